Source: an optimization exercise on an open RTL-to-GDS flow (aim: small area, a short achievable clock period and few clock cycles per item). Production flows keep margins and buffers that such runs may drop. In this exercise RTL edits were held to simulation tests only and were not proved equivalent to the original. Runs are listed by start time; runs that overlapped did not see each other's results, and the first one shown may already differ from the original design. Some runs may be left out. An edit can pass the tests and still lose a function that they never use. No activity file was given, so power comes from the tool's default toggle rates.

$ cat flow/config.mk
export PLATFORM = sky130hd
export DESIGN_NAME = bmr_blockrot
export DESIGN_NICKNAME = bmr_blockrot
export VERILOG_FILES = /design/flow/design.v
export SDC_FILE = /design/flow/constraint.sdc
export NUM_CORES = 4
export LEC_CHECK = 0
export CAP_MARGIN = 20
export CORE_MARGIN = 2
export CORE_UTILIZATION = 45
export PLACE_DENSITY = 0.6
export SLEW_MARGIN = 20
$ cat flow/constraint.sdc
create_clock -name core_clock -period 8.0 [get_ports {clk}]
set_input_delay 1.6000 -clock core_clock [delete_from_list [all_inputs] [get_ports {clk}]]
set_output_delay 1.6000 -clock core_clock [all_outputs]
set_load 0.01 [all_outputs]
$ cat flow/design.v
module bmr_blockrot (
    input  wire        clk,
    input  wire        rst,         
    input  wire        in_valid,
    output wire        in_ready,
    input  wire [63:0] in_data,
    input  wire        in_tpose,    
    output wire        out_valid,
    input  wire        out_ready,
    output wire [63:0] out_data
);
    reg [64:0] iq0, iq1;            
    reg        iwp, irp;
    reg [1:0]  icnt;
    reg [5:0]  in_row;              
    reg        in_op;               
    wire       ifull   = icnt[1];
    wire       in_fire = in_valid && !ifull;
    wire       op_in   = (in_row == 6'd0) ? in_tpose : in_op;
    assign in_ready = !ifull;
    reg        dir;                 
    reg [5:0]  ph;                  
    reg        ev;                  
    reg [5:0]  e;                   
    reg        eop;                 
    reg [5:0]  l;                   
    reg [63:0] oh, ot;              
    reg        ohv, otv;
    wire [64:0] ihead = irp ? iq1 : iq0;
    wire        hop   = ihead[64];
    wire [63:0] hd    = ihead[63:0];
    wire emit = ev && (e == ph) && !otv;
    wire slot_free = !ev || (l < e) || ((l == e) && emit);
    wire ld   = (icnt != 2'd0) && (l == ph) && slot_free;
    wire sw   = ld && (l == 6'd63);
    wire [4095:0] a;
    wire [63:0] in_h, in_v;
    wire [63:0] ex_h, ex_v;
    genvar gp, gq;
    generate
        for (gp = 0; gp < 64; gp = gp + 1) begin : g_perm
            assign in_h[gp] = hop ? hd[gp]      : hd[gp ^ 56];
            assign in_v[gp] = hop ? hd[63 - gp] : hd[gp ^ 7];
            assign ex_h[gp] = eop ? a[64*gp + 0] : a[64*(gp ^ 7) + 0];
            assign ex_v[gp] = eop ? a[64*63 + 63 - gp] : a[64*63 + (gp ^ 56)];
        end
        for (gp = 0; gp < 64; gp = gp + 1) begin : g_row
            reg [63:0] q;
            wire [63:0] nh = {(ld ? in_h[gp] : q[0]), q[63:1]};
            wire [63:0] nv;
            if (gp == 0) begin : g_top
                assign nv = ld ? in_v : a[64*(63) +: 64];
            end else begin : g_mid
                assign nv = a[64*(gp - 1) +: 64];
            end
            always @(posedge clk)
                q <= dir ? nv : nh;
            assign a[64*(gp) +: 64] = q;
        end
    endgenerate
    wire [63:0] ex = dir ? ex_v : ex_h;
    wire opop = ohv && out_ready;
    always @(posedge clk) begin
        if (!ifull) begin
            if (iwp) iq1 <= {op_in, in_data};
            else     iq0 <= {op_in, in_data};
        end
        if (otv) begin
            if (opop) oh <= ot;
        end else if (emit) begin
            if (!ohv || opop) oh <= ex;
            else              ot <= ex;
        end
        if (rst) begin
            iwp <= 1'b0; irp <= 1'b0; icnt <= 2'd0;
            in_row <= 6'd0; in_op <= 1'b0;
            dir <= 1'b0; ph <= 6'd0; ev <= 1'b0; e <= 6'd0; eop <= 1'b0; l <= 6'd0;
            ohv <= 1'b0; otv <= 1'b0;
        end else begin
            if (in_fire) begin
                iwp <= !iwp;
                in_row <= in_row + 6'd1;
                if (in_row == 6'd0) in_op <= in_tpose;
            end
            if (ld) irp <= !irp;
            icnt <= icnt + {1'b0, in_fire} - {1'b0, ld};
            if (!ev && l == 6'd0 && !ld) ph <= 6'd0;
            else                         ph <= ph + 6'd1;
            if (emit) begin
                e <= e + 6'd1;
                if (e == 6'd63) ev <= 1'b0;
            end
            if (ld) l <= l + 6'd1;
            if (sw) begin
                ev  <= 1'b1;
                e   <= 6'd0;
                eop <= hop;
                dir <= !dir;
            end
            if (otv) begin
                if (opop) otv <= 1'b0;
            end else if (emit) begin
                if (!ohv || opop) ohv <= 1'b1;
                else              otv <= 1'b1;
            end else if (opop) begin
                ohv <= 1'b0;
            end
        end
    end
    assign out_valid = ohv;
    assign out_data  = oh;
endmodule
$ cat flow/run.sh
#!/bin/bash
# synth_recipe.tcl (not shown) runs the flow's synth.tcl, then flattens the netlist and writes it again
# the make line also repeats each setting of config.mk as NAME=value (left out here)
make -C /OpenROAD-flow-scripts/flow DESIGN_CONFIG=/design/flow/config.mk WORK_HOME=/design/flow/orfs CLKGATE_MAP_FILE= SYNTH_SCRIPT=/design/flow/synth_recipe.tcl finish
==> flow_metrics.tcl, run 1 <==
set metrics [dict create \
    synthCells 10100 \
    cts_resized 0 \
    num_rows 209 \
    cts_tree "built" \
    synth.top_cell.area_share 0.563 \
    gr-usage-all-layers 0.167 \
    final_util 0.511 \
    antenna_found_initial 9 \
    cts_buffers 433 \
    yosysTopAreaCell "dfxtp_1" \
    dpl-instance-area_um2 152000 \
    drv_cap 0 \
    clock.fmax_mhz 271 \
    clk_latency_ns 0.95 \
    syn_area_um2 147000 \
    yosys.cell_count.top_type "dfxtp_1" \
    hold_buffers 0 \
    ys_types 49 \
    tightest_slew_ns 1.19 \
    cts_buffer_depth 4 \
    gp_congestion 0.813 \
    holdCritStartpoint "g_row[4].q[25]" \
    synth_edf_count 258 \
    clk_pin_slew_ns 0.06 \
    final_nets 10200 \
    drive_gt1_frac 0.465 \
    cp_max_fo 5 \
    cpPeakStageDelay_ns 0.51 \
    core_area_um2 325000 \
    port_buffers 134 \
    period_minus_slack_ns 3.69 \
    cp_slowest_cell "dfxtp_1" \
    io_pins 135 \
    drc_errors 0 \
    worstPathArrival_ns 2.09 \
    nFillCells 27200 \
    status "complete, no violations" \
    via_count 72800 \
    wirelength_um 283000 \
    die_area_um2 331000 \
    slew_headroom 0.208 \
    power.total_w 0.0577 \
    antenna_left 0 \
    syn_avg_cell_area_um2 14.5 \
    hp-class "reg -> reg" \
    firstDrtPassIters 5 \
    cp-start-kind "flop" \
    grt_pass1_vias 78500 \
    synth.area.top_cells "dfxtp_1, mux2_2, edfxtp_1, buf_2, mux4_2" \
    setup_viol 0 \
    worstSetupPathType "reg -> out" \
    viasPerCell 4.92 \
    grt_setup_unrepaired "false" \
    final.setup.tns_ns 0 \
    cts_sinks 4388 \
    grt_pass1_wl_um 448000 \
    async_reset_ff_frac 0 \
    final.setup_skew_ns 0.0661 \
    required_ns 6.40 \
    cellPowerDensity_nw_per_um2 348 \
    hpwl_um 179000 \
    synth_nets 10200 \
    die_y_um 575 \
    chipWidth_um 575 \
    h-tree-depth 5 \
    synthFlopType "dfxtp_1" \
    post-cts-setup-buffers 0 \
    grt_max_degree 201 \
    hold_viol 0 \
    irDropWorstVdd_v 0.000213 \
    drtIter0Drc 4095 \
    crit_chain "inv_1 -> clkdlybuf4s50_1" \
    min_period_over_period 0.461 \
    wl_per_cell_um 19.1 \
    cts-root-buf "clkbuf_16" \
    ys_ff_latch 4388 \
    leakage_nw 66.7 \
    yosys-top-cells-count "dfxtp_1, mux2_2, buf_2" \
    yosysWarnings 1 \
    slew_viol_final 0 \
    seq_area_frac_synth 0.616 \
    grt_overflow 0 \
    start_util 0.453 \
    stdcell_area_um2 166000 \
    setup.worst_path.end_class "primary output" \
    areaGrowthSynthToFinish_pct 13.0 \
    crit_start "icnt[1]" \
    reg2reg_from "e[3]" \
]
[final cells by class]
type	count	area [um^2]	share of cell area
repair buffers	193	2030	0.0122
clock buffers	657	13000	0.0785
flip-flops and latches	4388	90400	0.545
inverters	15	58.8	0.000354
multi-input cells	5090	53600	0.323
clock inverters	136	1360	0.00819
well taps	4325	5410	0.0326
diodes	4	10.0	0.0000603
[per-layer routing]
layer  wire, um  vias to the layer above  part of all wire  track usage
met3       9820                      501             0.035       0.0262
met4       8520                        0             0.030       0.0523
met2     126000                     1055              0.44        0.259
met5          0                        -                 0            0
met1     139000                    35000              0.49        0.237
li1           -                    36300                 -            -
[critical path: cells and delay by family (launching register included)]
family                 cells  cell delay [ns]
buffers and inverters      2             0.63
DFF                        1             0.51
[logic make-up (layout without fill, tap and decap cells)]
family / count (synthesis) / in the layout / share of synthesized area
fa+ha+maj: 14 / 14 / 0.00119
other cells: 0 / 4 / 0
flops: 4388 / 4388 / 0.616
compound gates: 464 / 464 / 0.0225
mux: 4176 / 4176 / 0.324
buf+inv: 624 / 1001 / 0.0198
xor+xnor: 28 / 28 / 0.00177
simple gates: 408 / 408 / 0.0147
[cells in the final DEF, fill, tap and decap left out, types with 7 or more instances in the layout]
cell / count
a211oi_1: 66
a21oi_1: 69
a31oi_1: 127
a32oi_1: 125
and2_1: 126
buf_12: 19
buf_4: 38
bufinv_16: 15
clkbuf_1: 99
clkbuf_16: 442
clkbuf_8: 115
clkdlybuf4s50_1: 134
clkinv_1: 9
clkinv_2: 76
clkinv_8: 8
clkinvlp_4: 9
dfxtp_1: 4125
edfxtp_1: 258
ha_1: 14
inv_1: 14
mux2_2: 4040
mux2i_1: 71
mux4_2: 62
nand2_1: 7
nand3_1: 11
nor2_1: 150
nor2b_1: 74
nor3_1: 13
o211ai_1: 63
xnor2_1: 14
xor2_1: 12
[where the power goes]
part	switching [W]	leakage, nW	total (W)	internal, W
clock network	0.00842	7.11	0.0201	0.0117
registers	0.00315	36.3	0.0308	0.0277
logic	0.00263	23.3	0.00675	0.00411
total	0.0142	66.7	0.0577	0.0435
[per-stage QoR]
stage               setup WS [ns]  std cells  hold slack, ns
global route                 4.20      14800           0.460
CTS                          4.21      14800           0.443
detailed placement           4.10      14000           0.460
finish                       4.31      14800           0.443
floorplan                    2.74      10100           0.447
global placement             4.00      14000           0.461
[sequential cells by signal, summed over array words and instances (netlist names)]
name / cells
g_row.q: 4096
iq0: 65
iq1: 65
oh: 64
ot: 64
e: 6
in_row: 6
l: 6
ph: 6
icnt: 2
dir: 1
eop: 1
ev: 1
in_op: 1
irp: 1
iwp: 1
ohv: 1
otv: 1
[final timing paths]
path | endpoint | slack (ns) | depth (start not counted)
max | in_ready | 4.31 | 2
min reg2reg | g_row[4].q[24] | 0.44 | 1
max reg2reg | icnt[1] | 4.59 | 13
min | g_row[4].q[24] | 0.44 | 1
Testbench counts, summed over its fixed seeds: cycles 8,720, blocks 128.
==> run 2, diff against run 1 <==
==> flow/design.v (replaced) <==
module bmr_blockrot (
    input  wire        clk,
    input  wire        rst,         
    input  wire        in_valid,
    output wire        in_ready,
    input  wire [63:0] in_data,
    input  wire        in_tpose,    
    output wire        out_valid,
    input  wire        out_ready,
    output wire [63:0] out_data
);
    reg        dir;                 
    reg        hz, vt;              
    reg [5:0]  ph;                  
    reg        ev;                  
    reg [5:0]  e;                   
    reg        eop;                 
    reg [5:0]  l;                   
    reg        lop;                 
    reg        rdy;                 
    reg [63:0] rd;                  
    reg        rt;                  
    reg        rv;                  
    reg [63:0] oh, ot;              
    reg        ohv, otv;
    wire emit = ev && (e == ph) && !otv;
    wire ld   = rv && (l == ph) && (!ev || (l < e) || ((l == e) && emit));
    wire sw   = ld && (l == 6'd63);
    wire opop = ohv && out_ready;
    wire in_fire = in_valid && rdy;
    wire        op_in = (l == 6'd0) ? rt : lop;
    wire [63:0] dw;                 
    genvar gp;
    generate
        for (gp = 0; gp < 64; gp = gp + 1) begin : g_in
            assign dw[gp] = op_in ? rd[gp ^ 56] : rd[gp];
        end
    endgenerate
    wire [5:0] ph_n  = (!ev && l == 6'd0 && !ld) ? 6'd0 : ph + 6'd1;
    wire [5:0] l_n   = ld ? l + 6'd1 : l;
    wire       ev_n  = sw ? 1'b1 : (emit && e == 6'd63) ? 1'b0 : ev;
    wire [5:0] e_n   = sw ? 6'd0 : emit ? e + 6'd1 : e;
    wire       otv_n = otv ? !opop : (emit && ohv && !opop);
    wire       emit_n = ev_n && (e_n == ph_n) && !otv_n;
    wire       rv_n  = in_fire || (rv && !ld);
    wire       ld_n  = rv_n && (l_n == ph_n) &&
                       (!ev_n || (l_n < e_n) || ((l_n == e_n) && emit_n));
    wire       rdy_n = !rv_n || ld_n;
    wire [4095:0] s;                
    wire [63:0] ex_h, ex_v;         
    generate
        for (gp = 0; gp < 64; gp = gp + 1) begin : g_row
            localparam [63:0] INV = (gp % 2) ? 64'h5555555555555555 : 64'hAAAAAAAAAAAAAAAA;
            reg [63:0] q;
            wire in_bit = dw[gp ^ 56] ^ ~INV[63];
            wire [63:0] nh = ~{(ld ? in_bit : q[0]), q[63:1]};
            wire [63:0] nv;
            if (gp == 0) begin : g_top
                wire [63:0] in_row;
                genvar gq;
                for (gq = 0; gq < 64; gq = gq + 1) begin : g_q
                    assign in_row[gq] = dw[gq ^ 7] ^ ~INV[gq];
                end
                assign nv = ~(ld ? in_row : s[64*63 +: 64]);
            end else begin : g_mid
                assign nv = ~s[64*(gp-1) +: 64];
            end
            always @(posedge clk)
                q <= ~((~nh | {64{vt}}) & (~nv | {64{hz}}));
            assign s[64*gp +: 64] = q;
            assign ex_h[gp ^ 7] = q[0] ^ INV[0];
        end
        for (gp = 0; gp < 64; gp = gp + 1) begin : g_exv
            localparam integer INV63 = (63 + gp) % 2;
            assign ex_v[gp ^ 56] = s[64*63 + gp] ^ INV63;
        end
    endgenerate
    wire [63:0] ex_r = dir ? ex_v : ex_h;
    wire [63:0] ex;
    generate
        for (gp = 0; gp < 64; gp = gp + 1) begin : g_out
            assign ex[gp] = eop ? ex_r[gp ^ 7] : ex_r[gp];
        end
    endgenerate
    always @(posedge clk) begin
        if (rdy) begin
            rd <= in_data;
            rt <= in_tpose;
        end
        if (otv) begin
            if (opop) oh <= ot;
        end else if (emit) begin
            if (!ohv || opop) oh <= ex;
            else              ot <= ex;
        end
        if (rst) begin
            dir <= 1'b0; hz <= 1'b1; vt <= 1'b0; ph <= 6'd0; ev <= 1'b0; e <= 6'd0; eop <= 1'b0;
            l <= 6'd0; lop <= 1'b0; rdy <= 1'b0; rv <= 1'b0;
            ohv <= 1'b0; otv <= 1'b0;
        end else begin
            ph  <= ph_n;
            l   <= l_n;
            ev  <= ev_n;
            e   <= e_n;
            otv <= otv_n;
            rdy <= rdy_n;
            rv  <= rv_n;
            if (ld && l == 6'd0) lop <= rt;
            if (sw) begin
                eop <= lop;
                dir <= !dir;
                hz  <= dir;
                vt  <= !dir;
            end
            if (!otv && emit) begin
                if (!ohv || opop) ohv <= 1'b1;
            end else if (opop) begin
                ohv <= otv;
            end
        end
    end
    assign in_ready  = rdy;
    assign out_valid = ohv;
    assign out_data  = oh;
endmodule
--- a/flow/config.mk
+++ b/flow/config.mk
@@ -11,2 +11,4 @@
 export PLACE_DENSITY = 0.6
+export SETUP_SLACK_MARGIN = 5
 export SLEW_MARGIN = 20
+export TNS_END_PERCENT = 100
==> flow_metrics.tcl, run 2 <==
set metrics [dict create \
    status "complete, no violations" \
    synth_edf_count 193 \
    slew_viol_final 0 \
    die_y_um 528 \
    start_util 0.452 \
    gp_congestion 0.824 \
    seq_area_frac_synth 0.716 \
    stdcell_area_um2 141000 \
    final_util 0.516 \
    drive_gt1_frac 0.0999 \
    slew_headroom 0.236 \
    grt_pass1_vias 80300 \
    period_minus_slack_ns 3.22 \
    grt_setup_unrepaired "true" \
    final.setup.tns_ns 0 \
    hp-class "reg -> reg" \
    worstSetupPathType "reg -> reg" \
    wl_per_cell_um 21.2 \
    via_count 79000 \
    cts-root-buf "clkbuf_16" \
    setup.worst_path.end_class "flop" \
    final_nets 9858 \
    yosysTopAreaCell "dfxtp_1" \
    h-tree-depth 5 \
    cellPowerDensity_nw_per_um2 413 \
    ys_types 63 \
    syn_area_um2 123000 \
    ys_ff_latch 4316 \
    final_cell_mix "dfxtp_1, o22ai_1, clkbuf_16" \
    core_area_um2 273000 \
    cpPeakStageDelay_ns 0.49 \
    worstPathArrival_ns 4.04 \
    cts_buffers 411 \
    irDropWorstVdd_v 0.000216 \
    syn_avg_cell_area_um2 12.2 \
    antenna_found_initial 1 \
    gr-usage-all-layers 0.199 \
    synth.top_cell.area_share 0.669 \
    met1_usage 0.284 \
    final_common_cell "dfxtp_1" \
    cp_max_fo 8 \
    grt_max_degree 275 \
    async_reset_ff_frac 0 \
    required_ns 8.82 \
    drc_errors 0 \
    nFillCells 23400 \
    cts_buffer_depth 4 \
    firstDrtPassIters 6 \
    synthCells 10100 \
    drtIter0Drc 5999 \
    port_buffers 134 \
    use_met2 0.317 \
    drv_cap 0 \
    clk_pin_slew_ns 0.07 \
    clock.fmax_mhz 310 \
    dpl-instance-area_um2 126000 \
    yosys-top-cells-count "dfxtp_1, o22ai_1, clkbuf_1" \
    multi_input_area_um2 31200 \
    cts_sinks 4316 \
    yosys.cell_count.top_type "dfxtp_1" \
    chipWidth_um 528 \
    synth.area.top_cells "dfxtp_1, o22ai_1, edfxtp_1, clkbuf_1, mux4_2" \
    regArea_um2 88400 \
    die_area_um2 278000 \
    synth_nets 10200 \
    min_period_over_period 0.403 \
    num_rows 192 \
    use_met3 0.0250 \
    hold_viol 0 \
    crit_chain "inv_1 -> ha_1 -> or4b_4 -> or3_1 -> a21oi_2 -> or2_4 -> xor3_1 -> nor3b_1 -> nand4_1 -> a22oi_1" \
    areaGrowthSynthToFinish_pct 14.3 \
    cts_tree "built" \
    grt_pass1_wl_um 456000 \
    yosysWarnings 1 \
    leakage_nw 52.3 \
    tightest_slew_ns 1.15 \
    hold_buffers 0 \
    dp_cells 12900 \
    io_pins 135 \
    synthFlopType "dfxtp_1" \
    hpwl_um 172000 \
    largest_reg_flops 4096 \
    setup_viol 0 \
    grt_busiest_layer "met2" \
    power.total_w 0.0582 \
    cp_slowest_cell "or4b_4" \
    clk_latency_ns 0.95 \
    cp-start-kind "flop" \
    antenna_left 0 \
    viasPerCell 5.76 \
    fin_cells 13700 \
    grt_overflow 0 \
    largest_register "g_row.q" \
    wirelength_um 291000 \
    final.setup_skew_ns 0.0723 \
]
[run 2: area by class of cell]
class | count | share of cell area
sequential | 4316 | 0.627
clock buffer | 630 | 0.0877
timing repair buffer | 248 | 0.0189
inverter | 77 | 0.00212
multi-input combinational | 4719 | 0.221
clock inverter | 123 | 0.0107
tap | 3589 | 0.0319
antenna | 5 | 0.0000888
[run 2: kinds of logic (layout without fill, tap and decap cells)]
group / Yosys count / in the layout / synth area share
other cells: 0 / 5 / 0
mux: 198 / 199 / 0.0230
xor+xnor: 35 / 35 / 0.00284
simple gates: 210 / 210 / 0.00810
compound gates: 4259 / 4259 / 0.216
buf+inv: 1047 / 1078 / 0.0324
flops: 4316 / 4316 / 0.716
fa+ha+maj: 16 / 16 / 0.00162
[run 2: through the flow]
step / hold slack [ns] / worst slack, ns
after CTS: 0.394 / 4.67
after global placement: 0.423 / 3.56
after detailed placement: 0.419 / 3.65
final: 0.407 / 4.78
after global routing: 0.408 / 4.54
after floorplan: 0.405 / 4.11
[run 2: power by group]
part / internal, W / switching, W
Sequential: 0.0284 / 0.00455
Combinational: 0.00346 / 0.00231
Clock: 0.0113 / 0.00816
[run 2: path summary, 6_finish.rpt]
kind	cells after the start	slack, ns	end	startpoint
worst max-delay path	10	4.78	rdy	l[0]
worst min-delay path	1	0.41	g_row[11].q[28]	g_row[11].q[29]
worst max register to register	10	4.78	rdy	l[0]
worst min register to register	1	0.41	g_row[11].q[28]	g_row[11].q[29]
[run 2: what timing repair did]
action | in CTS | in global routing
setup buffers | 26 | 3
pin swaps | 15 | 7
setup endpoints to repair | 332 | 1227
gates cloned | 4 | 4
gates resized for setup | 327 | 31
[run 2: layer usage]
layer  wire length (um)  part of all wire
met5                  0                 0
met4               7040             0.024
met3              10200             0.035
met2             136000              0.47
met1             138000              0.47
[run 2: worst max-delay path, delay by kind of cell, from the launching register on]
kind,cells,cell delay [ns]
xor gates and xnor gates,1,0.14
DFF,1,0.39
and+or+nand+nor,5,1.74
AOI/OAI and AO/OA,2,0.57
adders and majority gates,1,0.17
buffers and inverters,1,0.13
Testbench counts for the RTL of run 2, summed over its fixed seeds: cycles 8,720, blocks 128.
==> run 3, diff against run 2 <==
--- a/flow/design.v
+++ b/flow/design.v
@@ -13,3 +13,2 @@
     reg        hz, vt;              
-    reg [5:0]  ph;                  
     reg        ev;                  
@@ -19,2 +18,7 @@
     reg        lop;                 
+    reg [5:0]  dl;                  
+    reg [5:0]  de;                  
+    reg [5:0]  dle;                 
+    reg        emit;                
+    reg        ld;                  
     reg        rdy;                 
@@ -25,8 +29,9 @@
     reg        ohv, otv;
-    wire emit = ev && (e == ph) && !otv;
-    wire ld   = rv && (l == ph) && (!ev || (l < e) || ((l == e) && emit));
-    wire sw   = ld && (l == 6'd63);
+    wire l0   = (l == 6'd0);
+    wire l63  = (l == 6'd63);
+    wire e63  = (e == 6'd63);
+    wire sw   = ld && l63;
     wire opop = ohv && out_ready;
     wire in_fire = in_valid && rdy;
-    wire        op_in = (l == 6'd0) ? rt : lop;
+    wire        op_in = l0 ? rt : lop;
     wire [63:0] dw;                 
@@ -38,11 +43,12 @@
     endgenerate
-    wire [5:0] ph_n  = (!ev && l == 6'd0 && !ld) ? 6'd0 : ph + 6'd1;
-    wire [5:0] l_n   = ld ? l + 6'd1 : l;
-    wire       ev_n  = sw ? 1'b1 : (emit && e == 6'd63) ? 1'b0 : ev;
-    wire [5:0] e_n   = sw ? 6'd0 : emit ? e + 6'd1 : e;
+    wire       idle  = !ev && l0 && !ld;
+    wire       ev_n  = sw || (ev && !(emit && e63));
     wire       otv_n = otv ? !opop : (emit && ohv && !opop);
-    wire       emit_n = ev_n && (e_n == ph_n) && !otv_n;
     wire       rv_n  = in_fire || (rv && !ld);
-    wire       ld_n  = rv_n && (l_n == ph_n) &&
-                       (!ev_n || (l_n < e_n) || ((l_n == e_n) && emit_n));
+    wire       lm_n  = (ld || idle) ? (dl == 6'd0) : (dl == 6'd1);
+    wire       em_n  = sw || (emit ? (de == 6'd0) : (de == 6'd1));
+    wire       enz_n = !sw && ((emit && !ld) ? (dle != 6'd63) :
+                               (!emit && ld) ? (dle != 6'd1) : (dle != 6'd0));
+    wire       emit_n = ev_n && em_n && !otv_n;
+    wire       ld_n  = rv_n && lm_n && (!ev_n || enz_n || emit_n);
     wire       rdy_n = !rv_n || ld_n;
@@ -96,14 +102,24 @@
         if (rst) begin
-            dir <= 1'b0; hz <= 1'b1; vt <= 1'b0; ph <= 6'd0; ev <= 1'b0; e <= 6'd0; eop <= 1'b0;
-            l <= 6'd0; lop <= 1'b0; rdy <= 1'b0; rv <= 1'b0;
+            dir <= 1'b0; hz <= 1'b1; vt <= 1'b0;
+            ev <= 1'b0; e <= 6'd0; eop <= 1'b0; l <= 6'd0; lop <= 1'b0;
+            dl <= 6'd0; de <= 6'd0; dle <= 6'd0;
+            emit <= 1'b0; ld <= 1'b0; rdy <= 1'b1; rv <= 1'b0;
             ohv <= 1'b0; otv <= 1'b0;
         end else begin
-            ph  <= ph_n;
-            l   <= l_n;
-            ev  <= ev_n;
-            e   <= e_n;
-            otv <= otv_n;
-            rdy <= rdy_n;
-            rv  <= rv_n;
-            if (ld && l == 6'd0) lop <= rt;
+            ev   <= ev_n;
+            otv  <= otv_n;
+            rv   <= rv_n;
+            emit <= emit_n;
+            ld   <= ld_n;
+            rdy  <= rdy_n;
+            if (ld) l <= l + 6'd1;
+            if (sw) e <= 6'd0;
+            else if (emit) e <= e + 6'd1;
+            if (!(ld || idle)) dl <= dl - 6'd1;
+            if (sw) de <= 6'd0;
+            else if (!emit) de <= de - 6'd1;
+            if (sw) dle <= 6'd0;
+            else if (emit && !ld) dle <= dle + 6'd1;
+            else if (!emit && ld) dle <= dle - 6'd1;
+            if (ld && l0) lop <= rt;
             if (sw) begin
--- a/flow/config.mk
+++ b/flow/config.mk
@@ -10,2 +10,4 @@
 export CORE_UTILIZATION = 45
+export CTS_CLUSTER_DIAMETER = 100
+export CTS_CLUSTER_SIZE = 24
 export PLACE_DENSITY = 0.6
==> flow_metrics.tcl, run 3 <==
set metrics [dict create \
    areaGrowthSynthToFinish_pct 6.68 \
    clk_latency_ns 0.93 \
    cp_slowest_cell "edfxtp_1" \
    setup_viol 0 \
    num_rows 192 \
    cellPowerDensity_nw_per_um2 370 \
    whs_path_depth 1 \
    worstSetupPathType "reg -> out" \
    io_pins 135 \
    ys_ff_latch 4330 \
    seq_area_frac_synth 0.715 \
    cts_buffers 208 \
    final_cell_mix "dfxtp_1, o22ai_1, clkbuf_16" \
    antenna_found_initial 3 \
    pre_cts_ws_ns 4.51 \
    drv_cap 0 \
    syn_avg_cell_area_um2 12.4 \
    drc_errors 0 \
    yosys.cell_count.top_type "dfxtp_1" \
    hp-class "reg -> reg" \
    final.setup.tns_ns 0 \
    firstDrtPassIters 6 \
    grt_pass1_vias 76600 \
    clk_pin_slew_ns 0.09 \
    largest_reg_flops 4096 \
    hpwl_um 181000 \
    final_nets 9556 \
    irDropWorstVdd_v 0.000209 \
    final_common_cell "dfxtp_1" \
    cts_sinks 4330 \
    cts_tree "built" \
    core_area_um2 274000 \
    viasPerCell 5.96 \
    h-tree-depth 4 \
    synth_nets 10100 \
    yosysWarnings 1 \
    wl_per_cell_um 22.4 \
    chipWidth_um 529 \
    slew_headroom 0.213 \
    crit_buf_inv 1 \
    gp_congestion 0.865 \
    synth.area.top_cells "dfxtp_1, o22ai_1, edfxtp_1, buf_2, clkbuf_1" \
    rrSetupSlack_ns 4.97 \
    die_area_um2 280000 \
    setup.worst_path.end_class "primary output" \
    leakage_nw 47.7 \
    final.setup_skew_ns 0.0935 \
    grt_pass1_wl_um 452000 \
    period_minus_slack_ns 3.14 \
    slew_viol_final 0 \
    clock.fmax_mhz 319 \
    gr-usage-all-layers 0.199 \
    worstPathArrival_ns 1.54 \
    start_util 0.452 \
    synth.top_cell.area_share 0.668 \
    setup_ws_ns 4.86 \
    die_y_um 529 \
    required_ns 6.40 \
    wirelength_um 294000 \
    grt_setup_unrepaired "true" \
    cts-root-buf "clkbuf_16" \
    via_count 78100 \
    synthFlopType "dfxtp_1" \
    cpPeakStageDelay_ns 0.43 \
    synth_edf_count 193 \
    cp_max_fo 1 \
    min_period_over_period 0.392 \
    cts_buffer_depth 4 \
    reg2reg_depth 3 \
    async_reset_ff_frac 0 \
    cp-start-kind "flop" \
    tightest_slew_ns 1.18 \
    hold_buffers 0 \
    hold_viol 0 \
    grt_overflow 0 \
    port_buffers 134 \
    cp.depth 1 \
    ys_types 54 \
    cp_top_family "flip-flops" \
    largest_register "g_row.q" \
    grt_max_degree 261 \
    synthCells 10000 \
    yosysTopAreaCell "dfxtp_1" \
    syn_area_um2 124000 \
    drive_gt1_frac 0.0557 \
    antenna_left 0 \
    yosys-top-cells-count "dfxtp_1, o22ai_1, clkbuf_1" \
    drtIter0Drc 6392 \
    power.total_w 0.0489 \
    status "complete, no violations" \
    crit_chain "buf_6" \
]
## run 3: cell types whose count changed after synthesis, sizes merged, moves of 22 or more
cell / before / now
a2bb2o: 22 / 0
clkbuf: 929 / 526
o22a: 0 / 124
inv: 76 / 105
nand2: 113 / 16
buf: 41 / 444
a21oi: 37 / 12
mux2i: 70 / 38
## run 3: worst paths after layout
path,end,from
max,out_data[26],oh[26]
min,g_row[10].q[26],g_row[9].q[26]
max reg2reg,g_row[25].q[18],hz
min reg2reg,g_row[10].q[26],g_row[9].q[26]
## run 3: final cells by class
| class | instances | area [um^2] |
|---|---|---|
| antenna | 3 | 7.51 |
| sequential | 4330 | 88600 |
| fill | 24500 | 142000 |
| multi-input combinational | 4612 | 30700 |
| tap | 3589 | 4490 |
| clock buffer | 229 | 5370 |
| timing repair buffer | 215 | 2460 |
| clock inverter | 8 | 141 |
| inverter | 105 | 394 |
## run 3: stage by stage
stage                      util  hold WS (ns)  instances  instance area, um^2
after floorplan               -         0.412      10000               124000
after global placement    0.462         0.430      12800               126000
after detailed placement  0.462         0.433      12800               126000
after CTS                 0.482         0.372      13100               132000
after global routing      0.483         0.394      13100               132000
final                     0.483         0.383      13100               132000
## run 3: cell families (layout without fill, tap and decap cells)
logic type | Yosys count | count (layout) | synth area share
other | 0 | 3 | 0
AND/OR/NAND/NOR | 96 | 96 | 0.00407
AO/OA/AOI/OAI | 4310 | 4310 | 0.220
buffers and inverters | 1075 | 557 | 0.0374
flip-flops | 4330 | 4330 | 0.715
adder cells (fa/ha/maj) | 15 | 15 | 0.00151
XOR/XNOR | 26 | 26 | 0.00184
multiplexers | 165 | 165 | 0.0203
## run 3: repair_timing
item,in CTS,in global routing
setup buffers,1,2
resized for setup,306,20
cloned,3,5
setup endpoints to repair,1285,1670
pin swaps,0,0
## run 3: report_power, final
| part | internal, W | switching (W) |
|---|---|---|
| Clock | 0.00479 | 0.00649 |
| Sequential | 0.0280 | 0.00464 |
| Combinational | 0.00311 | 0.00188 |
## run 3: layer usage
layer  wire length (um)  vias up  GRT usage
met2             135000     1334      0.313
met3              10900      360     0.0234
li1                   -    37500          -
met1             141000    38900      0.294
met5                  0        -          0
met4               6660        0     0.0460
Testbench counts for the RTL of run 3, summed over its fixed seeds: cycles 8,720, blocks 128.
==> run 4, diff against run 3 <==
--- a/flow/config.mk
+++ b/flow/config.mk
@@ -9,6 +9,6 @@
 export CORE_MARGIN = 2
-export CORE_UTILIZATION = 45
+export CORE_UTILIZATION = 65
 export CTS_CLUSTER_DIAMETER = 100
 export CTS_CLUSTER_SIZE = 24
-export PLACE_DENSITY = 0.6
+export PLACE_DENSITY = 0.75
 export SETUP_SLACK_MARGIN = 5
==> flow_metrics.tcl, run 4 <==
set metrics [dict create \
    synth_edf_count 193 \
    period_minus_slack_ns 3.06 \
    setup_viol 0 \
    crit_chain "buf_2" \
    hold_ws_ns 0.433 \
    use_met3 0.0322 \
    grt_setup_unrepaired "true" \
    hp-class "reg -> reg" \
    cp_top_family "flip-flops" \
    status "complete, no violations" \
    drtIter0Drc 7663 \
    gr-usage-all-layers 0.270 \
    cts-root-buf "clkbuf_16" \
    worstSetupPathType "reg -> out" \
    clk_latency_ns 0.87 \
    grt_overflow 0 \
    synth.top_cell.area_share 0.668 \
    drc_errors 0 \
    final_cell_mix "dfxtp_1, o22ai_1, clkbuf_16" \
    cellPowerDensity_nw_per_um2 372 \
    hold_viol 0 \
    pre_cts_ws_ns 4.56 \
    cts_buffers 198 \
    start_util 0.653 \
    async_reset_ff_frac 0 \
    yosysWarnings 1 \
    hold_buffers 0 \
    synthFlopType "dfxtp_1" \
    drive_gt1_frac 0.0542 \
    final_common_cell "dfxtp_1" \
    via_count 78000 \
    yosys-top-cells-count "dfxtp_1, o22ai_1, clkbuf_1" \
    syn_avg_cell_area_um2 12.4 \
    h-tree-depth 4 \
    slew_headroom 0.281 \
    largest_reg_flops 4096 \
    setup_ws_ns 4.94 \
    crit_start "oh[29]" \
    ys_ff_latch 4330 \
    worstPathArrival_ns 1.46 \
    met1_usage 0.405 \
    final_nets 9539 \
    port_buffers 134 \
    final.setup_skew_ns 0.0364 \
    holdCritStartpoint "g_row[40].q[24]" \
    final.setup.tns_ns 0 \
    core_area_um2 190000 \
    slew_viol_final 0 \
    drv_cap 0 \
    clk_pin_slew_ns 0.09 \
    cpPeakStageDelay_ns 0.42 \
    syn_area_um2 124000 \
    leakage_nw 47.4 \
    die_area_um2 194000 \
    yosys.cell_count.top_type "dfxtp_1" \
    cp_slowest_cell "edfxtp_1" \
    hpwl_um 167000 \
    grt_pass1_wl_um 423000 \
    die_y_um 441 \
    reg2reg_from "dir" \
    clock.fmax_mhz 326 \
    ys_types 54 \
    min_period_over_period 0.383 \
    gp_congestion 0.873 \
    antennaDiodeCount 0 \
    tightest_slew_ns 1.08 \
    cts_buffer_depth 3 \
    antenna_found_initial 1 \
    synth_nets 10100 \
    cp_max_fo 1 \
    required_ns 6.40 \
    grt_max_degree 265 \
    grt_pass1_vias 74000 \
    use_met2 0.410 \
    firstDrtPassIters 6 \
    yosysTopAreaCell "dfxtp_1" \
    synth.area.top_cells "dfxtp_1, o22ai_1, edfxtp_1, buf_2, clkbuf_1" \
    seq_area_frac_synth 0.715 \
    io_pins 135 \
    crit_buf_inv 1 \
    dpl-instance-area_um2 125000 \
    grt_busiest_layer "met2" \
    stdcell_area_um2 130000 \
    num_rows 160 \
    setup.worst_path.end_class "primary output" \
    chipWidth_um 441 \
    cts_tree "built" \
    synthCells 10000 \
    cts_sinks 4330 \
    wl_per_cell_um 22.7 \
    antenna_left 0 \
    cp-start-kind "flop" \
    wirelength_um 273000 \
    multi_input_area_um2 30700 \
    nFillCells 13700 \
    viasPerCell 6.51 \
    irDropWorstVdd_v 0.000250 \
    largest_register "g_row.q" \
    areaGrowthSynthToFinish_pct 5.08 \
    regArea_um2 88600 \
]
[run 4: repair_timing]
action,CTS,global route
setup buffers,1,2
gates resized for setup,271,15
endpoints found under the setup margin,603,1370
pin swaps,0,1
cloned,0,2
[run 4: routing by layer]
metal  part of all wire  up-vias
met1               0.47    38500
li1                   -    37400
met5                  0        -
met3              0.041      374
met2               0.46     1742
met4              0.031        0
[run 4: worst register-to-register path: stages (launching register included)]
cell     delay [ns]
dfxtp_4        0.75
buf_16         0.64
buf_12         0.89
o22ai_1        0.46
[run 4: cell families after synthesis]
group	share of synthesized area
AOI/OAI and AO/OA	0.220
muxes	0.0203
adders and majority gates	0.00151
and+or+nand+nor	0.00407
buffers and inverters	0.0374
xor gates and xnor gates	0.00184
DFF	0.715
[run 4: worst paths after layout]
check / to / slack [ns] / cells past startpoint
setup reg to reg: g_row[33].q[50] / 5.06 / 3
hold reg to reg: g_row[40].q[23] / 0.43 / 1
setup / recovery: out_data[29] / 4.94 / 1
hold / removal: g_row[40].q[23] / 0.43 / 1
[run 4: cell type report]
class	count	share of cell area
Timing Repair Buffer	207	0.0160
Tap cell	2511	0.0241
Sequential cell	4330	0.681
Clock buffer	218	0.0393
Inverter	105	0.00303
Clock inverter	10	0.00105
Multi-Input combinational cell	4613	0.236
[run 4: power breakdown]
part	switching (W)	total, W	internal, W
clock	0.00631	0.0109	0.00456
combinational	0.00200	0.00512	0.00312
sequential	0.00443	0.0324	0.0280
[run 4: per-stage QoR]
stage | instances | power (W) | util
4_1_cts | 12000 | 0.0485 | 0.685
3_3_place_gp | 11800 | 0.0376 | 0.659
3_5_place_dp | 11800 | 0.0378 | 0.659
5_1_grt | 12000 | 0.0504 | 0.686
2_1_floorplan | 10000 | 0.0350 | -
6_report | 12000 | 0.0484 | 0.686
==> run 5, diff against run 4 <==
--- a/flow/config.mk
+++ b/flow/config.mk
@@ -9,6 +9,6 @@
 export CORE_MARGIN = 2
-export CORE_UTILIZATION = 65
+export CORE_UTILIZATION = 75
 export CTS_CLUSTER_DIAMETER = 100
 export CTS_CLUSTER_SIZE = 24
-export PLACE_DENSITY = 0.75
+export PLACE_DENSITY = 0.85
 export SETUP_SLACK_MARGIN = 5
==> flow_metrics.tcl, run 5 <==
set metrics [dict create \
    status "complete, no violations" \
    via_count 79200 \
    cp_slowest_cell "edfxtp_1" \
    cp_max_fo 1 \
    hpwl_um 162000 \
    setup_viol 0 \
    met1_usage 0.439 \
    synthAdderAreaFrac 0.00151 \
    use_met2 0.479 \
    whs_path_depth 1 \
    cts_buffer_depth 3 \
    p_clk_frac 0.223 \
    irDropWorstVdd_v 0.000313 \
    period_minus_slack_ns 3.12 \
    hold_end "g_row[12].q[55]" \
    sw_frac_of_total 0.264 \
    chipWidth_um 410 \
    yosys-top-cells-count "dfxtp_1, o22ai_1, clkbuf_1" \
    internal-power_w 0.0356 \
    final.setup.tns_ns 0 \
    drc_errors 0 \
    tightest_slew_ns 1.30 \
    cts_tree "built" \
    pre_cts_ws_ns 4.50 \
    yosysTopAreaCell "dfxtp_1" \
    largest_register "g_row.q" \
    holdCritStartpoint "g_row[12].q[56]" \
    gr-usage-all-layers 0.306 \
    yosysWarnings 1 \
    required_ns 6.40 \
    gp_congestion 0.892 \
    use_met3 0.0409 \
    wirelength_um 269000 \
    seqPwrFrac 0.668 \
    hp-class "reg -> reg" \
    cp_top_family "flip-flops" \
    grt_overflow 0 \
    setup.worst_path.end_class "primary output" \
    clk_latency_ns 0.87 \
    ys_types 54 \
    seq_area_frac_synth 0.715 \
    wl_per_cell_um 23.0 \
    reg2reg_to "g_row[42].q[47]" \
    viasPerCell 6.79 \
    cpPeakStageDelay_ns 0.48 \
    cp-start-kind "flop" \
    crit_chain "buf_6" \
    hold_ws_ns 0.418 \
    final_cell_mix "dfxtp_1, o22ai_1, clkbuf_16" \
    slew_viol_final 0 \
    die_y_um 410 \
    synth.area.top_cells "dfxtp_1, o22ai_1, edfxtp_1, buf_2, clkbuf_1" \
    grt_max_degree 284 \
    stdcell_area_um2 130000 \
    dpl-instance-area_um2 125000 \
    synth.top_cell.area_share 0.668 \
    async_reset_ff_frac 0 \
    synthCells 10000 \
    h-tree-depth 4 \
    reg2reg_depth 3 \
    final_nets 9534 \
    io_pins 135 \
    cellPowerDensity_nw_per_um2 373 \
    hold_viol 0 \
    crit_buf_inv 1 \
    grt_setup_unrepaired "true" \
    synth_compound_area_frac 0.220 \
    synth.area.mux_share 0.0203 \
    clock.fmax_mhz 321 \
    synth_edf_count 193 \
    synth_comb_area_leader "compound AO/OA/AOI/OAI gates" \
    grt_busiest_layer "met2" \
    cts_buffers 198 \
    synthFlopType "dfxtp_1" \
    setup_ws_ns 4.88 \
    drtIter0Drc 9018 \
    antenna_found_initial 3 \
    largest_reg_flops 4096 \
    clk_pin_slew_ns 0.09 \
    comb_power_share 0.108 \
    start_util 0.753 \
    drv_cap 0 \
    cts_sinks 4330 \
    min_period_over_period 0.390 \
    synth_xor_xnor_area_share 0.00184 \
    num_rows 149 \
    synth_nets 10100 \
    port_buffers 134 \
    firstDrtPassIters 7 \
    final.setup_skew_ns 0.0382 \
    antenna_left 0 \
    syn_avg_cell_area_um2 12.4 \
    cts-root-buf "clkbuf_16" \
    die_area_um2 168000 \
    rrSetupSlack_ns 5.05 \
    core_area_um2 164000 \
    worstPathArrival_ns 1.52 \
    grt_pass1_wl_um 417000 \
    grt_pass1_vias 75200 \
    hold_buffers 0 \
    yosys.cell_count.top_type "dfxtp_1" \
    areaGrowthSynthToFinish_pct 4.76 \
    final_common_cell "dfxtp_1" \
    ys_ff_latch 4330 \
    drive_gt1_frac 0.0538 \
    slew_headroom 0.133 \
    worstSetupPathType "reg -> out" \
    synth-simple-area-share 0.00407 \
    syn_area_um2 124000 \
    reg2reg_from "hz" \
    p_switching_w 0.0128 \
    leakage_nw 47.4 \
]
[run 5: worst max path at each step]
stage	startpoint	end	slack, ns	cells after the start
after global routing	oh[57]	out_data[57]	4.84	1
after global placement	out_ready	oh[27]	4.53	4
after CTS	oh[57]	out_data[57]	4.84	1
final	oh[62]	out_data[62]	4.88	1
after detailed placement	out_ready	oh[45]	4.50	4
after floorplan	out_ready	oh[0]	4.73	2
[run 5: area by class of cell]
| class | count | area [um^2] |
|---|---|---|
| well taps | 2189 | 2740 |
| multi-input cells | 4613 | 30700 |
| clock inverters | 10 | 140 |
| inverters | 105 | 394 |
| flip-flops and latches | 4330 | 88600 |
| fillers | 9332 | 34600 |
| diodes | 1 | 2.50 |
| clock buffers | 218 | 5070 |
| repair buffers | 202 | 2110 |
[run 5: cells by family (layout without fill, tap and decap cells)]
family	Yosys count	count (layout)
XOR/XNOR	26	26
other	0	1
multiplexers	165	165
buffers and inverters	1075	535
AO/OA/AOI/OAI	4310	4310
AND/OR/NAND/NOR	96	97
flip-flops	4330	4330
adder cells (fa/ha/maj)	15	15
[run 5: power by group through the flow]
stage / registers, W / logic, W / clock network [W]
after floorplan: 0.0308 / 0.00419 / 0
after global placement: 0.0325 / 0.00486 / 0
after detailed placement: 0.0325 / 0.00510 / 0
after CTS: 0.0322 / 0.00522 / 0.0109
after global routing: 0.0329 / 0.00575 / 0.0116
final: 0.0323 / 0.00524 / 0.0108
[run 5: what timing repair did]
item                       in CTS  in global routing
setup buffers                   2                  2
gates cloned                    2                  0
resized for setup             282                 25
pin swaps                       1                  0
setup endpoints to repair    2777               1484
[run 5: metal layers]
layer  vias up  wire [um]
met5         -         20
met4         2      10000
met1     38800     118000
met2      2555     126000
met3       500      14800
li1      37400          -
[run 5: per-stage QoR]
| stage | utilization | instances | power (W) |
|---|---|---|---|
| after floorplan | - | 10000 | 0.0350 |
| after CTS | 0.788 | 11700 | 0.0483 |
| after global routing | 0.789 | 11700 | 0.0502 |
| after global placement | 0.758 | 11400 | 0.0373 |
| final | 0.789 | 11700 | 0.0484 |
| after detailed placement | 0.758 | 11400 | 0.0376 |
==> run 6, diff against run 5 <==
--- a/flow/design.v
+++ b/flow/design.v
@@ -54,2 +54,5 @@
     wire       rdy_n = !rv_n || ld_n;
+    wire       oh_ot   = otv && opop;
+    wire       oh_ex   = !otv && emit && (!ohv || opop);
+    wire       oh_keep = !oh_ot && !oh_ex;
     wire [4095:0] s;                
@@ -95,8 +98,4 @@
         end
-        if (otv) begin
-            if (opop) oh <= ot;
-        end else if (emit) begin
-            if (!ohv || opop) oh <= ex;
-            else              ot <= ex;
-        end
+        if (!otv && emit && ohv && !opop) ot <= ex;
+        oh <= ({64{oh_ot}} & ot) | ({64{oh_ex}} & ex) | ({64{oh_keep}} & oh);
         if (rst) begin
--- a/flow/config.mk
+++ b/flow/config.mk
@@ -9,6 +9,6 @@
 export CORE_MARGIN = 2
-export CORE_UTILIZATION = 75
+export CORE_UTILIZATION = 65
 export CTS_CLUSTER_DIAMETER = 100
 export CTS_CLUSTER_SIZE = 24
-export PLACE_DENSITY = 0.85
+export PLACE_DENSITY = 0.75
 export SETUP_SLACK_MARGIN = 5
==> flow_metrics.tcl, run 6 <==
set metrics [dict create \
    status "complete, no violations" \
    grt_overflow 0 \
    grt_pass1_vias 75000 \
    clk_pin_slew_ns 0.09 \
    async_reset_ff_frac 0 \
    grt_busiest_layer "met2" \
    chipWidth_um 440 \
    die_y_um 440 \
    met1_usage 0.389 \
    seq_area_frac_synth 0.713 \
    crit_chain "buf_12 -> buf_6" \
    ys_types 55 \
    cts-root-buf "clkbuf_16" \
    gp_congestion 0.879 \
    stdcell_area_um2 130000 \
    irDropWorstVdd_v 0.000279 \
    worstPathArrival_ns 1.45 \
    fin_cells 12100 \
    num_rows 159 \
    final_common_cell "dfxtp_1" \
    io_pins 135 \
    cts_tree "built" \
    h-tree-depth 4 \
    dp_cells 11900 \
    syn_avg_cell_area_um2 12.2 \
    cp_top_family "flip-flops" \
    min_period_over_period 0.382 \
    hp-class "reg -> reg" \
    hold_buffers 0 \
    gr-usage-all-layers 0.263 \
    synth_edf_count 129 \
    use_met2 0.411 \
    slew_viol_final 0 \
    cp_slowest_cell "dfxtp_4" \
    grt_max_degree 252 \
    cts_buffers 198 \
    grt_pass1_wl_um 417000 \
    synth_nets 10200 \
    via_count 78200 \
    drv_cap 0 \
    cpPeakStageDelay_ns 0.36 \
    antenna_found_initial 0 \
    required_ns 6.40 \
    cts_buffer_depth 3 \
    wirelength_um 264000 \
    cts_sinks 4330 \
    firstDrtPassIters 6 \
    die_area_um2 193000 \
    ys_ff_latch 4330 \
    setup_viol 0 \
    core_area_um2 188000 \
    worstSetupPathType "reg -> out" \
    cp_max_fo 2 \
    final.setup.tns_ns 0 \
    largest_reg_flops 4096 \
    use_met3 0.0340 \
    synth.top_cell.area_share 0.681 \
    viasPerCell 6.46 \
    nFillCells 13600 \
    hpwl_um 163000 \
    leakage_nw 47.7 \
    drc_errors 0 \
    largest_register "g_row.q" \
    yosysTopAreaCell "dfxtp_1" \
    yosysWarnings 1 \
    grt_setup_unrepaired "true" \
    antenna_left 0 \
    cp-start-kind "flop" \
    synthFlopType "dfxtp_1" \
    final_cell_mix "dfxtp_1, o22ai_1, clkbuf_16" \
    clock.fmax_mhz 328 \
    port_buffers 134 \
    setup.worst_path.end_class "primary output" \
    clk_latency_ns 0.86 \
    hold_viol 0 \
    yosys.cell_count.top_type "dfxtp_1" \
    final_nets 9663 \
    syn_area_um2 123000 \
    cellPowerDensity_nw_per_um2 362 \
    final.setup_skew_ns 0.0209 \
    wl_per_cell_um 21.8 \
    drive_gt1_frac 0.0541 \
    slew_headroom 0.235 \
    synth.area.top_cells "dfxtp_1, o22ai_1, edfxtp_1, clkbuf_1, buf_2" \
    dpl-instance-area_um2 125000 \
    start_util 0.656 \
    drtIter0Drc 7016 \
    areaGrowthSynthToFinish_pct 5.54 \
    crit_buf_inv 2 \
    period_minus_slack_ns 3.05 \
    synthCells 10100 \
    yosys-top-cells-count "dfxtp_1, o22ai_1, clkbuf_1" \
    tightest_slew_ns 1.15 \
]
run 6: cells by family after synthesis:
kind of cell	after synthesis	share of synthesized area
AND/OR/NAND/NOR	207	0.00782
multiplexers	101	0.0145
AO/OA/AOI/OAI	4377	0.224
flip-flops	4330	0.713
adder cells (fa/ha/maj)	14	0.00142
XOR/XNOR	25	0.00177
buffers and inverters	1088	0.0374
run 6: layout make-up:
type | count | area, um^2 | share of cell area
Sequential cell | 4330 | 88100 | 0.676
Tap cell | 2495 | 3120 | 0.0240
Clock inverter | 10 | 143 | 0.00109
Antenna cell | 1 | 2.50 | 0.0000192
Multi-Input combinational cell | 4726 | 30900 | 0.237
Inverter | 106 | 412 | 0.00316
Clock buffer | 216 | 5060 | 0.0389
Timing Repair Buffer | 218 | 2480 | 0.0190
run 6: per-stage QoR:
stage	worst slack [ns]	hold WS (ns)	utilization	power, W
2_1_floorplan	4.96	0.412	-	0.0341
3_3_place_gp	4.05	0.431	0.662	0.0364
3_5_place_dp	4.02	0.431	0.662	0.0365
4_1_cts	4.78	0.433	0.691	0.0472
5_1_grt	4.90	0.445	0.692	0.0491
6_report	4.95	0.434	0.692	0.0471
run 6: per-layer routing:
layer	up-vias	part of all wire
met1	38300	0.47
met2	1756	0.46
met4	0	0.027
met3	324	0.044
li1	37800	-
met5	-	0
run 6: timing repair:
| action | 4_1_cts | 5_1_grt |
|---|---|---|
| setup buffers | 4 | 2 |
| resized for setup | 410 | 19 |
| endpoints found under the setup margin | 792 | 1756 |
| pin swaps | 2 | 0 |
| gates cloned | 6 | 1 |
run 6: worst paths after layout:
path                   start         endpoint  slack, ns  depth (start not counted)
max                      rdy         in_ready       4.95                          2
min          g_row[62].q[25]  g_row[62].q[24]       0.43                          1
max reg2reg              dir  g_row[45].q[49]       5.08                          3
min reg2reg  g_row[62].q[25]  g_row[62].q[24]       0.43                          1
run 6: report_power, final:
group	switching [W]	leakage, nW	internal [W]
clock network	0.00629	2.55	0.00452
registers	0.00384	36.6	0.0275
logic	0.00201	8.61	0.00297
Testbench counts for the RTL of run 6, summed over its fixed seeds: cycles 8,720, blocks 128.
==> run 7, diff against run 6 <==
==> flow/flow/run.sh (new file) <==
#!/bin/bash
set -euo pipefail
export SETUP_SLACK_MARGIN=5.5
bash standard.sh > standard.log 2>&1
==> flow/standard.sh (new file) <==
#!/bin/bash
# synth_recipe.tcl (not shown) runs the flow's synth.tcl, then flattens the netlist and writes it again
# the make line also repeats each setting of config.mk as NAME=value (left out here)
make -C /OpenROAD-flow-scripts/flow DESIGN_CONFIG=/design/flow/config.mk WORK_HOME=/design/flow/orfs CLKGATE_MAP_FILE= SYNTH_SCRIPT=/design/flow/synth_recipe.tcl "${@:-finish}"
--- a/flow/config.mk
+++ b/flow/config.mk
@@ -13,3 +13,2 @@
 export PLACE_DENSITY = 0.75
-export SETUP_SLACK_MARGIN = 5
 export SLEW_MARGIN = 20
removed: flow/run.sh
==> flow_metrics.tcl, run 7 <==
set metrics [dict create \
    largest_reg_flops 4096 \
    drc_errors 0 \
    cts_buffer_depth 3 \
    dpl-instance-area_um2 125000 \
    period_minus_slack_ns 3.00 \
    synthFlopType "dfxtp_1" \
    cp_top_family "flip-flops" \
    cts_sinks 4330 \
    cp_slowest_cell "dfxtp_4" \
    reg2reg_depth 7 \
    hp-class "reg -> reg" \
    ys_types 55 \
    start_util 0.656 \
    cts_buffers 198 \
    synth-simple-area-share 0.00782 \
    grt_max_degree 268 \
    drive_gt1_frac 0.0662 \
    setup_viol 0 \
    tightest_slew_ns 1.15 \
    wl_per_cell_um 23.2 \
    cellPowerDensity_nw_per_um2 359 \
    rrSetupSlack_ns 5.52 \
    yosys-top-cells-count "dfxtp_1, o22ai_1, clkbuf_1" \
    hold_buffers 0 \
    synthAdderAreaFrac 0.00142 \
    ys_ff_latch 4330 \
    synth.area.mux_share 0.0145 \
    worstSetupPathType "reg -> out" \
    core_area_um2 188000 \
    wirelength_um 283000 \
    cp.depth 1 \
    drtIter0Drc 8256 \
    yosysTopAreaCell "dfxtp_1" \
    cts-root-buf "clkbuf_16" \
    slew_headroom 0.232 \
    grt_pass1_vias 77700 \
    required_ns 6.40 \
    crit_end "out_data[59]" \
    final.setup.tns_ns 0 \
    synth_xor_xnor_area_share 0.00177 \
    final_cell_mix "dfxtp_1, o22ai_1, clkbuf_16" \
    min_period_over_period 0.375 \
    gp_congestion 0.865 \
    cpPeakStageDelay_ns 0.40 \
    largest_register "g_row.q" \
    hold_ws_ns 0.435 \
    worstPathArrival_ns 1.40 \
    antenna_left 0 \
    gr-usage-all-layers 0.278 \
    synth_compound_area_frac 0.224 \
    die_y_um 440 \
    leakage_nw 48.5 \
    status "complete, no violations" \
    chipWidth_um 440 \
    yosysWarnings 1 \
    synth.area.top_cells "dfxtp_1, o22ai_1, edfxtp_1, clkbuf_1, buf_2" \
    reg2reg_to "g_row[0].q[6]" \
    slew_viol_final 0 \
    drv_cap 0 \
    viasPerCell 6.62 \
    num_rows 159 \
    synth_nets 10200 \
    io_pins 135 \
    power.total_w 0.0474 \
    synth.top_cell.area_share 0.681 \
    hpwl_um 167000 \
    setup.worst_path.end_class "primary output" \
    final_nets 9737 \
    cp_max_fo 2 \
    cts_tree "built" \
    syn_avg_cell_area_um2 12.2 \
    via_count 80600 \
    stdcell_area_um2 132000 \
    reg2reg_from "l[0]" \
    antenna_found_initial 3 \
    areaGrowthSynthToFinish_pct 7.00 \
    clk_latency_ns 0.89 \
    crit_chain "buf_6" \
    firstDrtPassIters 6 \
    port_buffers 134 \
    async_reset_ff_frac 0 \
    grt_pass1_wl_um 437000 \
    synth_comb_area_leader "compound AO/OA/AOI/OAI gates" \
    irDropWorstVdd_v 0.000263 \
    synth_edf_count 129 \
    crit_start "oh[59]" \
    syn_area_um2 123000 \
    die_area_um2 193000 \
    final.setup_skew_ns 0.0412 \
    seq_area_frac_synth 0.713 \
    h-tree-depth 4 \
    synthCells 10100 \
    grt_overflow 0 \
    final_common_cell "dfxtp_1" \
    yosys.cell_count.top_type "dfxtp_1" \
    crit_buf_inv 1 \
    clk_pin_slew_ns 0.10 \
    cp-start-kind "flop" \
    nFillCells 13200 \
    hold_viol 0 \
    grt_setup_unrepaired "true" \
    clock.fmax_mhz 333 \
]
==> run 7: cell types whose count changed in the layout (fill, tap and decap cells not counted), sizes merged, moves of 2 or more <==
cell,before,now
buf,145,198
bufbuf,4,12
clkbuf,217,229
clkdlybuf4s50,68,66
clkinv,2,9
inv,114,111
or2,5,8
==> run 7: how the worst min path moves through the flow <==
stage,start,slack (ns),to,cells past startpoint
finish,g_row[0].q[37],0.44,g_row[1].q[37],1
global route,g_row[21].q[41],0.44,g_row[21].q[40],1
CTS,g_row[13].q[17],0.43,g_row[14].q[17],1
detailed placement,g_row[28].q[39],0.43,g_row[28].q[38],1
global placement,g_row[15].q[48],0.43,g_row[15].q[47],1
floorplan,g_row[62].q[63],0.41,g_row[63].q[63],1
==> run 7: metal layers <==
layer | vias to the layer above | routed length [um] | GRT usage
met2 | 2395 | 131000 | 0.434
met5 | - | 0 | 0
met1 | 39800 | 128000 | 0.405
met4 | 0 | 8650 | 0.0847
li1 | 38000 | - | -
met3 | 456 | 16100 | 0.0398
==> run 7: timing repair <==
item / CTS / global route
resized for setup: 486 / 50
gates cloned: 19 / 11
setup buffers: 42 / 23
endpoints found under the setup margin: 3564 / 2251
pin swaps: 5 / 8
hold endpoints to repair: 0 / 0
==> run 7: area by class of cell <==
type | count | area (um^2) | share of cell area
tap | 2495 | 3120 | 0.0236
clock buffer | 220 | 5100 | 0.0386
clock inverter | 14 | 224 | 0.00170
sequential | 4330 | 88100 | 0.667
antenna | 2 | 5.00 | 0.0000379
inverter | 106 | 412 | 0.00312
timing repair buffer | 287 | 3890 | 0.0294
multi-input combinational | 4731 | 31200 | 0.236
==> run 7: per-stage QoR <==
| stage | util | std cells | setup slack [ns] |
|---|---|---|---|
| 6_report | 0.702 | 12200 | 5.00 |
| 5_1_grt | 0.702 | 12200 | 4.96 |
| 4_1_cts | 0.698 | 12100 | 4.94 |
| 3_5_place_dp | 0.663 | 11900 | 3.33 |
| 3_3_place_gp | 0.663 | 11900 | 3.39 |
| 2_1_floorplan | - | 10100 | 4.96 |
==> run 7: power by group <==
group | internal, W | total [W] | switching [W]
logic | 0.00302 | 0.00503 | 0.00201
clock network | 0.00456 | 0.0110 | 0.00639
registers | 0.0275 | 0.0315 | 0.00398
==> run 7: kinds of logic after synthesis <==
| kind of cell | Yosys count |
|---|---|
| AO/OA/AOI/OAI | 4377 |
| flip-flops | 4330 |
| buffers and inverters | 1088 |
| AND/OR/NAND/NOR | 207 |
| multiplexers | 101 |
| XOR/XNOR | 25 |
| adder cells (fa/ha/maj) | 14 |
==> run 8, diff against run 7 <==
==> flow/run.sh (new file) <==
#!/bin/bash
# synth_recipe.tcl (not shown) runs the flow's synth.tcl, then flattens the netlist and writes it again
# the make line also repeats each setting of config.mk as NAME=value (left out here)
make -C /OpenROAD-flow-scripts/flow DESIGN_CONFIG=/design/flow/config.mk WORK_HOME=/design/flow/orfs CLKGATE_MAP_FILE= SYNTH_SCRIPT=/design/flow/synth_recipe.tcl finish
--- a/flow/config.mk
+++ b/flow/config.mk
@@ -10,5 +10,6 @@
 export CORE_UTILIZATION = 65
-export CTS_CLUSTER_DIAMETER = 100
-export CTS_CLUSTER_SIZE = 24
+export CTS_CLUSTER_DIAMETER = 80
+export CTS_CLUSTER_SIZE = 28
 export PLACE_DENSITY = 0.75
+export SETUP_SLACK_MARGIN = 5
 export SLEW_MARGIN = 20
removed: flow/flow/run.sh
removed: flow/standard.sh
==> flow_metrics.tcl, run 8 <==
set metrics [dict create \
    dpl-instance-area_um2 125000 \
    yosys-top-cells-count "dfxtp_1, o22ai_1, clkbuf_1" \
    leakage_nw 47.5 \
    clk_pin_slew_ns 0.10 \
    port_buffers 134 \
    reg2reg_from "hz" \
    cellPowerDensity_nw_per_um2 359 \
    rrSetupSlack_ns 5.02 \
    largest_register "g_row.q" \
    antenna_left 0 \
    async_reset_ff_frac 0 \
    setup_viol 0 \
    synth_edf_count 129 \
    cts_buffer_depth 3 \
    slew_viol_final 0 \
    largest_reg_flops 4096 \
    worstSetupPathType "reg -> out" \
    wl_per_cell_um 21.8 \
    h-tree-depth 4 \
    setup.worst_path.end_class "primary output" \
    antennaDiodeCount 0 \
    cp_top_family "flip-flops" \
    clock.fmax_mhz 328 \
    cts_tree "built" \
    final_common_cell "dfxtp_1" \
    cp_max_fo 2 \
    grt_setup_unrepaired "true" \
    status "complete, no violations" \
    drtIter0Drc 7124 \
    final_util 0.690 \
    cpPeakStageDelay_ns 0.37 \
    yosys.cell_count.top_type "dfxtp_1" \
    clk_latency_ns 0.87 \
    cts-root-buf "clkbuf_16" \
    wirelength_um 263000 \
    reg2reg_depth 3 \
    die_y_um 440 \
    cts_buffers 175 \
    cp_slowest_cell "dfxtp_4" \
    ys_ff_latch 4330 \
    gp_congestion 0.879 \
    grt_max_degree 275 \
    cp.depth 2 \
    hold_viol 0 \
    required_ns 6.40 \
    areaGrowthSynthToFinish_pct 5.27 \
    yosysTopAreaCell "dfxtp_1" \
    grt_pass1_vias 74600 \
    whs_path_depth 1 \
    io_pins 135 \
    tightest_slew_ns 1.16 \
    stdcell_area_um2 130000 \
    synth_nets 10200 \
    chipWidth_um 440 \
    start_util 0.656 \
    gr-usage-all-layers 0.262 \
    ys_types 55 \
    crit_chain "buf_12 -> buf_6" \
    drive_gt1_frac 0.0534 \
    hold_buffers 0 \
    num_rows 159 \
    synthFlopType "dfxtp_1" \
    final.setup.tns_ns 0 \
    drv_cap 0 \
    die_area_um2 193000 \
    synth.area.top_cells "dfxtp_1, o22ai_1, edfxtp_1, clkbuf_1, buf_2" \
    hp-class "reg -> reg" \
    cp-start-kind "flop" \
    final_cell_mix "dfxtp_1, o22ai_1, clkbuf_16" \
    syn_avg_cell_area_um2 12.2 \
    min_period_over_period 0.381 \
    core_area_um2 188000 \
    slew_headroom 0.224 \
    seq_area_frac_synth 0.713 \
    nFillCells 13600 \
    viasPerCell 6.46 \
    irDropWorstVdd_v 0.000231 \
    antenna_found_initial 0 \
    worstPathArrival_ns 1.45 \
    final_nets 9640 \
    final.setup_skew_ns 0.0346 \
    grt_pass1_wl_um 415000 \
    crit_buf_inv 2 \
    grt_overflow 0 \
    hpwl_um 163000 \
    holdCritStartpoint "g_row[7].q[52]" \
    period_minus_slack_ns 3.05 \
    synth.top_cell.area_share 0.681 \
    syn_area_um2 123000 \
    yosysWarnings 1 \
    via_count 78100 \
    crit_start "rdy" \
    cts_sinks 4330 \
    drc_errors 0 \
    synthCells 10100 \
    firstDrtPassIters 5 \
]
[run 8: cell families (layout without fill, tap and decap cells)]
logic type               after synthesis  after routing  synth area share
AO/OA/AOI/OAI                       4377           4377             0.224
flip-flops                          4330           4330             0.713
buffers and inverters               1088            536            0.0374
AND/OR/NAND/NOR                      207            209           0.00782
multiplexers                         101            101            0.0145
XOR/XNOR                              25             25           0.00177
adder cells (fa/ha/maj)               14             14           0.00142
[run 8: where the power goes]
| part | switching [W] | internal (W) |
|---|---|---|
| combinational | 0.00201 | 0.00297 |
| sequential | 0.00383 | 0.0275 |
| clock | 0.00630 | 0.00410 |
[run 8: routing by layer]
metal  track usage  share of wire  vias to the layer above
li1              -              -                    37800
met1         0.390           0.47                    38300
met2         0.409           0.46                     1731
met3        0.0306          0.043                      299
met4        0.0678          0.026                        0
met5             0              0                        -
[run 8: area by class of cell]
class                      count  area, um^2  area share
clock buffer                 187        4480      0.0344
sequential                  4330       88100       0.678
multi-input combinational   4726       30900       0.238
inverter                     106         412     0.00317
timing repair buffer         218        2510      0.0193
clock inverter                25         372     0.00286
tap                         2495        3120      0.0240
[run 8: metrics by stage]
| step | setup slack [ns] | std cells | hold slack, ns | total power [W] |
|---|---|---|---|---|
| 2_1_floorplan | 4.96 | 10100 | 0.412 | 0.0341 |
| 4_1_cts | 4.76 | 12100 | 0.417 | 0.0468 |
| 3_5_place_dp | 4.02 | 11900 | 0.431 | 0.0365 |
| 3_3_place_gp | 4.05 | 11900 | 0.431 | 0.0364 |
| 5_1_grt | 4.90 | 12100 | 0.443 | 0.0487 |
| 6_report | 4.95 | 12100 | 0.416 | 0.0467 |
[run 8: what timing repair did]
item	4_1_cts	5_1_grt
setup endpoints to repair	766	2104
cloned	5	2
hold endpoints to repair	0	0
pin swaps	2	0
resized for setup	414	26
setup buffers	4	3
[run 8: path summary, 6_finish.rpt]
kind,to
worst min register to register,g_row[7].q[51]
worst max-delay path,in_ready
worst max register to register,g_row[48].q[1]
worst min-delay path,g_row[7].q[51]
[run 8: worst register-to-register path, stage by stage (launching register included)]
cell,delay (ns)
dfxtp_4,0.70
buf_12,0.52
buf_12,1.01
o22ai_1,0.60
==> run 9, diff against run 8 <==
--- a/flow/config.mk
+++ b/flow/config.mk
@@ -10,4 +10,4 @@
 export CORE_UTILIZATION = 65
-export CTS_CLUSTER_DIAMETER = 80
-export CTS_CLUSTER_SIZE = 28
+export CTS_CLUSTER_DIAMETER = 100
+export CTS_CLUSTER_SIZE = 30
 export PLACE_DENSITY = 0.75
==> flow_metrics.tcl, run 9 <==
set metrics [dict create \
    cts_sinks 4330 \
    final_cell_mix "dfxtp_1, o22ai_1, clkbuf_16" \
    antenna_left 0 \
    firstDrtPassIters 6 \
    cp_max_fo 2 \
    clk_latency_ns 0.86 \
    cts-root-buf "clkbuf_16" \
    synth.area.top_cells "dfxtp_1, o22ai_1, edfxtp_1, clkbuf_1, buf_2" \
    gr-usage-all-layers 0.262 \
    setup.worst_path.end_class "primary output" \
    min_period_over_period 0.382 \
    status "complete, no violations" \
    power.total_w 0.0462 \
    synth_nets 10200 \
    final_common_cell "dfxtp_1" \
    yosysTopAreaCell "dfxtp_1" \
    port_buffers 134 \
    final.setup_skew_ns 0.0255 \
    hold_buffers 0 \
    cts_buffers 162 \
    slew_viol_final 0 \
    num_rows 159 \
    grt_pass1_wl_um 415000 \
    drtIter0Drc 7053 \
    chipWidth_um 440 \
    die_y_um 440 \
    grt_max_degree 252 \
    synth.top_cell.area_share 0.681 \
    cellPowerDensity_nw_per_um2 357 \
    yosysWarnings 1 \
    setup_viol 0 \
    worstSetupPathType "reg -> out" \
    hp-class "reg -> reg" \
    seq_area_frac_synth 0.713 \
    areaGrowthSynthToFinish_pct 4.90 \
    wirelength_um 263000 \
    synth_edf_count 129 \
    largest_register "g_row.q" \
    viasPerCell 6.47 \
    grt_pass1_vias 74600 \
    syn_avg_cell_area_um2 12.2 \
    via_count 78000 \
    final_nets 9628 \
    gp_congestion 0.879 \
    tightest_slew_ns 1.16 \
    die_area_um2 193000 \
    syn_area_um2 123000 \
    ys_ff_latch 4330 \
    drc_errors 0 \
    core_area_um2 188000 \
    irDropWorstVdd_v 0.000286 \
    grt_setup_unrepaired "true" \
    worstPathArrival_ns 1.46 \
    cts_tree "built" \
    io_pins 135 \
    hpwl_um 163000 \
    wl_per_cell_um 21.8 \
    antenna_found_initial 0 \
    multi_input_area_um2 30900 \
    grt_overflow 0 \
    cts_buffer_depth 3 \
    leakage_nw 47.3 \
    period_minus_slack_ns 3.06 \
    clk_pin_slew_ns 0.11 \
    antennaDiodeCount 0 \
    hold_viol 0 \
    clock.fmax_mhz 327 \
    cp-start-kind "flop" \
    final.setup.tns_ns 0 \
    start_util 0.656 \
    nFillCells 13700 \
    largest_reg_flops 4096 \
    drive_gt1_frac 0.0510 \
    slew_headroom 0.230 \
    required_ns 6.40 \
    h-tree-depth 4 \
    drv_cap 0 \
    yosys-top-cells-count "dfxtp_1, o22ai_1, clkbuf_1" \
    synthFlopType "dfxtp_1" \
    yosys.cell_count.top_type "dfxtp_1" \
    ys_types 55 \
    async_reset_ff_frac 0 \
    hold_ws_ns 0.420 \
    synthCells 10100 \
    regArea_um2 88100 \
]
## run 9: final cells by class
cell class              count  share of cell area
repair buffers            219              0.0197
clock buffers             180              0.0323
well taps                2495              0.0241
clock inverters            11             0.00118
inverters                 106             0.00318
flip-flops and latches   4330               0.681
multi-input cells        4726               0.239
## run 9: through the flow
| step | instance area (um^2) | instances | setup slack, ns | util |
|---|---|---|---|---|
| finish | 129000 | 12100 | 4.94 | 0.688 |
| global route | 129000 | 12100 | 4.89 | 0.688 |
| CTS | 129000 | 12100 | 4.77 | 0.687 |
| detailed placement | 125000 | 11900 | 4.02 | 0.662 |
| global placement | 125000 | 11900 | 4.05 | 0.662 |
| floorplan | 123000 | 10100 | 4.96 | - |
## run 9: power breakdown
part           total (W)  switching, W  internal, W
Combinational    0.00498       0.00201      0.00297
Sequential        0.0313       0.00383       0.0275
Clock            0.00992       0.00612      0.00380
## run 9: worst max-delay path: stages (launching register included)
cell and delay [ns]:
dfxtp_4 0.37, buf_12 0.12, buf_6 0.11
## run 9: kinds of logic after synthesis
group	after synthesis	share of synthesized area
AND/OR/NAND/NOR	207	0.00782
AO/OA/AOI/OAI	4377	0.224
multiplexers	101	0.0145
adder cells (fa/ha/maj)	14	0.00142
buffers and inverters	1088	0.0374
XOR/XNOR	25	0.00177
flip-flops	4330	0.713
## run 9: final timing paths
path	slack, ns	depth (start not counted)	end	start
worst max-delay path	4.94	2	in_ready	rdy
worst min-delay path	0.42	1	g_row[11].q[54]	g_row[10].q[54]
worst max register to register	5.05	3	g_row[48].q[1]	hz
worst min register to register	0.42	1	g_row[11].q[54]	g_row[10].q[54]
## run 9: layer usage
layer | up-vias | GRT usage | share of wire
met1 | 38300 | 0.390 | 0.47
met4 | 0 | 0.0713 | 0.027
met2 | 1699 | 0.407 | 0.46
met5 | - | 0 | 0
li1 | 37700 | - | -
met3 | 295 | 0.0322 | 0.044
## run 9: repair_timing
action | 4_1_cts | 5_1_grt
endpoints found under the setup margin | 816 | 1964
resized for setup | 425 | 19
pin swaps | 2 | 0
setup buffers | 5 | 2
cloned | 6 | 2
==> run 10, diff against run 9 <==
==> flow/design.v (replaced) <==
module bmr_blockrot (
    input  wire        clk,
    input  wire        rst,         
    input  wire        in_valid,
    output wire        in_ready,
    input  wire [63:0] in_data,
    input  wire        in_tpose,    
    output wire        out_valid,
    input  wire        out_ready,
    output wire [63:0] out_data
);
    reg [5:0]  phi;                 
    reg        ino;                 
    reg [6:0]  m;                   
    reg        inop;                
    reg        odv;                 
    reg        dop;                 
    reg        rev;                 
    reg [5:0]  rc;                  
    reg        ins;                 
    reg        rdy;                 
    reg [63:0] rd;                  
    reg        rt;                  
    reg        rv;                  
    reg [63:0] oh, ot;              
    reg        ohv, otv;
    wire revc = rev || (odv && otv);        
    wire adv  = !revc;                      
    wire dlv  = adv && odv;                 
    wire idle = ino && (m == 7'd0) && !odv;
    wire opop = ohv && out_ready;
    wire in_fire = in_valid && rdy;
    wire        op_in = (m == 7'd0) ? rt : inop;
    wire [63:0] rp;                         
    genvar gl, gi;
    generate
        for (gl = 0; gl < 64; gl = gl + 1) begin : g_rp
            assign rp[gl] = op_in ? rd[63 - gl] : rd[gl ^ 7];
        end
    endgenerate
    wire [6:0] m_a   = m + {6'd0, ins};
    wire       inop_a = (ins && m == 7'd0) ? rt : inop;
    wire       fend  = adv && (phi == 6'd63) && !idle;
    wire [5:0] phi_n = (idle && !ins) ? 6'd0 : adv ? phi + 6'd1 : phi;
    wire       ino_n = fend ? (!ino || m_a == 7'd64 || m_a == 7'd0) : ino;
    wire [6:0] m_n   = (fend && ino && (m_a == 7'd64 || m_a == 7'd0)) ? 7'd0 : m_a;
    wire       odv_n = fend ? (ino && m_a == 7'd64) : odv;
    wire       rev_n = rev ? (rc != 6'd63) : revc;
    wire       otv_n = otv ? !opop : (dlv && ohv && !opop);
    wire       rv_n  = in_fire || (rv && !ins);
    wire       adv_n = !(rev_n || (odv_n && otv_n));
    wire       ins_n = adv_n && ino_n && (m_n[5:0] == phi_n) && !m_n[6] && rv_n;
    wire       rdy_n = !rv_n || ins_n;
    wire [63:0] w;                          
    wire [63:0] x;                          
    wire [63:0] y;                          
    wire [63:0] z;                          
    assign x = ins ? rp : w;
    wire [63:0] yr;
    generate
        for (gl = 0; gl < 64; gl = gl + 1) begin : g_rev
            assign yr[gl] = y[(64 - gl) % 64];
        end
    endgenerate
    wire [127:0] yy = {yr, yr};
    assign z = yy[(7'd64 - {1'b0, phi}) +: 64];
    generate
        for (gl = 0; gl < 64; gl = gl + 1) begin : g_lane
            reg [63-gl:0] u;                
            if (gl == 0) begin : g_s0
                assign y[0] = x[0];
                always @(posedge clk)
                    u <= {u[62:0], (adv ? z[0] : w[0])};
            end else begin : g_s
                reg [gl-1:0] s;             
                assign y[gl] = s[gl-1];
                if (gl == 1) begin : g_s1
                    always @(posedge clk) s <= x[gl];
                end else begin : g_sn
                    always @(posedge clk) s <= {s[gl-2:0], x[gl]};
                end
                if (gl == 63) begin : g_u1
                    always @(posedge clk) u <= (adv ? z[gl] : s[gl-1]);
                end else begin : g_un
                    always @(posedge clk) u <= {u[62-gl:0], (adv ? z[gl] : s[gl-1])};
                end
            end
            assign w[gl] = u[63-gl];
        end
    endgenerate
    wire [63:0] ex;                         
    generate
        for (gl = 0; gl < 64; gl = gl + 1) begin : g_out
            assign ex[gl] = dop ? w[63 - gl] : w[gl ^ 56];
        end
    endgenerate
    wire       oh_ot   = otv && opop;
    wire       oh_ex   = !otv && dlv && (!ohv || opop);
    wire       oh_keep = !oh_ot && !oh_ex;
    always @(posedge clk) begin
        if (rdy) begin
            rd <= in_data;
            rt <= in_tpose;
        end
        if (!otv && dlv && ohv && !opop) ot <= ex;
        oh <= ({64{oh_ot}} & ot) | ({64{oh_ex}} & ex) | ({64{oh_keep}} & oh);
        if (rst) begin
            phi <= 6'd0; ino <= 1'b1; m <= 7'd0; inop <= 1'b0;
            odv <= 1'b0; dop <= 1'b0; rev <= 1'b0; rc <= 6'd0;
            ins <= 1'b0; rdy <= 1'b1; rv <= 1'b0;
            ohv <= 1'b0; otv <= 1'b0;
        end else begin
            phi  <= phi_n;
            ino  <= ino_n;
            m    <= m_n;
            inop <= inop_a;
            odv  <= odv_n;
            if (fend && ino && m_a == 7'd64) dop <= inop_a;
            rev  <= rev_n;
            rc   <= rev ? rc + 6'd1 : 6'd1;
            ins  <= ins_n;
            rdy  <= rdy_n;
            rv   <= rv_n;
            otv  <= otv_n;
            if (!otv && dlv) begin
                if (!ohv || opop) ohv <= 1'b1;
            end else if (opop) begin
                ohv <= otv;
            end
        end
    end
    assign in_ready  = rdy;
    assign out_valid = ohv;
    assign out_data  = oh;
endmodule
==> flow_metrics.tcl, run 10 <==
set metrics [dict create \
    status "complete, no violations" \
    final.setup.tns_ns 0 \
    synth_edf_count 129 \
    async_reset_ff_frac 0 \
    ys_types 71 \
    firstDrtPassIters 5 \
    syn_avg_cell_area_um2 17.0 \
    grt_setup_unrepaired "true" \
    cp_slowest_cell "dfxtp_4" \
    yosys-top-cells-count "dfxtp_1, nor2_1, a21oi_1" \
    synth.area.top_cells "dfxtp_1, edfxtp_1, mux4_2, mux2i_1, mux2_2" \
    setup_viol 0 \
    wl_per_cell_um 25.1 \
    start_util 0.653 \
    cts_tree "built" \
    antenna_left 0 \
    gp_congestion 0.878 \
    wirelength_um 202000 \
    cpPeakStageDelay_ns 0.47 \
    slew_headroom 0.276 \
    io_pins 135 \
    worstPathArrival_ns 1.42 \
    cp_top_family "flip-flops" \
    top_regs "g_lane.u x2080, g_lane.g_s.s x2016" \
    internal-power_w 0.0337 \
    grt_pass1_vias 42400 \
    min_period_over_period 0.377 \
    drc_errors 0 \
    port_buffers 134 \
    reg2reg_from "phi[1]" \
    clk_latency_ns 0.84 \
    grt_overflow 0 \
    cts_buffer_depth 3 \
    synthCells 5731 \
    yosysWarnings 1 \
    final_nets 6057 \
    die_y_um 392 \
    viasPerCell 5.06 \
    cp-start-kind "flop" \
    crit_chain "buf_6" \
    num_rows 142 \
    seqPwrFrac 0.673 \
    cts_buffers 164 \
    tightest_slew_ns 1.08 \
    die_area_um2 153000 \
    h-tree-depth 4 \
    cts_sinks 4318 \
    slew_viol_final 0 \
    crit_buf_inv 1 \
    core_area_um2 150000 \
    yosysTopAreaCell "dfxtp_1" \
    hold_viol 0 \
    syn_area_um2 97700 \
    hp-class "reg -> reg" \
    hold_buffers 0 \
    crit_start "oh[7]" \
    cp_max_fo 2 \
    final.setup_skew_ns 0.0549 \
    final_common_cell "dfxtp_1" \
    yosys.cell_count.top_type "dfxtp_1" \
    cellPowerDensity_nw_per_um2 425 \
    worstSetupPathType "reg -> out" \
    clock.fmax_mhz 331 \
    required_ns 6.40 \
    drv_cap 0 \
    leakage_nw 43.1 \
    seq_area_frac_synth 0.898 \
    drtIter0Drc 2900 \
    synth_nets 5805 \
    chipWidth_um 392 \
    power.total_w 0.0454 \
    holdCritStartpoint "g_lane[39].u[10]" \
    antenna_found_initial 24 \
    cts-root-buf "clkbuf_16" \
    synthFlopType "dfxtp_1" \
    gr-usage-all-layers 0.263 \
    largest_reg_flops 2080 \
    areaGrowthSynthToFinish_pct 9.31 \
    irDropWorstVdd_v 0.000344 \
    period_minus_slack_ns 3.02 \
    largest_register "g_lane.u" \
    comb_power_share 0.105 \
    clk_pin_slew_ns 0.11 \
    setup.worst_path.end_class "primary output" \
    sw_frac_of_total 0.258 \
    grt_pass1_wl_um 288000 \
    hpwl_um 116000 \
    p_clk_frac 0.221 \
    via_count 40700 \
    ys_ff_latch 4318 \
    grt_max_degree 66 \
    final_cell_mix "dfxtp_1, nor2_1, clkbuf_16" \
    synth.top_cell.area_share 0.859 \
    p_switching_w 0.0117 \
    drive_gt1_frac 0.105 \
]
run 10: stage by stage:
step	hold WS (ns)	util	setup WS (ns)	instances	area [um^2]
detailed placement	0.312	0.677	3.06	7777	101000
global placement	0.309	0.677	3.09	7777	101000
global route	0.308	0.714	4.93	8039	107000
floorplan	0.310	-	4.95	5731	97700
finish	0.300	0.714	4.98	8043	107000
CTS	0.295	0.711	4.93	8023	106000
run 10: area by class of cell:
type | count | area, um^2
Fill cell | 8810 | 42800
Tap cell | 2016 | 2520
Clock buffer | 190 | 4240
Antenna cell | 4 | 10.0
Multi-Input combinational cell | 1274 | 9710
Inverter | 8 | 50.0
Clock inverter | 16 | 338
Timing Repair Buffer | 217 | 2050
Sequential cell | 4318 | 87800
run 10: power groups by stage:
stage          registers, W  clock network [W]  logic (W)
2_1_floorplan        0.0294                  0    0.00277
3_3_place_gp         0.0304                  0    0.00411
3_5_place_dp         0.0308                  0    0.00409
4_1_cts              0.0306             0.0102    0.00450
5_1_grt              0.0310             0.0109    0.00504
6_report             0.0306             0.0100    0.00479
run 10: worst paths after layout:
kind | depth (start not counted) | to | slack (ns)
worst min-delay path | 0 | g_lane[39].u[11] | 0.30
worst max-delay path | 1 | out_data[7] | 4.98
worst max register to register | 10 | g_lane[24].u[0] | 5.06
worst min register to register | 0 | g_lane[39].u[11] | 0.30
run 10: kinds of logic after synthesis:
logic type / Yosys count / synth area share
flip-flops: 4318 / 0.898
AND/OR/NAND/NOR: 540 / 0.0254
AO/OA/AOI/OAI: 417 / 0.0287
multiplexers: 283 / 0.0380
buffers and inverters: 145 / 0.00678
XOR/XNOR: 23 / 0.00222
adder cells (fa/ha/maj): 5 / 0.000640
run 10: metal layers:
layer / global-route usage / up-vias / part of all wire
met4: 0.0878 / 10 / 0.034
met3: 0.0420 / 347 / 0.051
met5: 0 / - / 0.00034
met2: 0.433 / 1079 / 0.48
met1: 0.359 / 20100 / 0.44
li1: - / 19100 / -
run 10: timing repair:
action,4_1_cts,5_1_grt
resized for setup,427,42
pin swaps,8,7
endpoints found under the setup margin,293,120
setup buffers,37,11
gates cloned,3,4
Testbench counts for the RTL of run 10, summed over its fixed seeds: cycles 8,720, blocks 128.
==> run 11, diff against run 10 <==
--- a/flow/config.mk
+++ b/flow/config.mk
@@ -11,3 +11,3 @@
 export CTS_CLUSTER_DIAMETER = 100
-export CTS_CLUSTER_SIZE = 30
+export CTS_CLUSTER_SIZE = 24
 export PLACE_DENSITY = 0.75
==> flow_metrics.tcl, run 11 <==
set metrics [dict create \
    status "complete, no violations" \
    drc_errors 0 \
    firstDrtPassIters 8 \
    met1_length_um 88800 \
    core_area_um2 150000 \
    holdCritStartpoint "g_lane[60].g_s.s[53]" \
    grt_max_degree 66 \
    antenna_found_initial 19 \
    synth_edf_count 129 \
    hp-class "reg -> reg" \
    clk_latency_ns 0.87 \
    reg2reg_depth 10 \
    worstPathArrival_ns 1.43 \
    worstSetupPathType "reg -> out" \
    hold_end "g_lane[60].g_s.s[54]" \
    drv_cap 0 \
    cp_slowest_cell "dfxtp_4" \
    synthFlopType "dfxtp_1" \
    viasPerCell 5.10 \
    cp-start-kind "flop" \
    ys_types 71 \
    num_rows 142 \
    wl_met3_um 11300 \
    syn_avg_cell_area_um2 17.0 \
    whs_path_depth 0 \
    slew_viol_final 0 \
    grt_pass1_wl_um 295000 \
    cts_sinks 4318 \
    nFillCells 8571 \
    tightest_slew_ns 1.05 \
    final_nets 6100 \
    crit_chain "buf_6" \
    areaGrowthSynthToFinish_pct 10.5 \
    top_regs "g_lane.u x2080, g_lane.g_s.s x2016" \
    final_util 0.722 \
    die_y_um 392 \
    largest_reg_flops 2080 \
    wirelength_um 206000 \
    gr-usage-all-layers 0.269 \
    die_area_um2 153000 \
    clock.fmax_mhz 330 \
    wl_per_cell_um 25.4 \
    yosysTopAreaCell "dfxtp_1" \
    final.setup_skew_ns 0.0789 \
    setup.worst_path.end_class "primary output" \
    crit_buf_inv 1 \
    yosysWarnings 1 \
    cellPowerDensity_nw_per_um2 430 \
    clk_pin_slew_ns 0.10 \
    cts-root-buf "clkbuf_16" \
    grt_overflow 0 \
    required_ns 6.40 \
    syn_area_um2 97700 \
    yosys-top-cells-count "dfxtp_1, nor2_1, a21oi_1" \
    port_buffers 134 \
    top_layer_used "met5" \
    synth.area.top_cells "dfxtp_1, edfxtp_1, mux4_2, mux2i_1, mux2_2" \
    hold_viol 0 \
    min_period_over_period 0.379 \
    via_count 41300 \
    grt_pass1_vias 43400 \
    leakage_nw 43.7 \
    slew_headroom 0.297 \
    irDropWorstVdd_v 0.000334 \
    reg2reg_to "g_lane[28].u[0]" \
    cts_tree "built" \
    async_reset_ff_frac 0 \
    drive_gt1_frac 0.111 \
    cpPeakStageDelay_ns 0.45 \
    cp_top_family "flip-flops" \
    ys_ff_latch 4318 \
    hpwl_um 116000 \
    cts_buffer_depth 3 \
    gp_congestion 0.878 \
    final_common_cell "dfxtp_1" \
    multi_input_area_um2 9700 \
    yosys.cell_count.top_type "dfxtp_1" \
    antenna_left 0 \
    seq_area_frac_synth 0.898 \
    h-tree-depth 4 \
    synthCells 5731 \
    largest_register "g_lane.u" \
    final.setup.tns_ns 0 \
    synth_nets 5805 \
    start_util 0.653 \
    cts_buffers 200 \
    hold_buffers 0 \
    drtIter0Drc 3000 \
    period_minus_slack_ns 3.03 \
    io_pins 135 \
    chipWidth_um 392 \
    regArea_um2 87900 \
    rrSetupSlack_ns 5.04 \
    final_cell_mix "dfxtp_1, nor2_1, clkbuf_16" \
    grt_setup_unrepaired "true" \
    cp_max_fo 2 \
    setup_viol 0 \
    synth.top_cell.area_share 0.859 \
    dr_wl_met2_um 98600 \
    reg2reg_from "phi[0]" \
]
-- run 11: cell types whose count changed in the layout (fill, tap and decap cells not counted), sizes merged --
cell / before / now
buf: 148 / 154
clkbuf: 191 / 232
clkinv: 11 / 12
diode: 4 / 3
inv: 13 / 16
nand2: 127 / 126
-- run 11: kinds of logic (layout without fill, tap and decap cells) --
family | Yosys count | in the layout | share of synthesized area
flops | 4318 | 4318 | 0.898
simple gates | 540 | 545 | 0.0254
compound gates | 417 | 417 | 0.0287
mux | 283 | 283 | 0.0380
buf+inv | 145 | 482 | 0.00678
xor+xnor | 23 | 23 | 0.00222
fa+ha+maj | 5 | 5 | 0.000640
other cells | 0 | 3 | 0
-- run 11: what timing repair did --
item,CTS,global route
setup buffers,38,16
endpoints found under the setup margin,293,102
pin swaps,6,3
gates cloned,3,5
resized for setup,459,37
-- run 11: final cells by class --
class,instances,area share
Antenna cell,3,0.0000695
Multi-Input combinational cell,1273,0.0899
Inverter,8,0.000440
Sequential cell,4318,0.814
Timing Repair Buffer,225,0.0209
Clock inverter,20,0.00423
Clock buffer,229,0.0474
Tap cell,2016,0.0234
-- run 11: worst max-delay path by stage --
stage | from | endpoint | slack, ns | cells after the start
after floorplan | out_ready | ot[0] | 4.95 | 3
after global placement | phi[0] | g_lane[33].u[0] | 3.09 | 10
after detailed placement | phi[0] | g_lane[33].u[0] | 3.06 | 10
after CTS | phi[0] | g_lane[63].u | 4.90 | 9
after global routing | oh[5] | out_data[5] | 4.91 | 1
final | oh[5] | out_data[5] | 4.97 | 1
-- run 11: power by group --
group / total, W / switching (W) / internal, W / leakage [nW]
Sequential: 0.0306 / 0.00254 / 0.0281 / 35.9
Clock: 0.0111 / 0.00644 / 0.00463 / 2.69
Combinational: 0.00480 / 0.00305 / 0.00175 / 5.11
-- run 11: routing by layer --
metal  track usage  vias to the layer above
li1              -                    19200
met1         0.365                    20600
met2         0.445                     1192
met3        0.0443                      354
met4        0.0889                        4
met5             0                        -
-- run 11: per-stage QoR --
| stage | std cells | worst slack (ns) | power [W] | hold slack [ns] | instance area [um^2] |
|---|---|---|---|---|---|
| 2_1_floorplan | 5731 | 4.95 | 0.0322 | 0.310 | 97700 |
| 6_report | 8092 | 4.97 | 0.0465 | 0.267 | 108000 |
| 3_3_place_gp | 7777 | 3.09 | 0.0345 | 0.309 | 101000 |
| 4_1_cts | 8067 | 4.90 | 0.0464 | 0.253 | 108000 |
| 5_1_grt | 8089 | 4.91 | 0.0481 | 0.269 | 108000 |
| 3_5_place_dp | 7777 | 3.06 | 0.0349 | 0.312 | 101000 |
==> run 12, diff against run 11 <==
--- a/flow/config.mk
+++ b/flow/config.mk
@@ -10,4 +10,4 @@
 export CORE_UTILIZATION = 65
-export CTS_CLUSTER_DIAMETER = 100
-export CTS_CLUSTER_SIZE = 24
+export CTS_CLUSTER_DIAMETER = 80
+export CTS_CLUSTER_SIZE = 28
 export PLACE_DENSITY = 0.75
==> flow_metrics.tcl, run 12 <==
set metrics [dict create \
    port_buffers 134 \
    cts_buffers 178 \
    via_count 41100 \
    final_cell_mix "dfxtp_1, nor2_1, clkbuf_16" \
    yosysTopAreaCell "dfxtp_1" \
    crit_chain "buf_6" \
    status "complete, no violations" \
    hold_ws_ns 0.282 \
    ys_types 71 \
    synth_edf_count 129 \
    period_minus_slack_ns 3.01 \
    worstSetupPathType "reg -> out" \
    num_rows 142 \
    io_pins 135 \
    clk_pin_slew_ns 0.10 \
    wirelength_um 199000 \
    drive_gt1_frac 0.109 \
    syn_avg_cell_area_um2 17.0 \
    cellPowerDensity_nw_per_um2 427 \
    grt_pass1_wl_um 287000 \
    worstPathArrival_ns 1.41 \
    largest_register "g_lane.u" \
    cp_max_fo 2 \
    core_area_um2 150000 \
    yosys-top-cells-count "dfxtp_1, nor2_1, a21oi_1" \
    cp_slowest_cell "dfxtp_4" \
    final.setup_skew_ns 0.0549 \
    cp-start-kind "flop" \
    slew_viol_final 0 \
    cpPeakStageDelay_ns 0.46 \
    antenna_left 0 \
    slew_headroom 0.190 \
    drc_errors 0 \
    largest_reg_flops 2080 \
    synth.top_cell.area_share 0.859 \
    clk_latency_ns 0.83 \
    synthFlopType "dfxtp_1" \
    areaGrowthSynthToFinish_pct 9.87 \
    irDropWorstVdd_v 0.000292 \
    grt_setup_unrepaired "true" \
    die_area_um2 153000 \
    final.setup.tns_ns 0 \
    seq_area_frac_synth 0.898 \
    ys_ff_latch 4318 \
    cp_top_family "flip-flops" \
    wl_per_cell_um 24.7 \
    cts_sinks 4318 \
    crit_buf_inv 1 \
    yosysWarnings 1 \
    grt_overflow 0 \
    min_period_over_period 0.376 \
    tightest_slew_ns 1.21 \
    synthCells 5731 \
    firstDrtPassIters 5 \
    grt_pass1_vias 42500 \
    cts_buffer_depth 3 \
    clock.fmax_mhz 332 \
    syn_area_um2 97700 \
    h-tree-depth 4 \
    hold_viol 0 \
    die_y_um 392 \
    setup_viol 0 \
    hpwl_um 116000 \
    chipWidth_um 392 \
    leakage_nw 43.4 \
    gr-usage-all-layers 0.261 \
    drv_cap 0 \
    grt_max_degree 66 \
    cts-root-buf "clkbuf_16" \
    synth_nets 5805 \
    drtIter0Drc 3135 \
    final_common_cell "dfxtp_1" \
    setup.worst_path.end_class "primary output" \
    yosys.cell_count.top_type "dfxtp_1" \
    viasPerCell 5.09 \
    hold_buffers 0 \
    top_regs "g_lane.u x2080, g_lane.g_s.s x2016" \
    async_reset_ff_frac 0 \
    final_nets 6072 \
    required_ns 6.40 \
    hp-class "reg -> reg" \
    synth.area.top_cells "dfxtp_1, edfxtp_1, mux4_2, mux2i_1, mux2_2" \
    start_util 0.653 \
    cts_tree "built" \
    gp_congestion 0.878 \
    antenna_found_initial 32 \
]
==> run 12: final timing paths <==
check | start | end | slack (ns) | depth (start not counted)
worst max-delay path | oh[4] | out_data[4] | 4.99 | 1
worst min-delay path | g_lane[59].g_s.s[49] | g_lane[59].g_s.s[50] | 0.28 | 0
worst max register to register | phi[0] | g_lane[28].u[0] | 5.08 | 10
worst min register to register | g_lane[59].g_s.s[49] | g_lane[59].g_s.s[50] | 0.28 | 0
==> run 12: final cells by class <==
class                   instances  area (um^2)
diodes                         14         35.0
well taps                    2016         2520
inverters                       8         50.0
fillers                      8776        42300
clock inverters                23          447
multi-input cells            1274         9730
repair buffers                218         2050
clock buffers                 203         4630
flip-flops and latches       4318        87900
==> run 12: what timing repair did <==
item	in CTS	in global routing
hold endpoints to repair	0	0
pin swaps	7	7
gates resized for setup	440	37
setup buffers	43	7
endpoints found under the setup margin	293	112
gates cloned	4	3
==> run 12: cells by family (layout without fill, tap and decap cells) <==
logic type | after synthesis | in the layout | synth area share
multiplexers | 283 | 283 | 0.0380
AND/OR/NAND/NOR | 540 | 546 | 0.0254
other | 0 | 14 | 0
AO/OA/AOI/OAI | 417 | 417 | 0.0287
buffers and inverters | 145 | 452 | 0.00678
XOR/XNOR | 23 | 23 | 0.00222
flip-flops | 4318 | 4318 | 0.898
adder cells (fa/ha/maj) | 5 | 5 | 0.000640
==> run 12: metrics by stage <==
stage	std cells	utilization	setup slack [ns]	total power, W	instance area [um^2]
2_1_floorplan	5731	-	4.95	0.0322	97700
3_3_place_gp	7777	0.677	3.09	0.0345	101000
3_5_place_dp	7777	0.677	3.06	0.0349	101000
4_1_cts	8050	0.715	4.95	0.0459	107000
5_1_grt	8060	0.717	4.95	0.0475	107000
6_report	8074	0.717	4.99	0.0458	107000
==> run 12: power by group <==
| group | switching [W] | internal, W | leakage, nW |
|---|---|---|---|
| sequential | 0.00247 | 0.0280 | 35.9 |
| combinational | 0.00306 | 0.00175 | 5.03 |
| clock | 0.00628 | 0.00425 | 2.46 |
| total | 0.0118 | 0.0340 | 43.4 |
==> run 12: per-layer routing <==
metal | global-route usage | part of all wire
met5 | 0 | 0.00030
met4 | 0.0931 | 0.036
met3 | 0.0433 | 0.053
met2 | 0.424 | 0.47
met1 | 0.359 | 0.44
==> run 13, diff against run 12 <==
--- a/flow/config.mk
+++ b/flow/config.mk
@@ -9,6 +9,6 @@
 export CORE_MARGIN = 2
-export CORE_UTILIZATION = 65
+export CORE_UTILIZATION = 75
 export CTS_CLUSTER_DIAMETER = 80
 export CTS_CLUSTER_SIZE = 28
-export PLACE_DENSITY = 0.75
+export PLACE_DENSITY = 0.85
 export SETUP_SLACK_MARGIN = 5
==> flow_metrics.tcl, run 13 <==
set metrics [dict create \
    status "complete, no violations" \
    grt_pass1_wl_um 334000 \
    core_area_um2 129000 \
    h-tree-depth 4 \
    setup.worst_path.end_class "flop" \
    yosysTopAreaCell "dfxtp_1" \
    slew_viol_final 0 \
    wirelength_um 246000 \
    leakage_nw 43.3 \
    cellPowerDensity_nw_per_um2 441 \
    final_common_cell "dfxtp_1" \
    period_minus_slack_ns 3.43 \
    grt_pass1_vias 47200 \
    synth_edf_count 129 \
    num_rows 132 \
    chipWidth_um 365 \
    pre_cts_ws_ns 3.11 \
    yosys.cell_count.top_type "dfxtp_1" \
    top_layer_used "met5" \
    seq_area_frac_synth 0.898 \
    antenna_found_initial 32 \
    hpwl_um 130000 \
    drc_errors 0 \
    die_y_um 365 \
    dp_cells 7501 \
    largest_reg_flops 2080 \
    cp_max_fo 37 \
    clk_pin_slew_ns 0.11 \
    synth_nets 5805 \
    wl_per_cell_um 31.6 \
    io_pins 135 \
    dpl-instance-area_um2 101000 \
    gp_congestion 0.935 \
    via_count 45100 \
    areaGrowthSynthToFinish_pct 9.56 \
    final.setup.tns_ns 0 \
    dr_wl_met2_um 118000 \
    synth.top_cell.area_share 0.859 \
    viasPerCell 5.79 \
    setup_viol 0 \
    wl_met3_um 21700 \
    cts_sinks 4318 \
    fin_cells 7797 \
    stdcell_area_um2 107000 \
    setup_ws_ns 4.57 \
    hold_viol 0 \
    worstPathArrival_ns 4.06 \
    cp-start-kind "flop" \
    syn_avg_cell_area_um2 17.0 \
    firstDrtPassIters 7 \
    drive_gt1_frac 0.111 \
    largest_register "g_lane.u" \
    synthCells 5731 \
    top_regs "g_lane.u x2080, g_lane.g_s.s x2016" \
    final_cell_mix "dfxtp_1, nor2_1, clkbuf_16" \
    ys_ff_latch 4318 \
    clk_latency_ns 0.86 \
    yosysWarnings 1 \
    synthFlopType "dfxtp_1" \
    required_ns 8.63 \
    die_area_um2 133000 \
    ys_types 71 \
    grt_overflow 0 \
    met1_length_um 86000 \
    cts_tree "built" \
    min_period_over_period 0.429 \
    port_buffers 134 \
    grt_setup_unrepaired "true" \
    drtIter0Drc 5490 \
    final_nets 6068 \
    yosys-top-cells-count "dfxtp_1, nor2_1, a21oi_1" \
    clock.fmax_mhz 292 \
    syn_area_um2 97700 \
    async_reset_ff_frac 0 \
    cts-root-buf "clkbuf_16" \
    grt_max_degree 71 \
    antenna_left 0 \
    irDropWorstVdd_v 0.000372 \
    gr-usage-all-layers 0.358 \
    hp-class "reg -> reg" \
    drv_cap 0 \
    synth.area.top_cells "dfxtp_1, edfxtp_1, mux4_2, mux2i_1, mux2_2" \
    start_util 0.755 \
    final.setup_skew_ns 0.0430 \
    cts_buffers 174 \
    worstSetupPathType "reg -> reg" \
    cts_buffer_depth 3 \
    tightest_slew_ns 1.15 \
    slew_headroom 0.212 \
]
-- run 13: cells by family after synthesis --
group | count (synthesis) | share of synthesized area
and+or+nand+nor | 540 | 0.0254
xor gates and xnor gates | 23 | 0.00222
AOI/OAI and AO/OA | 417 | 0.0287
buffers and inverters | 145 | 0.00678
DFF | 4318 | 0.898
muxes | 283 | 0.0380
adders and majority gates | 5 | 0.000640
-- run 13: layout make-up --
| class | count | area [um^2] |
|---|---|---|
| repair buffers | 223 | 2190 |
| well taps | 1742 | 2180 |
| clock buffers | 210 | 4610 |
| clock inverters | 16 | 243 |
| inverters | 8 | 55.1 |
| multi-input cells | 1269 | 9810 |
| diodes | 11 | 27.5 |
| flip-flops and latches | 4318 | 87900 |
| fillers | 5218 | 22300 |
-- run 13: stage by stage --
stage,hold slack (ns),utilization,total power (W)
3_3_place_gp,0.310,0.780,0.0344
5_1_grt,0.304,0.827,0.0481
6_report,0.303,0.827,0.0472
3_5_place_dp,0.312,0.781,0.0351
4_1_cts,0.281,0.824,0.0463
2_1_floorplan,0.310,-,0.0322
-- run 13: worst max-delay path, cell delays in order (launching register included) --
cell	delay (ns)
dfxtp_1	0.38
nor4_4	0.28
buf_4	0.19
nand2_1	0.15
mux2i_4	0.26
buf_6	0.38
buf_12	0.38
mux2i_2	0.79
a21oi_1	0.37
-- run 13: metal layers --
metal | GRT usage | vias up
li1 | - | 19200
met1 | 0.413 | 22100
met2 | 0.590 | 2813
met3 | 0.0945 | 1041
met4 | 0.239 | 24
met5 | 0 | -
-- run 13: final timing paths --
check                                           from              endpoint  slack (ns)  depth (start not counted)
worst max-delay path                            m[6]   g_lane[54].g_s.s[0]        4.57                          8
worst min-delay path            g_lane[52].g_s.s[31]  g_lane[52].g_s.s[32]        0.30                          0
worst max register to register                  m[6]   g_lane[54].g_s.s[0]        4.57                          8
worst min register to register  g_lane[52].g_s.s[31]  g_lane[52].g_s.s[32]        0.30                          0
-- run 13: what timing repair did --
action                                 4_1_cts  5_1_grt
gates cloned                                 3        1
hold buffers                                 0        0
endpoints found under the hold margin        0        0
gates resized for setup                    506       59
setup endpoints to repair                  247      123
pin swaps                                    5        3
setup buffers                               42       13
-- run 13: power breakdown --
group / internal, W / switching, W
clock network: 0.00417 / 0.00655
registers: 0.0281 / 0.00313
logic: 0.00179 / 0.00348
==> run 14, diff against run 13 <==
==> flow/flow/run.sh (new file) <==
#!/bin/bash
set -euo pipefail
export SETUP_SLACK_MARGIN=5.5
bash standard.sh > standard.log 2>&1
==> flow/standard.sh (new file) <==
#!/bin/bash
# synth_recipe.tcl (not shown) runs the flow's synth.tcl, then flattens the netlist and writes it again
# the make line also repeats each setting of config.mk as NAME=value (left out here)
make -C /OpenROAD-flow-scripts/flow DESIGN_CONFIG=/design/flow/config.mk WORK_HOME=/design/flow/orfs CLKGATE_MAP_FILE= SYNTH_SCRIPT=/design/flow/synth_recipe.tcl "${@:-finish}"
--- a/flow/config.mk
+++ b/flow/config.mk
@@ -9,7 +9,6 @@
 export CORE_MARGIN = 2
-export CORE_UTILIZATION = 75
+export CORE_UTILIZATION = 65
 export CTS_CLUSTER_DIAMETER = 80
 export CTS_CLUSTER_SIZE = 28
-export PLACE_DENSITY = 0.85
-export SETUP_SLACK_MARGIN = 5
+export PLACE_DENSITY = 0.75
 export SLEW_MARGIN = 20
removed: flow/run.sh
==> flow_metrics.tcl, run 14 <==
set metrics [dict create \
    yosys-top-cells-count "dfxtp_1, nor2_1, a21oi_1" \
    largest_reg_flops 2080 \
    internal-power_w 0.0350 \
    p_clk_frac 0.218 \
    yosys.cell_count.top_type "dfxtp_1" \
    required_ns 6.40 \
    crit_start "rdy" \
    gp_congestion 0.906 \
    h-tree-depth 4 \
    areaGrowthSynthToFinish_pct 13.1 \
    leakage_nw 44.4 \
    final_common_cell "dfxtp_1" \
    cts_tree "built" \
    synth.area.top_cells "dfxtp_1, edfxtp_1, mux4_2, mux2i_1, mux2_2" \
    cts_buffer_depth 3 \
    syn_avg_cell_area_um2 17.0 \
    grt_overflow 0 \
    die_y_um 392 \
    ys_types 71 \
    port_buffers 134 \
    stdcell_area_um2 110000 \
    setup_viol 0 \
    p_switching_w 0.0124 \
    cpPeakStageDelay_ns 0.45 \
    setup.worst_path.end_class "primary output" \
    grt_max_degree 65 \
    synth.top_cell.area_share 0.859 \
    dpl-instance-area_um2 101000 \
    crit_chain "buf_6" \
    clk_latency_ns 0.86 \
    largest_register "g_lane.u" \
    antenna_found_initial 21 \
    cp.depth 1 \
    cp-start-kind "flop" \
    reg2reg_depth 11 \
    sw_frac_of_total 0.261 \
    cp_max_fo 2 \
    clock.fmax_mhz 331 \
    grt_pass1_vias 42500 \
    cts_sinks 4318 \
    min_period_over_period 0.377 \
    period_minus_slack_ns 3.02 \
    grt_setup_unrepaired "true" \
    holdCritStartpoint "g_lane[13].u[18]" \
    cts-root-buf "clkbuf_16" \
    drtIter0Drc 2871 \
    status "complete, no violations" \
    hpwl_um 111000 \
    final.setup.tns_ns 0 \
    cp_top_family "flip-flops" \
    yosysTopAreaCell "dfxtp_1" \
    seqPwrFrac 0.641 \
    wl_per_cell_um 23.8 \
    async_reset_ff_frac 0 \
    drive_gt1_frac 0.157 \
    final.setup_skew_ns 0.0467 \
    ys_ff_latch 4318 \
    drv_cap 0 \
    gr-usage-all-layers 0.252 \
    comb_power_share 0.141 \
    top_regs "g_lane.u x2080, g_lane.g_s.s x2016" \
    use_met3 0.0475 \
    crit_buf_inv 1 \
    firstDrtPassIters 6 \
    clk_pin_slew_ns 0.12 \
    use_met2 0.415 \
    reg2reg_from "phi[0]" \
    syn_area_um2 97700 \
    wirelength_um 194000 \
    synthCells 5731 \
    drc_errors 0 \
    synth_edf_count 129 \
    chipWidth_um 392 \
    grt_busiest_layer "met2" \
    yosysWarnings 1 \
    start_util 0.653 \
    tightest_slew_ns 1.10 \
    core_area_um2 150000 \
    worstPathArrival_ns 1.42 \
    hold_viol 0 \
    synth_nets 5805 \
    slew_headroom 0.270 \
    irDropWorstVdd_v 0.000309 \
    whs_path_depth 0 \
    antenna_left 0 \
    num_rows 142 \
    via_count 41300 \
    seq_area_frac_synth 0.898 \
    synthFlopType "dfxtp_1" \
    cts_buffers 176 \
    power.total_w 0.0474 \
    worstSetupPathType "reg -> out" \
    cp_slowest_cell "dfxtp_4" \
    met1_usage 0.341 \
    io_pins 135 \
    hold_ws_ns 0.303 \
    slew_viol_final 0 \
    final_nets 6185 \
    die_area_um2 153000 \
    cellPowerDensity_nw_per_um2 430 \
    grt_pass1_wl_um 278000 \
    final_cell_mix "dfxtp_1, nor2_1, clkbuf_16" \
    viasPerCell 5.06 \
    final_util 0.738 \
    hp-class "reg -> reg" \
]
## run 14: cell count changes in the layout (fill, tap and decap cells not counted), moves of 24 or more
cell,change
mux2_2,-25
buf_6,+64
o21ai_2,+24
buf_4,+49
mux2_4,+25
buf_2,-31
o21ai_0,-41
## run 14: path summary, 6_finish.rpt
kind | endpoint | slack [ns]
setup reg to reg | g_lane[48].u[0] | 5.20
hold reg to reg | g_lane[13].u[19] | 0.30
hold / removal | g_lane[13].u[19] | 0.30
setup / recovery | in_ready | 4.98
## run 14: logic make-up after synthesis
family	Yosys count	synth area share
flip-flops	4318	0.898
multiplexers	283	0.0380
AND/OR/NAND/NOR	540	0.0254
buffers and inverters	145	0.00678
AO/OA/AOI/OAI	417	0.0287
XOR/XNOR	23	0.00222
adder cells (fa/ha/maj)	5	0.000640
## run 14: metrics by stage
| step | cells | setup WS [ns] |
|---|---|---|
| floorplan | 5731 | 4.95 |
| global placement | 7778 | 4.01 |
| detailed placement | 7778 | 4.01 |
| CTS | 8125 | 4.93 |
| global route | 8169 | 4.93 |
| finish | 8177 | 4.98 |
## run 14: cell type report
| cell class | count | area (um^2) |
|---|---|---|
| antenna | 8 | 20.0 |
| clock buffer | 198 | 4510 |
| clock inverter | 22 | 413 |
| fill | 8552 | 39200 |
| inverter | 8 | 57.6 |
| multi-input combinational | 1269 | 11100 |
| sequential | 4318 | 87900 |
| tap | 2016 | 2520 |
| timing repair buffer | 338 | 3930 |
## run 14: per-layer routing
layer,part of all wire,up-vias
met1,0.43,20400
met4,0.030,10
met2,0.48,1208
met3,0.062,334
li1,-,19400
met5,0.00027,-
## run 14: repair_timing
| item | 4_1_cts | 5_1_grt |
|---|---|---|
| endpoints found under the setup margin | 322 | 177 |
| hold buffers | 0 | 0 |
| pin swaps | 70 | 79 |
| cloned | 14 | 8 |
| setup buffers | 113 | 36 |
| resized for setup | 713 | 185 |
| hold endpoints to repair | 0 | 0 |
## run 14: power groups by stage
stage / clock network, W / logic (W) / registers, W
2_1_floorplan: 0 / 0.00290 / 0.0294
3_3_place_gp: 0 / 0.00423 / 0.0304
3_5_place_dp: 0 / 0.00420 / 0.0307
4_1_cts: 0.0105 / 0.00584 / 0.0305
5_1_grt: 0.0113 / 0.00694 / 0.0309
6_report: 0.0103 / 0.00669 / 0.0304

-- afterwards: timing with drivers on the ports --
No port has a modelled driver above. Below, the same layouts with a new extraction and two added sets of constraints. Step 1 (the two cells are an assumption about what drives the block):
set clk [get_ports {clk}]
set_driving_cell -lib_cell sky130_fd_sc_hd__clkbuf_16 $clk
set_driving_cell -lib_cell sky130_fd_sc_hd__buf_2 [delete_from_list [all_inputs] $clk]
Step 2 moves the port delays by t, midway between the first and last clock arrival at a register: inputs arrive t later, outputs are due t later. That takes back most of the time a late clock gives input paths. Slacks: ideal ports / drivers / drivers and shift; pairs: ideal ports / drivers.
run | t, ns | setup WS [ns] | worst setup path at the end | clock arrival spread, ns
run 1 | 1.016 | 4.311 / 4.215 / 4.093 | input to register | 0.069 / 0.069
run 2 | 1.007 | 4.778 / 4.765 / 4.545 | input to register | 0.080 / 0.080
run 3 | 0.986 | 4.861 / 4.766 / 4.471 | input to register | 0.113 / 0.113
run 4 | 0.942 | 4.935 / 4.850 / 4.557 | input to register | 0.050 / 0.050
run 5 | 0.936 | 4.881 / 4.795 / 4.436 | input to register | 0.041 / 0.041
run 6 | 0.951 | 4.947 / 4.852 / 4.119 | input to register | 0.029 / 0.029
run 7 | 0.963 | 4.999 / 4.906 / 4.645 | input to register | 0.043 / 0.044
run 8 | 0.947 | 4.952 / 4.857 / 4.130 | input to register | 0.049 / 0.048
run 9 | 0.936 | 4.944 / 4.848 / 4.159 | input to register | 0.036 / 0.036
run 10 | 0.893 | 4.982 / 4.896 / 4.176 | input to register | 0.064 / 0.064
run 11 | 0.917 | 4.971 / 4.883 / 4.153 | input to register | 0.099 / 0.099
run 12 | 0.897 | 4.989 / 4.902 / 4.211 | input to register | 0.075 / 0.075
run 13 | 0.925 | 4.571 / 4.571 / 4.029 | input to register | 0.056 / 0.056
run 14 | 0.919 | 4.983 / 4.897 / 4.625 | input to register | 0.060 / 0.060
After both steps setup and hold are still met in every run listed. The setup slack of run 6, which loses most, moves by -0.095 ns with the drivers and by -0.828 ns with both steps.
